What follows belongs to an exercise in optimizing a design on an open flow for small area, a short achievable clock period and few clock cycles; a production flow would make more cautious choices. RTL that was checked went through simulation tests only; none was proved equivalent to the original. Runs are listed by start time; runs that overlapped did not see each other's results, and the first one shown may already differ from the original design. Not every run is shown, and edits may drop behaviour that the tests do not exercise. Function not checked in runs 1 and 3: the RTL went through the layout flow alone. Power figures rest on the tool's default switching activity, not on a simulated workload.

==> design.v <==
module rw32_core (
    input             clk,
    input             rst,
    input             step_valid,
    output            step_ready,
    output reg        done,
    output reg [2:0]  out_code,
    output reg [31:0] out_addr,
    output reg [31:0] out_target,
    output reg [3:0]  out_len,
    output reg        out_width4,
    output reg [1:0]  out_kind,
    output reg        out_diag,
    output reg        halted,
    input             host_we,
    input      [3:0]  host_sel,
    input      [31:0] host_wdata,
    input      [31:0] mem_size,
    output            mem_req,
    output            mem_we,
    output     [31:0] mem_addr,
    output     [31:0] mem_wdata,
    input             mem_ack,
    input      [31:0] mem_rdata,
    output            imp_req,
    output     [31:0] imp_target,
    input             imp_ack,
    input      [1:0]  imp_kind,
    input             imp_fail,
    input      [31:0] imp_eax,
    input      [31:0] imp_esp,
    output     [31:0] eax,
    output     [31:0] ecx,
    output     [31:0] edx,
    output     [31:0] ebx,
    output     [31:0] esp,
    output     [31:0] ebp,
    output     [31:0] esi,
    output     [31:0] edi,
    output     [31:0] eip,
    output     [15:0] cs,
    output     [15:0] ds,
    output     [15:0] es,
    output     [15:0] fs,
    output     [15:0] gs,
    output     [15:0] ss
);
    localparam OC_OK = 3'd0, OC_UNSUP = 3'd1, OC_MF = 3'd2, OC_CV = 3'd3, OC_HF = 3'd4;
    localparam MK_FETCH = 2'd0, MK_READ = 2'd1, MK_WRITE = 2'd2;
    localparam F_NONE      = 5'd0,
               F_ENTER     = 5'd1,
               F_CALL_REL  = 5'd2,
               F_CALL_M    = 5'd3,
               F_RET       = 5'd4,
               F_JMP       = 5'd5,
               F_PUSH_I8   = 5'd6,
               F_PUSH_I32  = 5'd7,
               F_PUSH_R    = 5'd8,
               F_PUSH_M    = 5'd9,
               F_POP_R     = 5'd10,
               F_MOV_MI    = 5'd11,
               F_MOV_OE    = 5'd12,   
               F_MOV_EO    = 5'd13,   
               F_MOV_RMR   = 5'd14,   
               F_MOV_RRM   = 5'd15,   
               F_AND       = 5'd16,
               F_SUB       = 5'd17,
               F_LEA       = 5'd18;
    localparam S_IDLE  = 3'd0,
               S_DEC   = 3'd1,
               S_FETCH = 3'd2,
               S_EXEC  = 3'd3,
               S_RD    = 3'd4,
               S_EXEC2 = 3'd5,
               S_IMP   = 3'd6,
               S_WR    = 3'd7;
    reg [31:0] x [0:7];
    reg [31:0] eip_r;
    reg [15:0] seg [0:5];
    assign eax = x[0];
    assign ecx = x[1];
    assign edx = x[2];
    assign ebx = x[3];
    assign esp = x[4];
    assign ebp = x[5];
    assign esi = x[6];
    assign edi = x[7];
    assign eip = eip_r;
    assign cs  = seg[0];
    assign ds  = seg[1];
    assign es  = seg[2];
    assign fs  = seg[3];
    assign gs  = seg[4];
    assign ss  = seg[5];
    reg [2:0]  state;
    reg [31:0] start;        
    reg [7:0]  ib [0:10];    
    reg [3:0]  nb;           
    reg [31:0] maddr;        
    reg [31:0] wdata;        
    reg [31:0] tmp;          
    assign step_ready = (state == S_IDLE);
    wire [7:0] b0  = ib[0];
    wire [7:0] mrm = ib[1];
    wire [7:0] sib = ib[2];
    wire [1:0] md  = mrm[7:6];
    wire [2:0] rg  = mrm[5:3];
    wire [2:0] rm  = mrm[2:0];
    wire op_modrm = (b0 == 8'h81) || (b0 == 8'h83) || (b0 == 8'h89) || (b0 == 8'h8B) ||
                    (b0 == 8'h8D) || (b0 == 8'hC7) || (b0 == 8'hFF);
    reg [4:0] form;
    always @* begin
        form = F_NONE;
        if (b0[7:3] == 5'b01010)      form = F_PUSH_R;
        else if (b0[7:3] == 5'b01011) form = F_POP_R;
        else case (b0)
            8'hC3: form = F_RET;
            8'h6A: form = F_PUSH_I8;
            8'h68: form = F_PUSH_I32;
            8'hE8: form = F_CALL_REL;
            8'hE9: form = F_JMP;
            8'hA1: form = F_MOV_EO;
            8'hA3: form = F_MOV_OE;
            8'hC8: form = F_ENTER;
            8'h81: if (rg == 3'd5 && md == 2'd3) form = F_SUB;
            8'h83: if (rg == 3'd4 && md == 2'd3) form = F_AND;
            8'h89: if (md == 2'd3) form = F_MOV_RMR;
            8'h8B: if (md == 2'd3) form = F_MOV_RRM;
            8'h8D: if (md != 2'd3) form = F_LEA;
            8'hC7: if (rg == 3'd0 && md != 2'd3) form = F_MOV_MI;
            8'hFF: if (md != 2'd3) begin
                       if (rg == 3'd2)      form = F_CALL_M;
                       else if (rg == 3'd6) form = F_PUSH_M;
                   end
            default: form = F_NONE;
        endcase
    end
    wire       has_sib  = (md != 2'd3) && (rm == 3'd4);
    wire [2:0] disp_len = (md == 2'd1) ? 3'd1 :
                          (md == 2'd2) ? 3'd4 :
                          (md == 2'd0 && (rm == 3'd5 || (rm == 3'd4 && sib[2:0] == 3'd5))) ? 3'd4 :
                          3'd0;
    wire [2:0] imm_len  = (b0 == 8'h81) ? 3'd4 :
                          (b0 == 8'h83) ? 3'd1 :
                          (b0 == 8'hC7) ? 3'd4 : 3'd0;
    reg       dec_unsup;
    reg       dec_len_ok;
    reg [3:0] dec_len;
    always @* begin
        dec_unsup  = 1'b0;
        dec_len_ok = 1'b0;
        dec_len    = 4'd0;
        if (nb != 4'd0) begin
            if (op_modrm) begin
                if (nb >= 4'd2) begin
                    if (form == F_NONE)
                        dec_unsup = 1'b1;
                    else if (md == 2'd3) begin
                        dec_len_ok = 1'b1;
                        dec_len    = 4'd2 + {1'b0, imm_len};
                    end else if (!has_sib || nb >= 4'd3) begin
                        dec_len_ok = 1'b1;
                        dec_len    = 4'd2 + {3'd0, has_sib} + {1'b0, disp_len} + {1'b0, imm_len};
                    end
                end
            end else begin
                case (form)
                    F_PUSH_R, F_POP_R, F_RET: begin dec_len_ok = 1'b1; dec_len = 4'd1; end
                    F_PUSH_I8:                begin dec_len_ok = 1'b1; dec_len = 4'd2; end
                    F_ENTER:                  begin dec_len_ok = 1'b1; dec_len = 4'd4; end
                    F_PUSH_I32, F_CALL_REL, F_JMP, F_MOV_EO, F_MOV_OE:
                                              begin dec_len_ok = 1'b1; dec_len = 4'd5; end
                    default:                  dec_unsup = 1'b1;
                endcase
            end
        end
    end
    wire call_index = (form == F_CALL_M) && has_sib && (sib[5:3] != 3'd4);
    function [31:0] le32;
        input [3:0] off;
        begin
            le32 = {ib[off + 4'd3], ib[off + 4'd2], ib[off + 4'd1], ib[off]};
        end
    endfunction
    wire [3:0]  disp_off = has_sib ? 4'd3 : 4'd2;
    wire [31:0] disp32   = le32(disp_off);
    wire [7:0]  disp8    = ib[disp_off];
    wire [31:0] disp     = (md == 2'd1) ? {{24{disp8[7]}}, disp8} :
                           (disp_len == 3'd4) ? disp32 : 32'd0;
    wire [31:0] imm_op1  = le32(4'd1);                        
    wire [31:0] imm_sub  = le32(4'd2);                        
    wire [31:0] imm_movi = le32(disp_off + {1'b0, disp_len});  
    wire [7:0]  imm8_and = ib[2];
    wire [7:0]  imm8_psh = ib[1];
    wire [15:0] imm16    = {ib[2], ib[1]};
    wire       base_none = has_sib ? (md == 2'd0 && sib[2:0] == 3'd5) : (md == 2'd0 && rm == 3'd5);
    wire [2:0] base_reg  = has_sib ? sib[2:0] : rm;
    wire       idx_none  = !has_sib || (sib[5:3] == 3'd4);
    wire [2:0] idx_reg   = sib[5:3];
    wire [1:0] scale     = has_sib ? sib[7:6] : 2'd0;
    wire [31:0] ea = (base_none ? 32'd0 : x[base_reg]) +
                     (idx_none  ? 32'd0 : x[idx_reg]) + disp;
    wire [31:0] next_ip  = start + {28'd0, dec_len};
    wire [31:0] rel_tgt  = next_ip + imm_op1;
    wire [2:0]  op_reg   = b0[2:0];       
    wire [31:0] fetch_addr = start + {28'd0, nb};
    wire        fetch_oob  = (fetch_addr >= mem_size);
    function in4;
        input [31:0] a;
        input [31:0] sz;
        begin
            in4 = ({1'b0, a} + 33'd4) <= {1'b0, sz};
        end
    endfunction
    assign mem_req    = (state == S_FETCH) || (state == S_RD) || (state == S_WR);
    assign mem_we     = (state == S_WR);
    assign mem_addr   = (state == S_FETCH) ? fetch_addr : maddr;
    assign mem_wdata  = wdata;
    assign imp_req    = (state == S_IMP);
    assign imp_target = tmp;
    wire [31:0] esp_m4 = x[4] - 32'd4;
    integer i;
    always @(posedge clk) begin
        if (rst) begin
            state    <= S_IDLE;
            done     <= 1'b0;
            halted   <= 1'b0;
            out_code <= OC_OK;
            out_addr <= 32'd0;
            out_target <= 32'd0;
            out_len  <= 4'd0;
            out_width4 <= 1'b0;
            out_kind <= 2'd0;
            out_diag <= 1'b0;
            eip_r    <= 32'd0;
            for (i = 0; i < 8; i = i + 1) x[i] <= 32'd0;
            for (i = 0; i < 6; i = i + 1) seg[i] <= 16'd0;
            nb       <= 4'd0;
            start    <= 32'd0;
            maddr    <= 32'd0;
            wdata    <= 32'd0;
            tmp      <= 32'd0;
            for (i = 0; i < 11; i = i + 1) ib[i] <= 8'd0;
        end else begin
            done <= 1'b0;
            case (state)
            S_IDLE: begin
                if (step_valid) begin
                    if (halted) begin
                        done <= 1'b1;              
                    end else begin
                        start <= eip_r;
                        nb    <= 4'd0;
                        state <= S_DEC;
                    end
                end else if (host_we) begin
                    if (host_sel < 4'd8)       x[host_sel[2:0]] <= host_wdata;
                    else if (host_sel == 4'd8) eip_r <= host_wdata;
                    else case (host_sel)
                        4'd9:    seg[0] <= host_wdata[15:0];
                        4'd10:   seg[1] <= host_wdata[15:0];
                        4'd11:   seg[2] <= host_wdata[15:0];
                        4'd12:   seg[3] <= host_wdata[15:0];
                        4'd13:   seg[4] <= host_wdata[15:0];
                        4'd14:   seg[5] <= host_wdata[15:0];
                        default: ;
                    endcase
                end
            end
            S_DEC: begin
                if (dec_unsup) begin
                    finish(OC_UNSUP);
                    out_addr <= start;
                    out_len  <= nb;
                end else if (dec_len_ok && nb == dec_len) begin
                    if (call_index) begin
                        finish(OC_UNSUP);
                        out_addr <= start;
                        out_len  <= nb;
                    end else begin
                        eip_r <= next_ip;
                        state <= S_EXEC;
                    end
                end else if (fetch_oob) begin
                    finish(OC_MF);
                    out_addr   <= fetch_addr;
                    out_width4 <= 1'b0;
                    out_kind   <= MK_FETCH;
                end else begin
                    state <= S_FETCH;
                end
            end
            S_FETCH: begin
                if (mem_ack) begin
                    ib[nb] <= mem_rdata[7:0];
                    nb     <= nb + 4'd1;
                    state  <= S_DEC;
                end
            end
            S_EXEC: begin
                case (form)
                    F_PUSH_R:   push(x[op_reg]);
                    F_PUSH_I8:  push({{24{imm8_psh[7]}}, imm8_psh});
                    F_PUSH_I32: push(imm_op1);
                    F_ENTER:    push(x[5]);
                    F_CALL_REL: push(eip_r);
                    F_JMP: begin
                        eip_r <= rel_tgt;
                        finish(OC_OK);
                    end
                    F_RET, F_POP_R: read(x[4]);
                    F_MOV_EO:   read(imm_op1);
                    F_MOV_OE:   write(imm_op1, x[0]);
                    F_CALL_M, F_PUSH_M, F_MOV_MI, F_LEA: begin
                        if (scale != 2'd0) begin
                            finish(OC_CV);
                            halted   <= 1'b1;
                            out_kind <= 2'd0;
                        end else begin
                            case (form)
                                F_CALL_M, F_PUSH_M: read(ea);
                                F_MOV_MI:           write(ea, imm_movi);
                                default: begin
                                    x[rg] <= ea;
                                    finish(OC_OK);
                                end
                            endcase
                        end
                    end
                    F_MOV_RMR: begin x[rm] <= x[rg]; finish(OC_OK); end
                    F_MOV_RRM: begin x[rg] <= x[rm]; finish(OC_OK); end
                    F_AND: begin x[rm] <= x[rm] & {24'd0, imm8_and}; finish(OC_OK); end
                    F_SUB: begin x[rm] <= x[rm] - imm_sub; finish(OC_OK); end
                    default: finish(OC_OK);
                endcase
            end
            S_RD: begin
                if (mem_ack) begin
                    tmp   <= mem_rdata;
                    state <= S_EXEC2;
                end
            end
            S_EXEC2: begin
                case (form)
                    F_POP_R: begin
                        x[4] <= x[4] + 32'd4;
                        x[op_reg] <= tmp;           
                        finish(OC_OK);
                    end
                    F_RET: begin
                        x[4]  <= x[4] + 32'd4;
                        eip_r <= tmp;
                        finish(OC_OK);
                    end
                    F_MOV_EO: begin
                        x[0] <= tmp;
                        finish(OC_OK);
                    end
                    F_PUSH_M: push(tmp);
                    default:  state <= S_IMP;       
                endcase
            end
            S_IMP: begin
                if (imp_ack) begin
                    if (imp_kind[1]) begin          
                        finish(OC_OK);
                        out_diag   <= 1'b1;
                        out_addr   <= maddr;
                        out_target <= tmp;
                    end else if (imp_kind[0]) begin  
                        if (imp_fail) begin
                            finish(OC_HF);
                            halted     <= 1'b1;
                            out_addr   <= maddr;
                            out_target <= tmp;
                        end else begin
                            x[0] <= imp_eax;
                            x[4] <= imp_esp;
                            finish(OC_OK);
                        end
                    end else begin                  
                        push(eip_r);
                    end
                end
            end
            S_WR: begin
                if (mem_ack) begin
                    case (form)
                        F_ENTER: begin
                            x[5] <= x[4];
                            x[4] <= x[4] - {16'd0, imm16};
                        end
                        F_CALL_REL: eip_r <= rel_tgt;
                        F_CALL_M:   eip_r <= tmp;
                        default: ;
                    endcase
                    finish(OC_OK);
                end
            end
            default: state <= S_IDLE;
            endcase
        end
    end
    task finish;
        input [2:0] code;
        begin
            done     <= 1'b1;
            out_code <= code;
            out_diag <= 1'b0;
            state    <= S_IDLE;
        end
    endtask
    task push;
        input [31:0] v;
        begin
            x[4] <= esp_m4;
            write(esp_m4, v);
        end
    endtask
    task write;
        input [31:0] a;
        input [31:0] v;
        begin
            if (in4(a, mem_size)) begin
                maddr <= a;
                wdata <= v;
                state <= S_WR;
            end else begin
                finish(OC_MF);
                out_addr   <= a;
                out_width4 <= 1'b1;
                out_kind   <= MK_WRITE;
            end
        end
    endtask
    task read;
        input [31:0] a;
        begin
            if (in4(a, mem_size)) begin
                maddr <= a;
                state <= S_RD;
            end else begin
                finish(OC_MF);
                out_addr   <= a;
                out_width4 <= 1'b1;
                out_kind   <= MK_READ;
            end
        end
    endtask
endmodule
==> run.sh <==
#!/bin/bash
# synth_recipe.tcl (not shown) runs the flow's synth.tcl, then flattens the netlist and writes it again
# the make line also repeats each setting of config.mk as NAME=value (left out here)
make -C /OpenROAD-flow-scripts/flow DESIGN_CONFIG=/design/flow/config.mk WORK_HOME=/design/flow/orfs CLKGATE_MAP_FILE= SYNTH_SCRIPT=/design/flow/synth_recipe.tcl finish
==> config.mk <==
export PLATFORM = sky130hd
export DESIGN_NAME = rw32_core
export DESIGN_NICKNAME = rw32_core
export VERILOG_FILES = /design/flow/design.v
export SDC_FILE = /design/flow/constraint.sdc
export NUM_CORES = 4
export LEC_CHECK = 0
export CAP_MARGIN = 20
export CORE_MARGIN = 2
export CORE_UTILIZATION = 40
export SLEW_MARGIN = 20
==> constraint.sdc <==
create_clock -name core_clock -period 12.0 [get_ports {clk}]
set_input_delay 2.4000 -clock core_clock [delete_from_list [all_inputs] [get_ports {clk}]]
set_output_delay 2.4000 -clock core_clock [all_outputs]
set_load 0.01 [all_outputs]
==> results.json, run 1 <==
{
  "status": "complete, no violations",
  "routed_wl_um": 409000,
  "report.power.total_mw": 9.56,
  "slew_headroom": 0.0889,
  "max_capacitance_violation_count": 0,
  "grt_max_degree": 112,
  "power_per_cell_area_nw_per_um2": 125,
  "required_ps": 12600,
  "global_route.overflow_total": 0,
  "cts_tree": "built",
  "total_cts_buffers": 86,
  "unrepaired_setup_endpoints_after_global_routing": "no",
  "cts.htree.levels": 3,
  "synth_area_sq_um": 63000,
  "timing.setup.tns_ps": 0,
  "layout-drive-gt1-share": 0.133,
  "maxClockFrequency_ghz": 0.0910,
  "worst-setup-path-type": "flop to flop",
  "detailedRoute.firstIterationViolations": 12700,
  "mostFrequentLayoutCell": "nand2_1",
  "synth_top_cell_area_share": 0.179,
  "ant_nets": 0,
  "yosys.cell_types.count": 103,
  "max-vdd-ir-drop_mv": 0.125,
  "power.leakage_nw": 28.4,
  "synth-async-reset-ratio": 0,
  "drtPass1Iterations": 9,
  "route.detailed.vias_per_inst": 7.17,
  "synth_flop_cell": "edfxtp_1",
  "cts_buffer_depth": 3,
  "total_routing_usage_gr": 0.489,
  "vias": 70400,
  "instances_no_fill": 9821,
  "post_synth_main_area_contributors": "edfxtp_1 (18%), mux4_2 (14%), dfxtp_1 (11%), nand2_1 (6.9%), ha_1 (5.9%)",
  "initial_core_util": 0.403,
  "num-fill-cells": 15100,
  "i_o_pin_count": 734,
  "clk_latency_ps": 760,
  "period_minus_slack_ps": 10980,
  "place.port_buffers": 733,
  "fp.dieArea_sq_um": 161000,
  "cells_after_synthesis": 7125,
  "most-common-layout-cells": "nand2_1 (1141), clkdlybuf4s50_1 (732), nor2_1 (618), a21oi_1 (528), mux4_2 (396)",
  "syn2layout_area_growth_pct": 21.6,
  "critPathMaxStageDelay_ps": 870,
  "core_box_area_sq_um": 156000,
  "route.detailed.drc": 0,
  "syn_area_per_cell_sq_um": 8.85,
  "period_share": 0.915,
  "grt_antenna_before_repair": 35,
  "cts.hold.buffers_added": 0,
  "timing.final.max_slew_violations": 0,
  "timing.critical_path.fanout_max": 21,
  "grt_pass1_vias": 64200,
  "clock_sink_count": 724,
  "setup_violations": 0,
  "timing.critical_path.to_type": "flop",
  "start_kind": "flop",
  "worst_path_most_repeated_cell": "buf_4",
  "worstHoldPathType": "flop to flop",
  "critPathArrivalTime_ps": 11580,
  "syn-num-nets": 7633,
  "dp_hpwl_um": 308000,
  "netlist.top_cell.by_area": "edfxtp_1",
  "critPathSlowestCell": "edfxtp_1",
  "placementRows": 145,
  "grt_first_pass_wirelength_um": 547000,
  "dpl.cell_count": 9624,
  "hold_violations": 0,
  "synth_enable_flop_cells": 376,
  "final_weighted_congestion_in_routability_driven_placement": 1.09,
  "die_h_um": 401,
  "synth.yosys.seq_area_share": 0.290,
  "post_cts.resized_instances": 0,
  "nNetsFinal": 8175,
  "worst_pin_slew_ps": 1370,
  "final_clock_skew_ps": 25.8,
  "synth_warnings": 2,
  "ys_seq_elements": 724,
  "wl_per_cell_um": 41.7,
  "cts.root.buffer_cell": "clkbuf_16",
  "die_width_um": 401,
  "clk_pin_slew_worst_paths_ps": 60,
  "cts_setup_buffers": 0
}
flip-flops by register name, indices dropped and copies added, names as in the netlist, 4 cells and up:
signal and count:
tmp 32, start 32, out_addr 32, x 256, nb 4, ib 128, eip_r 32, out_target 32
out_len 4, seg 96, maddr 32, wdata 32
critical path, delay by kind of cell, from the launching register on:
| family | cells | cell delay, ps |
|---|---|---|
| AOI/OAI and AO/OA | 13 | 3510 |
| and+or+nand+nor | 10 | 2870 |
| xor gates and xnor gates | 2 | 340 |
| muxes | 1 | 560 |
| DFF | 1 | 870 |
| buffers and inverters | 5 | 1480 |
| adders and majority gates | 3 | 1140 |
cell families (layout without fill, tap and decap cells):
| family | count (synthesis) | after routing | synth area share |
|---|---|---|---|
| other | 0 | 28 | 0 |
| XOR/XNOR | 306 | 306 | 0.0425 |
| adder cells (fa/ha/maj) | 335 | 335 | 0.0712 |
| multiplexers | 608 | 608 | 0.176 |
| flip-flops | 724 | 724 | 0.290 |
| AND/OR/NAND/NOR | 2483 | 2483 | 0.174 |
| AO/OA/AOI/OAI | 1883 | 1883 | 0.199 |
| buffers and inverters | 786 | 1396 | 0.0485 |
area by class of cell:
class | count | area (sq um) | share of cell area
Antenna cell | 28 | 70.1 | 0.000914
Timing Repair Buffer | 1038 | 9750 | 0.127
Sequential cell | 724 | 18300 | 0.238
Tap cell | 2058 | 2570 | 0.0336
Clock inverter | 47 | 659 | 0.00860
Multi-Input combinational cell | 5615 | 42200 | 0.551
Clock buffer | 109 | 2330 | 0.0304
Inverter | 202 | 759 | 0.00991
stage by stage:
step	setup WS (ps)	hold slack (ps)	utilization	area [sq um]
after floorplan	3010	458	-	63000
after global placement	1360	442	0.469	73300
after detailed placement	1270	446	0.469	73400
after CTS	1210	455	0.488	76400
after global routing	444	474	0.490	76600
final	1020	454	0.490	76700
Yosys cell counts, drive strengths merged (116+ instances only):
master     n
a21o     116
a21oi    539
clkbuf   479
dfxtp    348
edfxtp   376
ha       296
inv      199
mux2i    183
mux4     396
nand2   1151
nand3    165
nor2     630
nor3     132
o21ai    366
xnor2    201
worst paths after layout:
| kind | from | endpoint | slack [ps] | cells past startpoint |
|---|---|---|---|---|
| setup reg to reg | ib[1][6] | maddr[8] | 1020 | 34 |
| hold / removal | out_target[8] | out_target[8] | 450 | 2 |
| hold reg to reg | out_target[8] | out_target[8] | 450 | 2 |
| setup / recovery | ib[1][6] | maddr[8] | 1020 | 34 |
layer usage:
metal | track usage | up-vias | share of wire
met1 | 0.590 | 34600 | 0.35
met2 | 0.692 | 6379 | 0.40
met5 | 0.00684 | - | 0.00096
met4 | 0.384 | 16 | 0.099
li1 | - | 27800 | -
met3 | 0.194 | 1629 | 0.14
report_power, final:
group	internal (mW)	switching, mW
Clock	1.61	1.25
Combinational	1.26	2.23
Sequential	2.79	0.411
==> inputs of run 2 (changes only) <==
==> design.v (replaced) <==
module rw32_core (
    input             clk,
    input             rst,
    input             step_valid,
    output            step_ready,
    output reg        done,
    output reg [2:0]  out_code,
    output     [31:0] out_addr,
    output     [31:0] out_target,
    output reg [3:0]  out_len,
    output reg        out_width4,
    output reg [1:0]  out_kind,
    output reg        out_diag,
    output reg        halted,
    input             host_we,
    input      [3:0]  host_sel,
    input      [31:0] host_wdata,
    input      [31:0] mem_size,
    output            mem_req,
    output            mem_we,
    output     [31:0] mem_addr,
    output     [31:0] mem_wdata,
    input             mem_ack,
    input      [31:0] mem_rdata,
    output            imp_req,
    output     [31:0] imp_target,
    input             imp_ack,
    input      [1:0]  imp_kind,
    input             imp_fail,
    input      [31:0] imp_eax,
    input      [31:0] imp_esp,
    output     [31:0] eax,
    output     [31:0] ecx,
    output     [31:0] edx,
    output     [31:0] ebx,
    output     [31:0] esp,
    output     [31:0] ebp,
    output     [31:0] esi,
    output     [31:0] edi,
    output     [31:0] eip,
    output     [15:0] cs,
    output     [15:0] ds,
    output     [15:0] es,
    output     [15:0] fs,
    output     [15:0] gs,
    output     [15:0] ss
);
    localparam OC_OK = 3'd0, OC_UNSUP = 3'd1, OC_MF = 3'd2, OC_CV = 3'd3, OC_HF = 3'd4;
    localparam MK_FETCH = 2'd0, MK_READ = 2'd1, MK_WRITE = 2'd2;
    localparam F_NONE      = 5'd0,
               F_ENTER     = 5'd1,
               F_CALL_REL  = 5'd2,
               F_CALL_M    = 5'd3,
               F_RET       = 5'd4,
               F_JMP       = 5'd5,
               F_PUSH_I8   = 5'd6,
               F_PUSH_I32  = 5'd7,
               F_PUSH_R    = 5'd8,
               F_PUSH_M    = 5'd9,
               F_POP_R     = 5'd10,
               F_MOV_MI    = 5'd11,
               F_MOV_OE    = 5'd12,   
               F_MOV_EO    = 5'd13,   
               F_MOV_RMR   = 5'd14,   
               F_MOV_RRM   = 5'd15,   
               F_AND       = 5'd16,
               F_SUB       = 5'd17,
               F_LEA       = 5'd18;
    localparam S_IDLE = 4'd0,    
               S_F1   = 4'd1,    
               S_F2   = 4'd2,    
               S_F3   = 4'd3,    
               S_X    = 4'd4,    
               S_RD   = 4'd5,    
               S_WR   = 4'd6,    
               S_IMP  = 4'd7,    
               S_X2   = 4'd8;    
    reg [31:0] x [0:7];
    reg [31:0] eip_r;            
    reg [15:0] seg [0:5];
    assign eax = x[0];
    assign ecx = x[1];
    assign edx = x[2];
    assign ebx = x[3];
    assign esp = x[4];
    assign ebp = x[5];
    assign esi = x[6];
    assign edi = x[7];
    assign eip = eip_r;
    assign cs  = seg[0];
    assign ds  = seg[1];
    assign es  = seg[2];
    assign fs  = seg[3];
    assign gs  = seg[4];
    assign ss  = seg[5];
    reg [3:0]  state;
    reg [32:0] sz4;          
    reg [3:0]  lim;          
    reg [31:0] w0, w1;       
    reg [4:0]  form_r;
    reg [3:0]  len_r;
    reg [31:0] ra;           
    reg [31:0] rd;           
    wire st_idle = (state == S_IDLE);
    wire st_f1   = (state == S_F1);
    wire st_f2   = (state == S_F2);
    wire st_f3   = (state == S_F3);
    wire st_x    = (state == S_X);
    wire st_rd   = (state == S_RD);
    wire st_wr   = (state == S_WR);
    wire st_imp  = (state == S_IMP);
    wire st_x2   = (state == S_X2);
    assign step_ready = st_idle;
    assign mem_req    = st_f1 | st_f2 | st_f3 | st_rd | st_wr;
    assign mem_we     = st_wr;
    assign mem_addr   = ra;
    assign mem_wdata  = rd;
    assign imp_req    = st_imp;
    assign imp_target = rd;
    assign out_addr   = ra;
    assign out_target = rd;
    wire [7:0] q0 = mem_rdata[7:0];
    wire [7:0] q1 = mem_rdata[15:8];
    wire [7:0] q2 = mem_rdata[23:16];
    wire [1:0] qmd = q1[7:6];
    wire [2:0] qrg = q1[5:3];
    wire [2:0] qrm = q1[2:0];
    wire q_modrm = (q0 == 8'h81) || (q0 == 8'h83) || (q0 == 8'h89) || (q0 == 8'h8B) ||
                   (q0 == 8'h8D) || (q0 == 8'hC7) || (q0 == 8'hFF);
    reg [4:0] qform;
    always @* begin
        qform = F_NONE;
        if (q0[7:3] == 5'b01010)      qform = F_PUSH_R;
        else if (q0[7:3] == 5'b01011) qform = F_POP_R;
        else case (q0)
            8'hC3: qform = F_RET;
            8'h6A: qform = F_PUSH_I8;
            8'h68: qform = F_PUSH_I32;
            8'hE8: qform = F_CALL_REL;
            8'hE9: qform = F_JMP;
            8'hA1: qform = F_MOV_EO;
            8'hA3: qform = F_MOV_OE;
            8'hC8: qform = F_ENTER;
            8'h81: if (qrg == 3'd5 && qmd == 2'd3) qform = F_SUB;
            8'h83: if (qrg == 3'd4 && qmd == 2'd3) qform = F_AND;
            8'h89: if (qmd == 2'd3) qform = F_MOV_RMR;
            8'h8B: if (qmd == 2'd3) qform = F_MOV_RRM;
            8'h8D: if (qmd != 2'd3) qform = F_LEA;
            8'hC7: if (qrg == 3'd0 && qmd != 2'd3) qform = F_MOV_MI;
            8'hFF: if (qmd != 2'd3) begin
                       if (qrg == 3'd2)      qform = F_CALL_M;
                       else if (qrg == 3'd6) qform = F_PUSH_M;
                   end
            default: qform = F_NONE;
        endcase
    end
    wire       q_sib  = (qmd != 2'd3) && (qrm == 3'd4);
    wire [2:0] q_disp = (qmd == 2'd1) ? 3'd1 :
                        (qmd == 2'd2) ? 3'd4 :
                        (qmd == 2'd0 && (qrm == 3'd5 || (qrm == 3'd4 && q2[2:0] == 3'd5))) ? 3'd4 :
                        3'd0;
    wire [2:0] q_imm  = (q0 == 8'h81) ? 3'd4 :
                        (q0 == 8'h83) ? 3'd1 :
                        (q0 == 8'hC7) ? 3'd4 : 3'd0;
    reg       q_unsup;
    reg [3:0] q_len;
    always @* begin
        q_unsup = 1'b0;
        q_len   = 4'd1;
        if (q_modrm) begin
            if (qform == F_NONE) begin
                q_unsup = 1'b1;
                q_len   = 4'd2;
            end else if (qmd == 2'd3)
                q_len = 4'd2 + {1'b0, q_imm};
            else
                q_len = 4'd2 + {3'd0, q_sib} + {1'b0, q_disp} + {1'b0, q_imm};
        end else begin
            case (qform)
                F_PUSH_R, F_POP_R, F_RET: q_len = 4'd1;
                F_PUSH_I8:                q_len = 4'd2;
                F_ENTER:                  q_len = 4'd4;
                F_PUSH_I32, F_CALL_REL, F_JMP, F_MOV_EO, F_MOV_OE:
                                          q_len = 4'd5;
                default:                  q_unsup = 1'b1;
            endcase
        end
    end
    wire q_callidx = (qform == F_CALL_M) && q_sib && (q2[5:3] != 3'd4);
    wire [2:0]  lsel   = (q0[7:3] == 5'b01010) ? q0[2:0] :
                         (q0[6] == 1'b1)       ? 3'd5 :       
                         (q0[1] == 1'b0)       ? qrg :        
                                                 qrm;         
    wire [31:0] xl     = x[lsel];
    wire [1:0] md  = w0[15:14];
    wire [2:0] rg  = w0[13:11];
    wire [2:0] rm  = w0[10:8];
    wire [7:0] sib = w0[23:16];
    wire       has_sib   = (md != 2'd3) && (rm == 3'd4);
    wire       disp32    = (md == 2'd2) ||
                           (md == 2'd0 && (rm == 3'd5 || (rm == 3'd4 && sib[2:0] == 3'd5)));
    wire       base_none = (md == 2'd0) && (has_sib ? (sib[2:0] == 3'd5) : (rm == 3'd5));
    wire [2:0] base_reg  = has_sib ? sib[2:0] : rm;
    wire       idx_none  = !has_sib || (sib[5:3] == 3'd4);
    wire [2:0] idx_reg   = sib[5:3];
    wire       indexed   = !idx_none;
    wire       scale_bad = has_sib && (sib[7:6] != 2'd0);
    wire [7:0] disp8     = has_sib ? w0[31:24] : w0[23:16];
    wire [2:0] op_reg    = w0[2:0];
    wire [1:0]  sh   = len_r[1:0];
    wire [63:0] ecat = {w1, w0};
    wire [31:0] ew   = (sh == 2'd1) ? ecat[39:8] :
                       (sh == 2'd2) ? ecat[47:16] : ecat[55:24];
    wire [63:0] lcat = {mem_rdata, st_f3 ? w1 : w0};
    wire [31:0] lw   = (sh == 2'd1) ? lcat[39:8] :
                       (sh == 2'd2) ? lcat[47:16] :
                       (sh == 2'd3) ? lcat[55:24] : lcat[63:32];
    wire is_rel = (form_r == F_JMP) || (form_r == F_CALL_REL);
    wire is_sub = (form_r == F_SUB);
    wire [31:0] xb = x[st_x2 ? idx_reg : base_reg];
    wire [31:0] aa = is_rel ? eip_r : ((base_none && !st_x2) ? 32'd0 : xb);
    wire [31:0] ab = st_x2 ? ra : is_rel ? ew : is_sub ? ~ew :
                     disp32 ? ew : (md == 2'd1) ? {{24{disp8[7]}}, disp8} : 32'd0;
    wire [31:0] ac = is_rel ? 32'd5 : is_sub ? 32'd1 : 32'd0;
    wire [32:0] ea33 = {1'b0, aa} + {1'b0, ab} + {1'b0, ac};
    wire [31:0] ea   = ea33[31:0];
    wire [33:0] k34  = {2'b00, sz4[31:0]};
    wire [33:0] na34 = {2'b11, ~aa};
    wire [33:0] nb34 = {2'b11, ~ab};
    wire [33:0] cs_s = k34 ^ na34 ^ nb34;
    wire [33:0] cs_c = ((k34 & na34) | (k34 & nb34) | (na34 & nb34)) << 1;
    wire [33:0] d34  = cs_s + cs_c + 34'd2;
    wire        ea_in = ea33[32] ? (d34[33:32] == 2'b11) : !d34[33];
    wire [32:0] fdiff   = {1'b0, mem_size} - {1'b0, eip_r};
    wire        fetch0  = fdiff[32] || (fdiff[31:0] == 32'd0);    
    wire        push_ok = (x[4][31:2] != 30'd0) && (x[4] <= mem_size);
    wire        rd_ok   = !sz4[32] && (ra <= sz4[31:0]);
    wire        wr_oe   = (form_r == F_MOV_OE);
    wire [31:0] wa      = wr_oe ? lw : ea;                        
    wire        wa_ok   = !sz4[32] && (wr_oe ? (lw <= sz4[31:0]) : ea_in);
    wire [3:0]  nlen    = st_f1 ? ((q_len > 4'd4) ? 4'd4 : q_len) :
                          (st_f2 && len_r[3]) ? 4'd8 : len_r;
    wire [4:0]  nip_lo  = {1'b0, eip_r[3:0]} + {1'b0, nlen};
    wire [27:0] eip_hi1 = eip_r[31:4] + 28'd1;
    wire [31:0] nip     = {nip_lo[4] ? eip_hi1 : eip_r[31:4], nip_lo[3:0]};
    wire        sp_pop  = st_rd && (form_r == F_POP_R || form_r == F_RET);
    wire        sp_ent  = st_wr;
    wire [32:0] sp_sum  = {x[4], 1'b1} +
                          (sp_ent ? {~{16'd0, w0[23:8]}, 1'b1} :
                           sp_pop ? {32'd4, 1'b0} : {32'hFFFFFFFC, 1'b0});
    wire [31:0] sp_add  = sp_sum[32:1];
    localparam G_HOST = 3'd0, G_XL = 3'd1, G_EA = 3'd2, G_MEM = 3'd3, G_IMP = 3'd4, G_ESP = 3'd5;
    localparam E_HOST = 3'd0, E_NIP = 3'd1, E_EA = 3'd2, E_MEM = 3'd3, E_RD = 3'd4;
    localparam A_EIP = 3'd0, A_SIZE = 3'd1, A_NIP = 3'd2, A_SP = 3'd3, A_ESP = 3'd4, A_LW = 3'd5,
               A_WA = 3'd6, A_EA = 3'd7;
    localparam D_XL = 3'd0, D_I8 = 3'd1, D_LW = 3'd2, D_NIP = 3'd3, D_MEM = 3'd4, D_EAX = 3'd5;
    reg [3:0] nstate;
    reg       fin;           
    reg [2:0] code;
    reg       diag, halt;
    reg       mf_en;         
    reg       mf_w4;
    reg [1:0] mf_kind;
    reg       len_en;
    reg       gw_en;         
    reg [2:0] gw_idx, gsel;
    reg       and_mask;
    reg       sp_en, sp_imp;
    reg       eip_en;
    reg [2:0] esel;
    reg       ra_en, rd_en;
    reg [2:0] rasel, rdsel;
    reg       seg_en;
    task push;
        input [2:0] dsel;
        begin
            sp_en = 1'b1;
            ra_en = 1'b1; rasel = A_SP;
            if (push_ok) begin
                rd_en = 1'b1; rdsel = dsel;
                nstate = S_WR;
            end else begin
                eip_en = 1'b1; esel = E_NIP;
                fault(MK_WRITE);
            end
        end
    endtask
    task finish;
        input [2:0] c;
        begin
            fin  = 1'b1;
            code = c;
            nstate = S_IDLE;
        end
    endtask
    task fault;
        input [1:0] k;
        begin
            finish(OC_MF);
            mf_en = 1'b1; mf_w4 = 1'b1; mf_kind = k;
        end
    endtask
    task ok_next;            
        begin
            eip_en = 1'b1; esel = E_NIP;
            finish(OC_OK);
        end
    endtask
    task cv;
        begin
            eip_en = 1'b1; esel = E_NIP;
            halt = 1'b1;
            finish(OC_CV);
        end
    endtask
    always @* begin
        nstate = state;
        fin = 1'b0; code = OC_OK; diag = 1'b0; halt = 1'b0;
        mf_en = 1'b0; mf_w4 = 1'b0; mf_kind = MK_FETCH;
        len_en = 1'b0;
        gw_en = 1'b0; gw_idx = 3'd0; gsel = G_HOST; and_mask = 1'b0;
        sp_en = 1'b0; sp_imp = 1'b0;
        eip_en = 1'b0; esel = E_NIP;
        ra_en = 1'b0; rasel = A_EIP;
        rd_en = 1'b0; rdsel = D_XL;
        seg_en = 1'b0;
        case (state)
        S_IDLE: begin
            if (step_valid) begin
                if (halted) begin
                    fin = 1'b1; code = out_code;      
                end else if (fetch0) begin
                    finish(OC_MF);
                    mf_en = 1'b1;
                    ra_en = 1'b1; rasel = A_EIP;
                end else begin
                    ra_en = 1'b1; rasel = A_EIP;
                    nstate = S_F1;
                end
            end else if (host_we) begin
                if (host_sel[3] == 1'b0) begin
                    gw_en = 1'b1; gw_idx = host_sel[2:0]; gsel = G_HOST;
                end else if (host_sel == 4'd8) begin
                    eip_en = 1'b1; esel = E_HOST;
                end else
                    seg_en = 1'b1;
            end
        end
        S_F1: if (mem_ack) begin
            if (q_len > lim) begin
                finish(OC_MF);
                mf_en = 1'b1;
                ra_en = 1'b1; rasel = A_SIZE;
            end else if (q_unsup || q_callidx) begin
                finish(OC_UNSUP);                   
                len_en = 1'b1;
            end else if (q_len > 4'd4) begin
                ra_en = 1'b1; rasel = A_NIP;
                nstate = S_F2;
            end else begin
                case (qform)
                    F_PUSH_R, F_ENTER: push(D_XL);
                    F_PUSH_I8:         push(D_I8);
                    F_POP_R, F_RET: begin
                        ra_en = 1'b1; rasel = A_ESP;
                        nstate = S_RD;
                    end
                    F_MOV_RMR: begin
                        gw_en = 1'b1; gw_idx = qrm; gsel = G_XL;
                        ok_next;
                    end
                    F_MOV_RRM: begin
                        gw_en = 1'b1; gw_idx = qrg; gsel = G_XL;
                        ok_next;
                    end
                    F_AND: begin
                        gw_en = 1'b1; gw_idx = qrm; gsel = G_XL; and_mask = 1'b1;
                        ok_next;
                    end
                    default: nstate = S_X;          
                endcase
            end
        end
        S_F2: if (mem_ack) begin
            if (len_r > 4'd8) begin
                ra_en = 1'b1; rasel = A_NIP;
                nstate = S_F3;
            end else begin
                case (form_r)
                    F_PUSH_I32: push(D_LW);
                    F_CALL_REL: push(D_NIP);
                    F_MOV_EO: begin
                        ra_en = 1'b1; rasel = A_LW;
                        nstate = S_RD;
                    end
                    F_MOV_OE, F_MOV_MI: write;
                    F_CALL_M, F_PUSH_M: begin
                        if (md == 2'd0 && rm == 3'd5) begin    
                            ra_en = 1'b1; rasel = A_LW;
                            nstate = S_RD;
                        end else
                            nstate = S_X;
                    end
                    default: nstate = S_X;          
                endcase
            end
        end
        S_F3: if (mem_ack) write;                   
        S_X: begin
            case (form_r)
                F_JMP: begin
                    eip_en = 1'b1; esel = E_EA;
                    finish(OC_OK);
                end
                F_SUB: begin
                    gw_en = 1'b1; gw_idx = rm; gsel = G_EA;
                    ok_next;
                end
                default: begin                      
                    if (scale_bad)
                        cv;
                    else if (indexed) begin
                        ra_en = 1'b1; rasel = A_EA;
                        nstate = S_X2;
                    end else
                        ea_use;
                end
            endcase
        end
        S_X2: ea_use;
        S_RD: if (mem_ack) begin
            if (!rd_ok) begin
                eip_en = 1'b1; esel = E_NIP;
                fault(MK_READ);
            end else case (form_r)
                F_POP_R: begin
                    sp_en = 1'b1;                   
                    gw_en = 1'b1; gw_idx = op_reg; gsel = G_MEM;
                    ok_next;
                end
                F_RET: begin
                    sp_en = 1'b1;
                    eip_en = 1'b1; esel = E_MEM;
                    finish(OC_OK);
                end
                F_MOV_EO: begin
                    gw_en = 1'b1; gw_idx = 3'd0; gsel = G_MEM;
                    ok_next;
                end
                F_PUSH_M: push(D_MEM);
                default: begin                      
                    rd_en = 1'b1; rdsel = D_MEM;
                    nstate = S_IMP;
                end
            endcase
        end
        S_IMP: if (imp_ack) begin
            if (imp_kind[1]) begin                  
                diag = 1'b1;
                ok_next;
            end else if (imp_kind[0]) begin         
                if (imp_fail) begin
                    eip_en = 1'b1; esel = E_NIP;
                    halt = 1'b1;
                    finish(OC_HF);
                end else begin
                    gw_en = 1'b1; gw_idx = 3'd0; gsel = G_IMP;
                    sp_en = 1'b1; sp_imp = 1'b1;
                    ok_next;
                end
            end else begin                          
                sp_en = 1'b1;
                ra_en = 1'b1; rasel = A_SP;
                if (push_ok) begin
                    rd_en = 1'b1; rdsel = D_NIP;
                    eip_en = 1'b1; esel = E_RD;
                    nstate = S_WR;
                end else begin
                    eip_en = 1'b1; esel = E_NIP;
                    fault(MK_WRITE);
                end
            end
        end
        S_WR: if (mem_ack) begin
            case (form_r)
                F_ENTER: begin
                    gw_en = 1'b1; gw_idx = 3'd5; gsel = G_ESP;
                    sp_en = 1'b1;
                    ok_next;
                end
                F_CALL_REL: begin
                    eip_en = 1'b1; esel = E_EA;
                    finish(OC_OK);
                end
                F_CALL_M: finish(OC_OK);            
                default:  ok_next;
            endcase
        end
        default: nstate = S_IDLE;
        endcase
    end
    task write;
        begin
            ra_en = 1'b1; rasel = A_WA;
            if (form_r == F_MOV_MI && scale_bad)
                cv;
            else if (form_r == F_MOV_MI && indexed) begin
                rd_en = 1'b1; rdsel = D_LW;         
                nstate = S_X;
            end else if (wa_ok) begin
                rd_en = 1'b1; rdsel = wr_oe ? D_EAX : D_LW;
                nstate = S_WR;
            end else begin
                eip_en = 1'b1; esel = E_NIP;
                fault(MK_WRITE);
            end
        end
    endtask
    task ea_use;
        begin
            case (form_r)
                F_LEA: begin
                    gw_en = 1'b1; gw_idx = rg; gsel = G_EA;
                    ok_next;
                end
                F_MOV_MI: begin                     
                    ra_en = 1'b1; rasel = A_EA;
                    if (wa_ok)
                        nstate = S_WR;
                    else begin
                        eip_en = 1'b1; esel = E_NIP;
                        fault(MK_WRITE);
                    end
                end
                default: begin                      
                    ra_en = 1'b1; rasel = A_EA;
                    nstate = S_RD;
                end
            endcase
        end
    endtask
    wire [31:0] gv_x = xl & (and_mask ? {24'd0, q2} : 32'hFFFFFFFF);
    wire [31:0] gv = (gsel == G_HOST) ? host_wdata :
                     (gsel == G_XL)   ? gv_x :
                     (gsel == G_EA)   ? ea :
                     (gsel == G_MEM)  ? mem_rdata :
                     (gsel == G_IMP)  ? imp_eax : x[4];
    wire [31:0] sv = sp_imp ? imp_esp : sp_add;
    wire [31:0] ev = (esel == E_HOST) ? host_wdata :
                     (esel == E_NIP)  ? nip :
                     (esel == E_EA)   ? ea :
                     (esel == E_MEM)  ? mem_rdata : rd;
    wire [31:0] av = (rasel == A_EIP)  ? eip_r :
                     (rasel == A_SIZE) ? mem_size :
                     (rasel == A_NIP)  ? nip :
                     (rasel == A_SP)   ? sp_add :
                     (rasel == A_ESP)  ? x[4] :
                     (rasel == A_LW)   ? lw :
                     (rasel == A_WA)   ? wa : ea;
    wire [31:0] dv = (rdsel == D_XL)  ? xl :
                     (rdsel == D_I8)  ? {{24{q1[7]}}, q1} :
                     (rdsel == D_LW)  ? lw :
                     (rdsel == D_NIP) ? nip :
                     (rdsel == D_MEM) ? mem_rdata : x[0];
    integer i;
    always @(posedge clk) begin
        if (rst) begin
            state  <= S_IDLE;
            done   <= 1'b0;
            halted <= 1'b0;
            eip_r  <= 32'd0;
            for (i = 0; i < 8; i = i + 1) x[i] <= 32'd0;
            for (i = 0; i < 6; i = i + 1) seg[i] <= 16'd0;
        end else begin
            state <= nstate;
            done  <= fin;
            if (halt) halted <= 1'b1;
            for (i = 0; i < 8; i = i + 1) begin
                if (gw_en && gw_idx == i)  x[i] <= gv;
                else if (i == 4 && sp_en)  x[i] <= sv;
            end
            if (eip_en) eip_r <= ev;
            if (seg_en) case (host_sel)
                4'd9:    seg[0] <= host_wdata[15:0];
                4'd10:   seg[1] <= host_wdata[15:0];
                4'd11:   seg[2] <= host_wdata[15:0];
                4'd12:   seg[3] <= host_wdata[15:0];
                4'd13:   seg[4] <= host_wdata[15:0];
                4'd14:   seg[5] <= host_wdata[15:0];
                default: ;
            endcase
        end
        if (fin) begin
            out_code <= code;
            out_diag <= diag;
        end
        if (mf_en) begin
            out_width4 <= mf_w4;
            out_kind   <= mf_kind;
        end
        if (len_en) out_len <= q_len;
        if (st_idle) begin
            lim <= (fdiff[31:4] != 28'd0) ? 4'd15 : fdiff[3:0];
            sz4 <= {1'b0, mem_size} - 33'd4;
        end
        if (st_f1) begin
            w0     <= mem_rdata;
            form_r <= qform;
            len_r  <= q_len;
        end
        if (st_f2) w1 <= mem_rdata;
        if (ra_en) ra <= av;
        if (rd_en) rd <= dv;
    end
endmodule
--- a/config.mk
+++ b/config.mk
@@ -9,3 +9,4 @@
 export CORE_MARGIN = 2
 export CORE_UTILIZATION = 40
+export SETUP_SLACK_MARGIN = 4
 export SLEW_MARGIN = 20
==> results.json, run 2 <==
{
  "r2r-end": "rd[31]",
  "final_weighted_congestion_in_routability_driven_placement": 1.09,
  "dp_slack_ps": 1510,
  "largest_reg_flops": 256,
  "clk_latency_ps": 710,
  "maxClockFrequency_ghz": 0.123,
  "power.leakage_nw": 22.9,
  "i_o_pin_count": 734,
  "total_routing_usage_gr": 0.508,
  "syn2layout_area_growth_pct": 29.9,
  "switching_power_of_the_nets_mw": 6.81,
  "synth_enable_flop_cells": 180,
  "global_route.overflow_total": 0,
  "synth-async-reset-ratio": 0,
  "critPathArrivalTime_ps": 8650,
  "cts.hold.buffers_added": 0,
  "start_kind": "flop",
  "required_ps": 12510,
  "dpl.cell_count": 8381,
  "r2r_slack_ps": 3850,
  "post_synth_fa_ha_maj_area_fraction": 0.0929,
  "timing.final.ws_setup_ps": 3850,
  "multiInputGateArea_sq_um": 33100,
  "placementRows": 127,
  "num-fill-cells": 11600,
  "worstReg2RegStart": "w0[8]",
  "final-seq-area_sq_um": 13200,
  "cts.htree.levels": 3,
  "critPathSlowestCell": "a31oi_1",
  "synth_top_cell_area_share": 0.162,
  "layout_top_registers": "x (256), seg (96), sz4 (33)",
  "period_share": 0.679,
  "timing.critical_path.to_type": "flop",
  "setup_violations": 0,
  "most-common-layout-cells": "nand2_1 (1206), clkdlybuf4s50_1 (724), a21oi_1 (567), dfxtp_1 (386), nor2_1 (368)",
  "clk_pin_slew_worst_paths_ps": 70,
  "synthSimpleGateAreaFrac": 0.210,
  "place.port_buffers": 733,
  "cts.root.buffer_cell": "clkbuf_16",
  "synth_flop_cell": "dfxtp_1",
  "fin_area_sq_um": 62600,
  "layout-drive-gt1-share": 0.118,
  "clock_sink_count": 570,
  "worst_pin_slew_ps": 1240,
  "route.detailed.drc": 0,
  "max_flop_register": "x",
  "nNetsFinal": 7466,
  "grt_antenna_before_repair": 34,
  "worst-setup-path-type": "flop to flop",
  "status": "complete, no violations",
  "postPlaceCellArea_sq_um": 57100,
  "max_capacitance_violation_count": 0,
  "fp.dieArea_sq_um": 123000,
  "synth_warnings": 3,
  "grt_max_degree": 194,
  "power_share_of_the_sequential_group": 0.210,
  "netlist.top_cell.by_area": "dfxtp_1",
  "period_minus_slack_ps": 8150,
  "total_cts_buffers": 77,
  "worstHoldPathType": "flop to flop",
  "timing.critical_path.fanout_max": 28,
  "initial_core_util": 0.402,
  "detailedRoute.firstIterationViolations": 9803,
  "vias": 58900,
  "muxShareOfSynthArea": 0.0595,
  "die_width_um": 351,
  "worst_path_most_repeated_cell": "o221ai_1",
  "post_synth_most_frequent_cells": "nand2_1 (1222), a21oi_1 (575), dfxtp_1 (390)",
  "slew_headroom": 0.164,
  "instances_no_fill": 8656,
  "dp_hpwl_um": 249000,
  "post_synth_xor_area_fraction": 0.0246,
  "final_clock_skew_ps": 30.4,
  "synth.most_common_cell": "nand2_1",
  "power_per_cell_area_nw_per_um2": 214,
  "grt_pass1_vias": 52400,
  "unrepaired_setup_endpoints_after_global_routing": "yes",
  "synth_area_sq_um": 48100,
  "grt_first_pass_wirelength_um": 436000,
  "drtPass1Iterations": 8,
  "syn_area_per_cell_sq_um": 7.58,
  "synth.yosys.seq_area_share": 0.274,
  "share_comb_of_total_power": 0.606,
  "route.detailed.vias_per_inst": 6.81,
  "cts_buffer_depth": 3,
  "synth_compound_gate_area_share": 0.265,
  "crit_path_start": "w0[8]",
  "clkPwrFrac": 0.184,
  "swShare": 0.509,
  "critPathMaxStageDelay_ps": 650,
  "post_synth_main_area_contributors": "dfxtp_1 (16%), edfxtp_1 (11%), nand2_1 (9.5%), ha_1 (7.7%), a21oi_1 (6.0%)",
  "hold_crit_endpoint": "seg[3][6]",
  "core_box_area_sq_um": 120000,
  "reg2reg_depth": 29,
  "cells_after_synthesis": 6349,
  "hold_start": "seg[3][6]",
  "timing.setup.tns_ps": 0,
  "internal_power_mw": 6.56,
  "ant_nets": 0,
  "yosys.cell_types.count": 111,
  "wl_per_cell_um": 38.0,
  "mostFrequentLayoutCell": "nand2_1",
  "hold_depth": 2,
  "max-vdd-ir-drop_mv": 0.197,
  "hold_violations": 0,
  "dominant_combinational_cell_family_by_area_after_synthesis": "compound AO/OA/AOI/OAI gates",
  "syn-num-nets": 6856,
  "routed_wl_um": 329000,
  "die_h_um": 351,
  "timing.final.max_slew_violations": 0,
  "cts_tree": "built",
  "ys_seq_elements": 570
}
-- run 2: cell count changes after synthesis, sizes merged, moves of 67 or more --
cell,before,now
xnor2,201,107
edfxtp,376,180
inv,199,279
mux4,396,24
nand2,1151,1223
a222oi,71,4
buf,105,187
clkbuf,479,354
xor2,105,28
nor2,630,387
-- run 2: how the worst max path moves through the flow --
stage | end | cells after the start
floorplan | ra[12] | 26
global placement | ra[21] | 20
detailed placement | ra[16] | 24
CTS | rd[26] | 29
global route | rd[31] | 29
finish | rd[31] | 29
-- run 2: kinds of logic (layout without fill, tap and decap cells) --
family / after synthesis / after routing
xor+xnor: 135 / 135
buf+inv: 826 / 1493
flops: 570 / 570
compound gates: 1957 / 1958
other cells: 0 / 24
simple gates: 2274 / 2277
mux: 253 / 253
fa+ha+maj: 334 / 334
-- run 2: timing repair --
item / in CTS / in global routing
gates resized for setup: 225 / 132
endpoints found under the setup margin: 430 / 393
setup buffers: 63 / 38
pin swaps: 26 / 39
cloned: 4 / 5
-- run 2: worst max-delay path, delay by kind of cell (launching register included) --
kind / cells / cell delay [ps]
mux: 1 / 90
fa+ha+maj: 3 / 1260
flops: 1 / 450
compound gates: 12 / 3330
buf+inv: 6 / 1230
simple gates: 7 / 1530
-- run 2: stage by stage --
step            util  hold WS, ps  power, mW
6_report       0.523          452       13.4
5_1_grt        0.523          470       13.7
4_1_cts        0.513          454       12.8
3_5_place_dp   0.478          445       10.1
3_3_place_gp   0.477          440       10.1
2_1_floorplan      -          481       6.85
-- run 2: power groups by stage --
stage,Combinational (mW),Sequential [mW],Clock [mW]
floorplan,4.23,2.62,0
global placement,7.24,2.82,0
detailed placement,7.27,2.82,0
CTS,7.55,2.76,2.45
global route,8.41,2.79,2.52
finish,8.10,2.80,2.46
-- run 2: metal layers --
layer  vias up  global-route usage  share of wire
li1      24200                   -              -
met1     28400               0.632           0.36
met2      5066               0.702           0.39
met3      1244               0.203           0.15
met4        30               0.375          0.095
met5         -             0.00157         0.0010
-- run 2: final cells by class --
| type | count | share of cell area |
|---|---|---|
| clock inverter | 31 | 0.00568 |
| sequential | 570 | 0.211 |
| inverter | 285 | 0.0171 |
| antenna | 24 | 0.000960 |
| tap | 1612 | 0.0322 |
| timing repair buffer | 1068 | 0.167 |
| multi-input combinational | 4957 | 0.529 |
| clock buffer | 109 | 0.0360 |
Testbench counts for the RTL of run 2, summed over its fixed seeds: cycles 88,002.
==> inputs of run 3 (changes only) <==
--- a/design.v
+++ b/design.v
@@ -8,6 +8,6 @@
     output     [31:0] out_addr,
     output     [31:0] out_target,
-    output reg [3:0]  out_len,
-    output reg        out_width4,
+    output     [3:0]  out_len,
+    output            out_width4,
     output reg [1:0]  out_kind,
     output reg        out_diag,
@@ -96,7 +96,8 @@
     reg [3:0]  state;
     reg [32:0] sz4;          
-    reg [3:0]  lim;          
+    reg [15:0] short;        
     reg [31:0] w0, w1;       
     reg [4:0]  form_r;
+    reg        r_rel, r_jmp, r_sub, r_d32, r_d8, r_bnone;    
     reg [3:0]  len_r;
     reg [31:0] ra;           
@@ -120,4 +121,6 @@
     assign out_addr   = ra;
     assign out_target = rd;
+    assign out_len    = len_r;                  
+    assign out_width4 = (out_kind != MK_FETCH);
     wire [7:0] q0 = mem_rdata[7:0];
     wire [7:0] q1 = mem_rdata[15:8];
@@ -155,12 +158,28 @@
         endcase
     end
-    wire       q_sib  = (qmd != 2'd3) && (qrm == 3'd4);
-    wire [2:0] q_disp = (qmd == 2'd1) ? 3'd1 :
-                        (qmd == 2'd2) ? 3'd4 :
-                        (qmd == 2'd0 && (qrm == 3'd5 || (qrm == 3'd4 && q2[2:0] == 3'd5))) ? 3'd4 :
-                        3'd0;
-    wire [2:0] q_imm  = (q0 == 8'h81) ? 3'd4 :
-                        (q0 == 8'h83) ? 3'd1 :
-                        (q0 == 8'hC7) ? 3'd4 : 3'd0;
+    wire       q_sib   = (qmd != 2'd3) && (qrm == 3'd4);
+    wire       q_d32   = (qmd == 2'd2) ||
+                         (qmd == 2'd0 && (qrm == 3'd5 || (qrm == 3'd4 && q2[2:0] == 3'd5)));
+    wire       q_c7    = (q0 == 8'hC7);
+    wire       q_imm32 = (q0 == 8'h68) || (q0 == 8'hE8) || (q0 == 8'hE9) ||
+                         (q0 == 8'hA1) || (q0 == 8'hA3);
+    reg [3:0] q_mlen;
+    always @* begin
+        case ({q_c7, q_d32, q_sib, qmd == 2'd1})
+            4'b0000: q_mlen = 4'd2;
+            4'b0001: q_mlen = 4'd3;
+            4'b0010: q_mlen = 4'd3;
+            4'b0011: q_mlen = 4'd4;
+            4'b0100: q_mlen = 4'd6;
+            4'b0110: q_mlen = 4'd7;
+            4'b1000: q_mlen = 4'd6;
+            4'b1001: q_mlen = 4'd7;
+            4'b1010: q_mlen = 4'd7;
+            4'b1011: q_mlen = 4'd8;
+            4'b1100: q_mlen = 4'd10;
+            4'b1110: q_mlen = 4'd11;
+            default: q_mlen = 4'd2;
+        endcase
+    end
     reg       q_unsup;
     reg [3:0] q_len;
@@ -173,7 +192,7 @@
                 q_len   = 4'd2;
             end else if (qmd == 2'd3)
-                q_len = 4'd2 + {1'b0, q_imm};
+                q_len = (q0 == 8'h81) ? 4'd6 : (q0 == 8'h83) ? 4'd3 : 4'd2;
             else
-                q_len = 4'd2 + {3'd0, q_sib} + {1'b0, q_disp} + {1'b0, q_imm};
+                q_len = q_mlen;
         end else begin
             case (qform)
@@ -187,6 +206,16 @@
         end
     end
+    wire q_long = q_imm32 || q_c7 || (q0 == 8'h81) || (q_modrm && qmd != 2'd3 && q_d32);
     wire q_callidx = (qform == F_CALL_M) && q_sib && (q2[5:3] != 3'd4);
-    wire [2:0]  lsel   = (q0[7:3] == 5'b01010) ? q0[2:0] :
+    wire q_mod3   = (qmd == 2'd3);
+    wire f1_mov89 = (q0 == 8'h89) && q_mod3 && !short[2];
+    wire f1_mov8b = (q0 == 8'h8B) && q_mod3 && !short[2];
+    wire f1_and   = (q0 == 8'h83) && q_mod3 && (qrg == 3'd4) && !short[3];
+    wire f1_push  = ((q0[7:3] == 5'b01010) && !short[1]) ||
+                    ((q0 == 8'h6A) && !short[2]) ||
+                    ((q0 == 8'hC8) && !short[4]);
+    wire f1_pop   = ((q0[7:3] == 5'b01011) || (q0 == 8'hC3)) && !short[1];
+    wire [2:0]  lsel   = !st_f1                ? 3'd0 :      
+                         (q0[7:3] == 5'b01010) ? q0[2:0] :
                          (q0[6] == 1'b1)       ? 3'd5 :       
                          (q0[1] == 1'b0)       ? qrg :        
@@ -216,11 +245,11 @@
                        (sh == 2'd2) ? lcat[47:16] :
                        (sh == 2'd3) ? lcat[55:24] : lcat[63:32];
-    wire is_rel = (form_r == F_JMP) || (form_r == F_CALL_REL);
-    wire is_sub = (form_r == F_SUB);
+    wire is_rel = r_rel;
+    wire is_sub = r_sub;
     wire [31:0] xb = x[st_x2 ? idx_reg : base_reg];
-    wire [31:0] aa = is_rel ? eip_r : ((base_none && !st_x2) ? 32'd0 : xb);
-    wire [31:0] ab = st_x2 ? ra : is_rel ? ew : is_sub ? ~ew :
-                     disp32 ? ew : (md == 2'd1) ? {{24{disp8[7]}}, disp8} : 32'd0;
-    wire [31:0] ac = is_rel ? 32'd5 : is_sub ? 32'd1 : 32'd0;
+    wire [31:0] aa = is_rel ? eip_r : ((r_bnone && !st_x2) ? 32'd0 : xb);
+    wire [31:0] ab = st_x2 ? ra : (is_rel || r_d32) ? ew : is_sub ? ~ew :
+                     r_d8 ? {{24{disp8[7]}}, disp8} : 32'd0;
+    wire [31:0] ac = r_jmp ? 32'd5 : is_sub ? 32'd1 : 32'd0;    
     wire [32:0] ea33 = {1'b0, aa} + {1'b0, ab} + {1'b0, ac};
     wire [31:0] ea   = ea33[31:0];
@@ -235,12 +264,27 @@
     wire        fetch0  = fdiff[32] || (fdiff[31:0] == 32'd0);    
     wire        push_ok = (x[4][31:2] != 30'd0) && (x[4] <= mem_size);
-    wire        rd_ok   = !sz4[32] && (ra <= sz4[31:0]);
+    wire [31:0] ca      = st_rd ? ra : lw;
+    wire        ca_ok   = !sz4[32] && (ca <= sz4[31:0]);
+    wire        rd_ok   = ca_ok;
     wire        wr_oe   = (form_r == F_MOV_OE);
     wire [31:0] wa      = wr_oe ? lw : ea;                        
-    wire        wa_ok   = !sz4[32] && (wr_oe ? (lw <= sz4[31:0]) : ea_in);
-    wire [3:0]  nlen    = st_f1 ? ((q_len > 4'd4) ? 4'd4 : q_len) :
-                          (st_f2 && len_r[3]) ? 4'd8 : len_r;
-    wire [4:0]  nip_lo  = {1'b0, eip_r[3:0]} + {1'b0, nlen};
-    wire [27:0] eip_hi1 = eip_r[31:4] + 28'd1;
+    wire        wa_ok   = wr_oe ? ca_ok : (!sz4[32] && ea_in);
+    wire [4:0]  lo1     = {1'b0, eip_r[3:0]} + 5'd1;
+    wire [4:0]  lo2     = {1'b0, eip_r[3:0]} + 5'd2;
+    wire [4:0]  lo3     = {1'b0, eip_r[3:0]} + 5'd3;
+    wire [4:0]  lo4     = {1'b0, eip_r[3:0]} + 5'd4;
+    wire [4:0]  lo_f1   = q_long         ? lo4 :
+                          (q_len == 4'd1) ? lo1 :
+                          (q_len == 4'd2) ? lo2 :
+                          (q_len == 4'd3) ? lo3 : lo4;
+    wire [3:0]  nlen_r  = (st_f2 && len_r[3]) ? 4'd8 : len_r;
+    wire [4:0]  lo_r    = {1'b0, eip_r[3:0]} + {1'b0, nlen_r};
+    wire [4:0]  nip_lo  = st_f1 ? lo_f1 : lo_r;
+    reg  [27:0] eip_hi1;                        
+    integer k;
+    always @* begin
+        for (k = 0; k < 28; k = k + 1)
+            eip_hi1[k] = eip_r[4 + k] ^ ((k == 0) ? 1'b1 : &(eip_r[31:4] | ({28{1'b1}} << k)));
+    end
     wire [31:0] nip     = {nip_lo[4] ? eip_hi1 : eip_r[31:4], nip_lo[3:0]};
     wire        sp_pop  = st_rd && (form_r == F_POP_R || form_r == F_RET);
@@ -269,19 +313,16 @@
     reg       eip_en;
     reg [2:0] esel;
-    reg       ra_en, rd_en;
-    reg [2:0] rasel, rdsel;
+    reg       ra_en;
+    reg [2:0] rasel;
     reg       seg_en;
     task push;
-        input [2:0] dsel;
         begin
             sp_en = 1'b1;
             ra_en = 1'b1; rasel = A_SP;
-            if (push_ok) begin
-                rd_en = 1'b1; rdsel = dsel;
+            eip_en = 1'b1; esel = E_NIP;
+            if (push_ok)
                 nstate = S_WR;
-            end else begin
-                eip_en = 1'b1; esel = E_NIP;
+            else
                 fault(MK_WRITE);
-            end
         end
     endtask
@@ -323,5 +364,4 @@
         eip_en = 1'b0; esel = E_NIP;
         ra_en = 1'b0; rasel = A_EIP;
-        rd_en = 1'b0; rdsel = D_XL;
         seg_en = 1'b0;
         case (state)
@@ -348,5 +388,19 @@
         end
         S_F1: if (mem_ack) begin
-            if (q_len > lim) begin
+            if (f1_mov89) begin
+                gw_en = 1'b1; gw_idx = qrm; gsel = G_XL;
+                ok_next;
+            end else if (f1_mov8b) begin
+                gw_en = 1'b1; gw_idx = qrg; gsel = G_XL;
+                ok_next;
+            end else if (f1_and) begin
+                gw_en = 1'b1; gw_idx = qrm; gsel = G_XL; and_mask = 1'b1;
+                ok_next;
+            end else if (f1_push)
+                push;
+            else if (f1_pop) begin
+                ra_en = 1'b1; rasel = A_ESP;
+                nstate = S_RD;
+            end else if (short[q_len]) begin
                 finish(OC_MF);
                 mf_en = 1'b1;
@@ -355,30 +409,9 @@
                 finish(OC_UNSUP);                   
                 len_en = 1'b1;
-            end else if (q_len > 4'd4) begin
+            end else if (q_long) begin
                 ra_en = 1'b1; rasel = A_NIP;
                 nstate = S_F2;
-            end else begin
-                case (qform)
-                    F_PUSH_R, F_ENTER: push(D_XL);
-                    F_PUSH_I8:         push(D_I8);
-                    F_POP_R, F_RET: begin
-                        ra_en = 1'b1; rasel = A_ESP;
-                        nstate = S_RD;
-                    end
-                    F_MOV_RMR: begin
-                        gw_en = 1'b1; gw_idx = qrm; gsel = G_XL;
-                        ok_next;
-                    end
-                    F_MOV_RRM: begin
-                        gw_en = 1'b1; gw_idx = qrg; gsel = G_XL;
-                        ok_next;
-                    end
-                    F_AND: begin
-                        gw_en = 1'b1; gw_idx = qrm; gsel = G_XL; and_mask = 1'b1;
-                        ok_next;
-                    end
-                    default: nstate = S_X;          
-                endcase
-            end
+            end else
+                nstate = S_X;                       
         end
         S_F2: if (mem_ack) begin
@@ -388,6 +421,6 @@
             end else begin
                 case (form_r)
-                    F_PUSH_I32: push(D_LW);
-                    F_CALL_REL: push(D_NIP);
+                    F_PUSH_I32: push;
+                    F_CALL_REL: push;
                     F_MOV_EO: begin
                         ra_en = 1'b1; rasel = A_LW;
@@ -448,7 +481,6 @@
                     ok_next;
                 end
-                F_PUSH_M: push(D_MEM);
+                F_PUSH_M: push;
                 default: begin                      
-                    rd_en = 1'b1; rdsel = D_MEM;
                     nstate = S_IMP;
                 end
@@ -473,5 +505,4 @@
                 ra_en = 1'b1; rasel = A_SP;
                 if (push_ok) begin
-                    rd_en = 1'b1; rdsel = D_NIP;
                     eip_en = 1'b1; esel = E_RD;
                     nstate = S_WR;
@@ -482,18 +513,16 @@
             end
         end
-        S_WR: if (mem_ack) begin
+        S_WR: if (mem_ack) begin                    
             case (form_r)
                 F_ENTER: begin
                     gw_en = 1'b1; gw_idx = 3'd5; gsel = G_ESP;
                     sp_en = 1'b1;
-                    ok_next;
                 end
-                F_CALL_REL: begin
+                F_CALL_REL: begin                   
                     eip_en = 1'b1; esel = E_EA;
-                    finish(OC_OK);
                 end
-                F_CALL_M: finish(OC_OK);            
-                default:  ok_next;
+                default: ;
             endcase
+            finish(OC_OK);
         end
         default: nstate = S_IDLE;
@@ -506,12 +535,11 @@
                 cv;
             else if (form_r == F_MOV_MI && indexed) begin
-                rd_en = 1'b1; rdsel = D_LW;         
-                nstate = S_X;
-            end else if (wa_ok) begin
-                rd_en = 1'b1; rdsel = wr_oe ? D_EAX : D_LW;
-                nstate = S_WR;
+                nstate = S_X;                       
             end else begin
                 eip_en = 1'b1; esel = E_NIP;
-                fault(MK_WRITE);
+                if (wa_ok)
+                    nstate = S_WR;
+                else
+                    fault(MK_WRITE);
             end
         end
@@ -526,10 +554,9 @@
                 F_MOV_MI: begin                     
                     ra_en = 1'b1; rasel = A_EA;
+                    eip_en = 1'b1; esel = E_NIP;
                     if (wa_ok)
                         nstate = S_WR;
-                    else begin
-                        eip_en = 1'b1; esel = E_NIP;
+                    else
                         fault(MK_WRITE);
-                    end
                 end
                 default: begin                      
@@ -558,10 +585,21 @@
                      (rasel == A_LW)   ? lw :
                      (rasel == A_WA)   ? wa : ea;
+    wire       rd_en = (mem_ack && (st_f1 || st_f2 || st_f3 || st_rd)) ||
+                       (imp_ack && st_imp && imp_kind == 2'b00);
+    wire [2:0] rdsel = st_f1 ? ((qform == F_PUSH_I8) ? D_I8 : D_XL) :
+                       st_f2 ? ((form_r == F_CALL_REL) ? D_NIP :
+                                (form_r == F_MOV_OE)   ? D_XL : D_LW) :
+                       st_f3 ? D_LW :
+                       st_rd ? D_MEM : D_NIP;
     wire [31:0] dv = (rdsel == D_XL)  ? xl :
                      (rdsel == D_I8)  ? {{24{q1[7]}}, q1} :
                      (rdsel == D_LW)  ? lw :
                      (rdsel == D_NIP) ? nip :
-                     (rdsel == D_MEM) ? mem_rdata : x[0];
+                     mem_rdata;
     integer i;
+    wire [31:0] gvz = gv & {32{~rst}};
+    wire [31:0] svz = sv & {32{~rst}};
+    wire [31:0] evz = ev & {32{~rst}};
+    wire [15:0] hwz = host_wdata[15:0] & {16{~rst}};
     always @(posedge clk) begin
         if (rst) begin
@@ -569,26 +607,16 @@
             done   <= 1'b0;
             halted <= 1'b0;
-            eip_r  <= 32'd0;
-            for (i = 0; i < 8; i = i + 1) x[i] <= 32'd0;
-            for (i = 0; i < 6; i = i + 1) seg[i] <= 16'd0;
         end else begin
             state <= nstate;
             done  <= fin;
             if (halt) halted <= 1'b1;
-            for (i = 0; i < 8; i = i + 1) begin
-                if (gw_en && gw_idx == i)  x[i] <= gv;
-                else if (i == 4 && sp_en)  x[i] <= sv;
-            end
-            if (eip_en) eip_r <= ev;
-            if (seg_en) case (host_sel)
-                4'd9:    seg[0] <= host_wdata[15:0];
-                4'd10:   seg[1] <= host_wdata[15:0];
-                4'd11:   seg[2] <= host_wdata[15:0];
-                4'd12:   seg[3] <= host_wdata[15:0];
-                4'd13:   seg[4] <= host_wdata[15:0];
-                4'd14:   seg[5] <= host_wdata[15:0];
-                default: ;
-            endcase
         end
+        for (i = 0; i < 8; i = i + 1) begin
+            if (rst || (gw_en && gw_idx == i)) x[i] <= gvz;
+            else if (i == 4 && sp_en)          x[i] <= svz;
+        end
+        if (rst || eip_en) eip_r <= evz;
+        for (i = 0; i < 6; i = i + 1)
+            if (rst || (seg_en && host_sel == 4'd9 + i)) seg[i] <= hwz;
         if (fin) begin
             out_code <= code;
@@ -596,10 +624,9 @@
         end
         if (mf_en) begin
-            out_width4 <= mf_w4;
             out_kind   <= mf_kind;
         end
-        if (len_en) out_len <= q_len;
         if (st_idle) begin
-            lim <= (fdiff[31:4] != 28'd0) ? 4'd15 : fdiff[3:0];
+            for (i = 0; i < 16; i = i + 1)
+                short[i] <= (fdiff[31:4] == 28'd0) && (fdiff[3:0] < i);
             sz4 <= {1'b0, mem_size} - 33'd4;
         end
@@ -607,4 +634,10 @@
             w0     <= mem_rdata;
             form_r <= qform;
+            r_rel  <= (qform == F_JMP) || (qform == F_CALL_REL);
+            r_sub  <= (qform == F_SUB);
+            r_jmp  <= (qform == F_JMP);
+            r_d32  <= q_d32;
+            r_d8   <= (qmd == 2'd1);
+            r_bnone <= (qmd == 2'd0) && (q_sib ? (q2[2:0] == 3'd5) : (qrm == 3'd5));
             len_r  <= q_len;
         end
==> flow/run.sh (new file) <==
#!/bin/bash
set -euo pipefail
bash standard.sh SETUP_SLACK_MARGIN=7 finish > standard.log 2>&1
==> standard.sh (new file) <==
#!/bin/bash
# synth_recipe.tcl (not shown) runs the flow's synth.tcl, then flattens the netlist and writes it again
# the make line also repeats each setting of config.mk as NAME=value (left out here)
make -C /OpenROAD-flow-scripts/flow DESIGN_CONFIG=/design/flow/config.mk WORK_HOME=/design/flow/orfs CLKGATE_MAP_FILE= SYNTH_SCRIPT=/design/flow/synth_recipe.tcl "${@:-finish}"
--- a/config.mk
+++ b/config.mk
@@ -8,5 +8,4 @@
 export CAP_MARGIN = 20
 export CORE_MARGIN = 2
-export CORE_UTILIZATION = 40
-export SETUP_SLACK_MARGIN = 4
+export CORE_UTILIZATION = 50
 export SLEW_MARGIN = 20
removed: run.sh
==> results.json, run 3 <==
{
  "status": "aborted with a tool error",
  "lastStage": "5_1_grt",
  "error_line": "[ERROR GRT-0116] Global routing finished with congestion. Check the congestion regions in the DRC Viewer.",
  "netlist.top_cell.by_area": "edfxtp_1",
  "total_routing_usage_gr": 0.730,
  "synth-async-reset-ratio": 0,
  "syn-num-nets": 5832,
  "synth_top_cell_area_share": 0.372,
  "i_o_pin_count": 734,
  "dp_hpwl_um": 224000,
  "cts.hold.buffers_added": 0,
  "cells_after_synthesis": 5351,
  "grt_first_pass_wirelength_um": 483000,
  "global_route.overflow_total": 2,
  "post_synth_main_area_contributors": "edfxtp_1 (37%), ha_1 (7.3%), nand2_1 (5.7%), a21oi_1 (5.0%), o21ai_0 (4.0%)",
  "synth_area_sq_um": 46400,
  "yosys.cell_types.count": 106,
  "grt_max_degree": 83,
  "synth.yosys.seq_area_share": 0.374,
  "grt_pass1_vias": 61300,
  "postPlaceCellArea_sq_um": 55500,
  "total_cts_buffers": 69,
  "cts.htree.levels": 3,
  "ys_seq_elements": 580,
  "synth_warnings": 3,
  "die_width_um": 309,
  "die_h_um": 309,
  "cts.root.buffer_cell": "clkbuf_16",
  "post_synth_most_frequent_cells": "nand2_1 (709), edfxtp_1 (574), nor2_1 (488)",
  "synth_flop_cell": "edfxtp_1",
  "synth.most_common_cell": "nand2_1",
  "cts_buffer_depth": 3,
  "syn_area_per_cell_sq_um": 8.67,
  "final_weighted_congestion_in_routability_driven_placement": 1.18,
  "synth_enable_flop_cells": 574,
  "clock_sink_count": 580,
  "placementRows": 111,
  "dpl.cell_count": 7074,
  "place.port_buffers": 733,
  "initial_core_util": 0.505
}
==> run 3: changes by cell type after synthesis, moves of 29 or more <==
cell      change
a21oi_1     -115
a22oi_1      -38
buf_2        -29
edfxtp_1    +394
mux2i_1     -118
a31oi_1      -32
clkbuf_1     -94
nand2_1     -513
a221oi_1     +33
dfxtp_1     -384
inv_1        -43
o211ai_1     -48
nor2_1      +104
==> run 3: worst max path at each step <==
stage,startpoint,slack (ps),to
floorplan,mem_rdata[3],5050,x[4][0]
global placement,mem_rdata[3],2750,ra[17]
detailed placement,mem_rdata[3],2660,ra[17]
CTS,w0[14],5460,x[4][31]
==> run 3: repair_timing <==
item	CTS
gates cloned	71
endpoints found under the setup margin	712
resized for setup	1343
setup buffers	467
hold endpoints to repair	0
pin swaps	389
==> run 3: cell families after synthesis <==
group | synth area share
AOI/OAI and AO/OA | 0.230
DFF | 0.374
buffers and inverters | 0.0621
xor gates and xnor gates | 0.0242
adders and majority gates | 0.0891
muxes | 0.0308
and+or+nand+nor | 0.189
==> run 3: per-layer routing <==
| layer | GRT overflow | track usage |
|---|---|---|
| met1 | 0 | 0.750 |
| met4 | 2 | 0.659 |
| met2 | 0 | 0.870 |
| met3 | 0 | 0.607 |
| met5 | 0 | 0.380 |
==> run 3: power groups by stage <==
stage          clock network [mW]  registers [mW]  logic, mW
3_3_place_gp                    0            3.78       11.3
4_1_cts                      2.23            3.76       14.8
3_5_place_dp                    0            3.79       11.5
2_1_floorplan                   0            3.45       6.30
==> run 3: per-stage QoR <==
step	setup WS [ps]	power, mW	utilization
4_1_cts	5460	20.8	0.748
2_1_floorplan	5050	9.75	-
3_5_place_dp	2660	15.3	0.605
3_3_place_gp	2750	15.1	0.605
==> inputs of run 4 (changes only) <==
--- a/design.v
+++ b/design.v
@@ -97,7 +97,8 @@
     reg [32:0] sz4;          
     reg [15:0] short;        
-    reg [31:0] w0, w1;       
+    reg [31:0] w0;           
+    reg [31:0] fw;           
     reg [4:0]  form_r;
-    reg        r_rel, r_jmp, r_sub, r_d32, r_d8, r_bnone;    
+    reg        r_rel, r_jmp, r_sub, r_d32, r_d8, r_bnone, r_ew;    
     reg [3:0]  len_r;
     reg [31:0] ra;           
@@ -238,8 +239,6 @@
     wire [2:0] op_reg    = w0[2:0];
     wire [1:0]  sh   = len_r[1:0];
-    wire [63:0] ecat = {w1, w0};
-    wire [31:0] ew   = (sh == 2'd1) ? ecat[39:8] :
-                       (sh == 2'd2) ? ecat[47:16] : ecat[55:24];
-    wire [63:0] lcat = {mem_rdata, st_f3 ? w1 : w0};
+    wire [31:0] ew   = fw;
+    wire [63:0] lcat = {mem_rdata, st_f3 ? rd : w0};
     wire [31:0] lw   = (sh == 2'd1) ? lcat[39:8] :
                        (sh == 2'd2) ? lcat[47:16] :
@@ -249,6 +248,7 @@
     wire [31:0] xb = x[st_x2 ? idx_reg : base_reg];
     wire [31:0] aa = is_rel ? eip_r : ((r_bnone && !st_x2) ? 32'd0 : xb);
-    wire [31:0] ab = st_x2 ? ra : (is_rel || r_d32) ? ew : is_sub ? ~ew :
-                     r_d8 ? {{24{disp8[7]}}, disp8} : 32'd0;
+    wire [31:0] ab = ({32{st_x2}} & ra) |
+                     ({32{r_ew && !st_x2}} & ew) | ({32{is_sub}} & ~ew) |
+                     ({32{r_d8 && !st_x2}} & {{24{disp8[7]}}, disp8});
     wire [31:0] ac = r_jmp ? 32'd5 : is_sub ? 32'd1 : 32'd0;    
     wire [32:0] ea33 = {1'b0, aa} + {1'b0, ab} + {1'b0, ac};
@@ -261,7 +261,14 @@
     wire [33:0] d34  = cs_s + cs_c + 34'd2;
     wire        ea_in = ea33[32] ? (d34[33:32] == 2'b11) : !d34[33];
+    wire        sp_pop  = st_rd && (form_r == F_POP_R || form_r == F_RET);
+    wire        sp_ent  = st_wr;
+    wire [32:0] sp_sum  = {x[4], 1'b1} +
+                          (sp_ent ? {~{16'd0, w0[23:8]}, 1'b1} :
+                           sp_pop ? {32'd4, 1'b0} : {32'hFFFFFFFC, 1'b0});
+    wire [31:0] sp_add  = sp_sum[32:1];
     wire [32:0] fdiff   = {1'b0, mem_size} - {1'b0, eip_r};
     wire        fetch0  = fdiff[32] || (fdiff[31:0] == 32'd0);    
-    wire        push_ok = (x[4][31:2] != 30'd0) && (x[4] <= mem_size);
+    reg         push_ok;
+    wire [32:0] sz4_n   = {1'b0, mem_size} - 33'd4;
     wire [31:0] ca      = st_rd ? ra : lw;
     wire        ca_ok   = !sz4[32] && (ca <= sz4[31:0]);
@@ -274,9 +281,8 @@
     wire [4:0]  lo3     = {1'b0, eip_r[3:0]} + 5'd3;
     wire [4:0]  lo4     = {1'b0, eip_r[3:0]} + 5'd4;
-    wire [4:0]  lo_f1   = q_long         ? lo4 :
-                          (q_len == 4'd1) ? lo1 :
-                          (q_len == 4'd2) ? lo2 :
-                          (q_len == 4'd3) ? lo3 : lo4;
-    wire [3:0]  nlen_r  = (st_f2 && len_r[3]) ? 4'd8 : len_r;
+    wire [4:0]  lo_f1   = (q_len[1:0] == 2'd1) ? lo1 :
+                          (q_len[1:0] == 2'd2) ? lo2 :
+                          (q_len[1:0] == 2'd3) ? lo3 : lo4;
+    wire [3:0]  nlen_r  = len_r;
     wire [4:0]  lo_r    = {1'b0, eip_r[3:0]} + {1'b0, nlen_r};
     wire [4:0]  nip_lo  = st_f1 ? lo_f1 : lo_r;
@@ -288,10 +294,7 @@
     end
     wire [31:0] nip     = {nip_lo[4] ? eip_hi1 : eip_r[31:4], nip_lo[3:0]};
-    wire        sp_pop  = st_rd && (form_r == F_POP_R || form_r == F_RET);
-    wire        sp_ent  = st_wr;
-    wire [32:0] sp_sum  = {x[4], 1'b1} +
-                          (sp_ent ? {~{16'd0, w0[23:8]}, 1'b1} :
-                           sp_pop ? {32'd4, 1'b0} : {32'hFFFFFFFC, 1'b0});
-    wire [31:0] sp_add  = sp_sum[32:1];
+    wire [4:0]  lo8     = {1'b0, eip_r[3:0]} + 5'd8;
+    wire [4:0]  fa_lo   = st_f1 ? lo4 : lo8;
+    wire [31:0] fnext   = {fa_lo[4] ? eip_hi1 : eip_r[31:4], fa_lo[3:0]};
     localparam G_HOST = 3'd0, G_XL = 3'd1, G_EA = 3'd2, G_MEM = 3'd3, G_IMP = 3'd4, G_ESP = 3'd5;
     localparam E_HOST = 3'd0, E_NIP = 3'd1, E_EA = 3'd2, E_MEM = 3'd3, E_RD = 3'd4;
@@ -301,4 +304,5 @@
     reg [3:0] nstate;
     reg       fin;           
+    reg       pre;           
     reg [2:0] code;
     reg       diag, halt;
@@ -318,4 +322,5 @@
     task push;
         begin
+            wr_pre;
             sp_en = 1'b1;
             ra_en = 1'b1; rasel = A_SP;
@@ -335,4 +340,10 @@
         end
     endtask
+    task wr_pre;
+        begin
+            pre = 1'b1; code = OC_MF;
+            mf_en = 1'b1; mf_w4 = 1'b1; mf_kind = MK_WRITE;
+        end
+    endtask
     task fault;
         input [1:0] k;
@@ -357,5 +368,5 @@
     always @* begin
         nstate = state;
-        fin = 1'b0; code = OC_OK; diag = 1'b0; halt = 1'b0;
+        fin = 1'b0; pre = 1'b0; code = OC_OK; diag = 1'b0; halt = 1'b0;
         mf_en = 1'b0; mf_w4 = 1'b0; mf_kind = MK_FETCH;
         len_en = 1'b0;
@@ -537,4 +548,5 @@
                 nstate = S_X;                       
             end else begin
+                wr_pre;
                 eip_en = 1'b1; esel = E_NIP;
                 if (wa_ok)
@@ -553,4 +565,5 @@
                 end
                 F_MOV_MI: begin                     
+                    wr_pre;
                     ra_en = 1'b1; rasel = A_EA;
                     eip_en = 1'b1; esel = E_NIP;
@@ -580,5 +593,5 @@
     wire [31:0] av = (rasel == A_EIP)  ? eip_r :
                      (rasel == A_SIZE) ? mem_size :
-                     (rasel == A_NIP)  ? nip :
+                     (rasel == A_NIP)  ? fnext :
                      (rasel == A_SP)   ? sp_add :
                      (rasel == A_ESP)  ? x[4] :
@@ -588,5 +601,6 @@
                        (imp_ack && st_imp && imp_kind == 2'b00);
     wire [2:0] rdsel = st_f1 ? ((qform == F_PUSH_I8) ? D_I8 : D_XL) :
-                       st_f2 ? ((form_r == F_CALL_REL) ? D_NIP :
+                       st_f2 ? ((len_r > 4'd8)         ? D_MEM :       
+                                (form_r == F_CALL_REL) ? D_NIP :
                                 (form_r == F_MOV_OE)   ? D_XL : D_LW) :
                        st_f3 ? D_LW :
@@ -619,5 +633,5 @@
         for (i = 0; i < 6; i = i + 1)
             if (rst || (seg_en && host_sel == 4'd9 + i)) seg[i] <= hwz;
-        if (fin) begin
+        if (fin || pre) begin
             out_code <= code;
             out_diag <= diag;
@@ -629,5 +643,6 @@
             for (i = 0; i < 16; i = i + 1)
                 short[i] <= (fdiff[31:4] == 28'd0) && (fdiff[3:0] < i);
-            sz4 <= {1'b0, mem_size} - 33'd4;
+            sz4 <= sz4_n;
+            push_ok <= (x[4][31:2] != 30'd0) && (x[4] <= mem_size);
         end
         if (st_f1) begin
@@ -638,9 +653,10 @@
             r_jmp  <= (qform == F_JMP);
             r_d32  <= q_d32;
-            r_d8   <= (qmd == 2'd1);
+            r_d8   <= q_modrm && (qmd == 2'd1);
+            r_ew   <= (qform == F_JMP) || (qform == F_CALL_REL) || (q_modrm && qmd != 2'd3 && q_d32);
             r_bnone <= (qmd == 2'd0) && (q_sib ? (q2[2:0] == 3'd5) : (qrm == 3'd5));
             len_r  <= q_len;
         end
-        if (st_f2) w1 <= mem_rdata;
+        if (st_f2) fw <= lw;
         if (ra_en) ra <= av;
         if (rd_en) rd <= dv;
==> run.sh (new file) <==
#!/bin/bash
# synth_recipe.tcl (not shown) runs the flow's synth.tcl, then flattens the netlist and writes it again
# the make line also repeats each setting of config.mk as NAME=value (left out here)
make -C /OpenROAD-flow-scripts/flow DESIGN_CONFIG=/design/flow/config.mk WORK_HOME=/design/flow/orfs CLKGATE_MAP_FILE= SYNTH_SCRIPT=/design/flow/synth_recipe.tcl finish
--- a/config.mk
+++ b/config.mk
@@ -8,4 +8,5 @@
 export CAP_MARGIN = 20
 export CORE_MARGIN = 2
-export CORE_UTILIZATION = 50
+export CORE_UTILIZATION = 40
+export SETUP_SLACK_MARGIN = 5
 export SLEW_MARGIN = 20
removed: flow/run.sh
removed: standard.sh
==> results.json, run 4 <==
{
  "synth.yosys.seq_area_share": 0.379,
  "synth_flop_cell": "edfxtp_1",
  "grt_first_pass_wirelength_um": 407000,
  "synth-async-reset-ratio": 0,
  "fp.dieArea_sq_um": 118000,
  "route.detailed.vias_per_inst": 6.93,
  "cts.htree.levels": 3,
  "grt_antenna_before_repair": 37,
  "post_synth_main_area_contributors": "edfxtp_1 (38%), ha_1 (7.4%), nand2_1 (5.5%), a21oi_1 (5.3%), nor2_1 (4.1%)",
  "drt-met1-wl_um": 109000,
  "wl_per_cell_um": 41.0,
  "report.power.total_mw": 19.9,
  "place.port_buffers": 733,
  "netlist.top_cell.by_area": "edfxtp_1",
  "syn-num-nets": 5738,
  "yosys.cell_types.count": 100,
  "ant_nets": 0,
  "final_weighted_congestion_in_routability_driven_placement": 1.09,
  "clk_latency_ps": 690,
  "cts.root.buffer_cell": "clkbuf_16",
  "worstHoldPathType": "flop to flop",
  "max_flop_register": "x",
  "detailroute.wirelength.met2_um": 121000,
  "routed_wl_um": 312000,
  "period_minus_slack_ps": 7180,
  "detailedRoute.firstIterationViolations": 10100,
  "worst_pin_slew_ps": 1350,
  "mostFrequentLayoutCell": "clkdlybuf4s50_1",
  "global_route.overflow_total": 0,
  "dp_hpwl_um": 234000,
  "vias": 52700,
  "start_kind": "flop",
  "die_h_um": 343,
  "total_cts_buffers": 72,
  "layout_top_registers": "x (256), seg (96), sz4 (33)",
  "period_share": 0.598,
  "synth.most_common_cell": "nand2_1",
  "cells_after_synthesis": 5257,
  "required_ps": 12360,
  "clk_pin_slew_worst_paths_ps": 70,
  "r2r-end": "out_code[1]",
  "power_per_cell_area_nw_per_um2": 325,
  "drtPass1Iterations": 10,
  "syn_area_per_cell_sq_um": 8.76,
  "largest_reg_flops": 256,
  "timing.critical_path.to_type": "flop",
  "timing.critical_path.fanout_max": 20,
  "timing.setup.tns_ps": 0,
  "setup_violations": 0,
  "worstReg2RegStart": "w0[15]",
  "unrepaired_setup_endpoints_after_global_routing": "yes",
  "hold_start": "state[1]",
  "worst-setup-path-type": "flop to flop",
  "layout-drive-gt1-share": 0.148,
  "total_routing_usage_gr": 0.506,
  "hold_depth": 2,
  "r2r_slack_ps": 4820,
  "grt_pass1_vias": 46800,
  "hold_crit_endpoint": "state[1]",
  "ys_seq_elements": 583,
  "max-vdd-ir-drop_mv": 0.472,
  "route.detailed.drc": 0,
  "i_o_pin_count": 734,
  "power.leakage_nw": 24.1,
  "syn2layout_area_growth_pct": 33.4,
  "final_clock_skew_ps": 40.4,
  "maxClockFrequency_ghz": 0.139,
  "initial_core_util": 0.403,
  "hold_violations": 0,
  "nNetsFinal": 6505,
  "topRoutingLayerUsed": "met5",
  "synth_area_sq_um": 46000,
  "placementRows": 124,
  "synth_top_cell_area_share": 0.376,
  "post_synth_most_frequent_cells": "nand2_1 (678), edfxtp_1 (577), nor2_1 (500)",
  "timing.final.max_slew_violations": 0,
  "max_capacitance_violation_count": 0,
  "synth_warnings": 3,
  "routed_wl_met3_um": 50600,
  "reg2reg_depth": 22,
  "slew_headroom": 0.0974,
  "status": "complete, no violations",
  "most-common-layout-cells": "clkdlybuf4s50_1 (693), nand2_1 (659), edfxtp_1 (577), nor2_1 (477), a21oi_1 (453)",
  "die_width_um": 343,
  "clock_sink_count": 583,
  "cts_buffer_depth": 3,
  "grt_max_degree": 94,
  "critPathArrivalTime_ps": 7540,
  "synth_enable_flop_cells": 577,
  "cts_tree": "built",
  "core_box_area_sq_um": 114000
}
run 4: how the worst max path moves through the flow:
| stage | start | endpoint | slack, ps |
|---|---|---|---|
| after global placement | mem_rdata[2] | ra[30] | 2180 |
| final | w0[15] | out_code[1] | 4820 |
| after detailed placement | mem_rdata[2] | ra[30] | 2370 |
| after global routing | mem_rdata[4] | rd[6] | 4900 |
| after CTS | mem_rdata[6] | ra[25] | 4970 |
| after floorplan | mem_rdata[7] | x[4][0] | 4780 |
run 4: cell type report:
type	instances	area, sq um
repair buffers	1112	11000
multi-input cells	4014	27700
well taps	1512	1890
clock inverters	51	569
flip-flops and latches	583	17500
diodes	20	50.0
inverters	241	912
clock buffers	78	1820
fillers	10500	52800
run 4: power by group:
part           switching [mW]  leakage (nW)  internal (mW)
clock                    1.03          1.15           1.31
combinational            9.04          17.1           4.64
sequential              0.945          5.83           2.97
total                    11.0          24.1           8.92
run 4: routing by layer:
metal,vias up,GRT usage
li1,20900,-
met1,25200,0.627
met2,5226,0.683
met3,1324,0.225
met4,32,0.384
met5,-,0
run 4: cell families after synthesis:
group                    share of synthesized area
multiplexers                                0.0394
XOR/XNOR                                    0.0284
buffers and inverters                       0.0640
AO/OA/AOI/OAI                                0.210
AND/OR/NAND/NOR                              0.189
adder cells (fa/ha/maj)                     0.0898
flip-flops                                   0.379
run 4: stage by stage:
step                      setup WS, ps  std cells  instance area, sq um  utilization  hold slack, ps
after floorplan                   4780       5257                 46200            -             581
after global placement            2180       7269                 55100        0.483             762
after detailed placement          2370       7272                 55200        0.483             770
after CTS                         4970       7520                 59900        0.525             758
after global routing              4900       7593                 61300        0.537             758
final                             4820       7611                 61400        0.538             728
run 4: what timing repair did:
item                       4_1_cts  5_1_grt
setup endpoints to repair      684      645
gates resized for setup        287      243
pin swaps                       57      105
setup buffers                  105       65
hold buffers                     0        0
gates cloned                    14        6
run 4: critical path: stages (launching register included):
cell and delay, ps:
edfxtp_1 580, a21oi_2 180, a31oi_4 420, o21a_4 340
buf_6 320, a21oi_1 160, a211oi_4 730, a21o_1 280
ha_4 250, ha_4 270, o21a_1 120, o21a_1 180
o21ai_2 90, or4b_4 650, a2111o_1 470, nand4_1 100
a21oi_1 80, xor2_1 240, or4b_4 190, nand3_4 260
a22oi_2 450, o22ai_4 150, a31oi_4 290
Testbench counts for the RTL of run 4, summed over its fixed seeds: cycles 88,002.

[what the ideal ports hide]
Ports are ideal in the flow. The routed layouts listed here were re-timed in OpenROAD.
Step 1 assumes that a clkbuf_16 drives the clock port and a buf_2 every other input.
Step 2, shift: input delay + t, output delay - t, t = (earliest + latest rising clock arrival at the registers) / 2. This alone moves slack from input paths to output paths.
Three values: no drivers, after step 1, after step 2; two values: the first two.
run	t (ns)	setup slack, ns	worst register clock-pin slew, ns
run 1	0.843	1.015 / 1.015 / 1.015	0.07 / 0.07
run 2	0.782	3.854 / 3.854 / 3.343	0.07 / 0.07
run 4	0.750	4.822 / 4.822 / 4.164	0.08 / 0.08
After both steps setup and hold are still met in every run listed. The setup slack of run 4, which loses most, moves by 0.000 ns with the drivers and by -0.658 ns with both steps.
